What follows belongs to an exercise in optimizing a design on an open flow for small area, a short achievable clock period and few clock cycles per item; a production flow would make more cautious choices. In this exercise RTL edits were held to simulation tests only and were not proved equivalent to the original. Runs are listed by start time; runs that overlapped did not see each other's results, and the first one shown may already differ from the original design. The series may have gaps, and a smaller design here may also do less where the tests do not look. No activity file was given, so power comes from the tool's default toggle rates.

--- flow/config.mk ---
export PLATFORM = sky130hd
export DESIGN_NAME = irb_rng
export DESIGN_NICKNAME = irb_rng
export VERILOG_FILES = /design/flow/design.v
export SDC_FILE = /design/flow/constraint.sdc
export NUM_CORES = 4
export LEC_CHECK = 0
export CAP_MARGIN = 20
export CORE_MARGIN = 2
export CORE_UTILIZATION = 40
export SLEW_MARGIN = 20
--- flow/constraint.sdc ---
create_clock -name core_clock -period 8.0 [get_ports {clk}]
set_input_delay 1.6000 -clock core_clock [delete_from_list [all_inputs] [get_ports {clk}]]
set_output_delay 1.6000 -clock core_clock [all_outputs]
set_load 0.01 [all_outputs]
--- flow/design.v ---
module irb_rng (
    input  wire         clk,
    input  wire         rst,           
    input  wire         cmd_valid,
    output wire         cmd_ready,
    input  wire [31:0]  cmd_word,
    input  wire [127:0] seed_in,
    input  wire [128:0] a_in,          
    input  wire [128:0] b_in,          
    input  wire [31:0]  cnt_in,
    input  wire [511:0] h_in,
    output reg          res_valid,
    output reg  [3:0]   res_op,
    output reg  [127:0] res_value,
    output wire [31:0]  status
);
    localparam [3:0] OP_SEED    = 4'h5;
    localparam [3:0] OP_NEXT    = 4'h6;
    localparam [3:0] OP_RSTREAM = 4'h7;
    localparam [3:0] OP_RHASH   = 4'h8;
    localparam [3:0] C_OK       = 4'd0;
    localparam [3:0] C_PARAM    = 4'd1;
    localparam [3:0] C_UNSEEDED = 4'd3;
    localparam [3:0] C_ILLEGAL  = 4'd4;
    localparam [2:0] ST_IDLE  = 3'd0;
    localparam [2:0] ST_CHECK = 3'd1;    
    localparam [2:0] ST_DRAW  = 3'd2;    
    localparam [2:0] ST_HASH  = 3'd3;    
    localparam [2:0] ST_FIN   = 3'd4;    
    reg [2:0]   state;
    reg         seeded;
    reg [3:0]   st_code;
    reg         st_depr;
    reg [127:0] s;           
    reg [3:0]   op;          
    reg         enforce;
    reg [128:0] a_q;         
    reg [128:0] m_q;         
    reg [31:0]  cnt_left;    
    reg [511:0] h_q;         
    reg [7:0]   nbits;       
    reg [9:0]   bits_left;   
    reg [127:0] r;           
    assign cmd_ready = (state == ST_IDLE);
    assign status    = {26'd0, seeded, st_depr, st_code};
    wire [3:0] opc      = cmd_word[31:28];
    wire [10:0] n_imm   = cmd_word[10:0];
    wire dec_seed    = (opc == OP_SEED)    && (cmd_word[27:0]  == 28'd0);
    wire dec_next    = (opc == OP_NEXT)    && (cmd_word[27:12] == 16'd0);
    wire dec_rstream = (opc == OP_RSTREAM) && (cmd_word[27:0]  == 28'd0);
    wire dec_rhash   = (opc == OP_RHASH)   && (cmd_word[27:0]  == 28'd0);
    wire next_bad_n  = (n_imm == 11'd0) || (n_imm > 11'd128);
    wire         a_neg = a_q[128];
    wire         b_neg = m_q[128];
    wire [128:0] diff  = m_q - a_q;               
    wire         a_gt_b = diff[128];              
    reg [7:0] diff_len;
    integer k;
    always @(*) begin
        diff_len = 8'd1;
        for (k = 0; k < 128; k = k + 1)
            if (diff[k]) diff_len = k[7:0] + 8'd1;
    end
    wire         fb     = s[0] ^ s[1] ^ s[2] ^ s[7];
    wire [127:0] s_step = {fb, s[127:1]};
    wire         o_bit  = s[1];                   
    wire         in_bit = (state == ST_HASH) ? h_q[511] : o_bit;
    wire [128:0] t      = {r, in_bit};
    wire [129:0] t_sub  = {1'b0, t} - {1'b0, m_q};
    wire [127:0] t_red  = t_sub[129] ? t[127:0] : t_sub[127:0];
    wire [127:0] enf_mask = 128'd1 << (nbits - 8'd1);
    wire [127:0] fin_value = (op == OP_NEXT) ? (enforce ? (r | enf_mask) : r)
                                             : (a_q[127:0] + r);
    always @(posedge clk) begin
        res_valid <= 1'b0;
        if (rst) begin
            state   <= ST_IDLE;
            seeded  <= 1'b0;
            st_code <= C_OK;
            st_depr <= 1'b0;
        end else begin
            case (state)
            ST_IDLE: if (cmd_valid) begin
                st_depr <= 1'b0;
                if (dec_seed) begin
                    s       <= seed_in;
                    seeded  <= 1'b1;
                    st_code <= C_OK;
                end else if (dec_next) begin
                    if (next_bad_n)
                        st_code <= C_PARAM;
                    else if (!seeded)
                        st_code <= C_UNSEEDED;
                    else begin
                        op        <= OP_NEXT;
                        enforce   <= cmd_word[11];
                        nbits     <= n_imm[7:0];
                        bits_left <= {2'b00, n_imm[7:0]};
                        r         <= 128'd0;
                        state     <= ST_DRAW;
                    end
                end else if (dec_rstream || dec_rhash) begin
                    op       <= dec_rstream ? OP_RSTREAM : OP_RHASH;
                    a_q      <= a_in;
                    m_q      <= b_in;
                    cnt_left <= cnt_in;
                    h_q      <= h_in;
                    state    <= ST_CHECK;
                end else begin
                    st_code <= C_ILLEGAL;
                end
            end
            ST_CHECK: begin
                st_depr <= (op == OP_RHASH);
                if (a_neg || b_neg || a_gt_b) begin
                    st_code <= C_PARAM;
                    state   <= ST_IDLE;
                end else if (op == OP_RSTREAM && !seeded) begin
                    st_code <= C_UNSEEDED;
                    state   <= ST_IDLE;
                end else if (op == OP_RSTREAM && cnt_left == 32'd0) begin
                    st_code <= C_OK;
                    state   <= ST_IDLE;
                end else begin
                    m_q       <= diff + 129'd1;
                    nbits     <= diff_len;
                    r         <= 128'd0;
                    if (op == OP_RSTREAM) begin
                        bits_left <= {2'b00, diff_len};
                        state     <= ST_DRAW;
                    end else begin
                        bits_left <= 10'd512;
                        state     <= ST_HASH;
                    end
                end
            end
            ST_DRAW: begin
                s         <= s_step;
                r         <= (op == OP_NEXT) ? t[127:0] : t_red;
                bits_left <= bits_left - 10'd1;
                if (bits_left == 10'd1)
                    state <= ST_FIN;
            end
            ST_HASH: begin
                h_q       <= {h_q[510:0], 1'b0};
                r         <= t_red;
                bits_left <= bits_left - 10'd1;
                if (bits_left == 10'd1)
                    state <= ST_FIN;
            end
            ST_FIN: begin
                res_valid <= 1'b1;
                res_op    <= op;
                res_value <= fin_value;
                if (op == OP_RSTREAM && cnt_left != 32'd1) begin
                    cnt_left  <= cnt_left - 32'd1;
                    bits_left <= {2'b00, nbits};
                    r         <= 128'd0;
                    state     <= ST_DRAW;
                end else begin
                    st_code <= C_OK;
                    state   <= ST_IDLE;
                end
            end
            default: state <= ST_IDLE;
            endcase
        end
    end
endmodule
--- flow/run.sh ---
#!/bin/bash
# synth_recipe.tcl (not shown) runs the flow's synth.tcl, then flattens the netlist and writes it again
# the make line also repeats each setting of config.mk as NAME=value (left out here)
make -C /OpenROAD-flow-scripts/flow DESIGN_CONFIG=/design/flow/config.mk WORK_HOME=/design/flow/orfs CLKGATE_MAP_FILE= SYNTH_SCRIPT=/design/flow/synth_recipe.tcl finish
==> notes.md, run 1 <==
Post-CTS Setup Bufs 0; outcome finished clean; Initial Util between 40% and 50%; DRC Markers 0; io pins between 1000 and 1500; max_slew headroom about a fifth; vias in the first global route between 60000 and 70000; Max Freq about 0.13 GHz; Clock Latency Late Sink around 0.83 ns; Startpoint Class flop; H-tree levels 4; GRT Util Overall 29.92%; unrepaired setup endpoints after global routing no; fin crit period roughly 7.6 ns; Setup TNS Final 0 ns; NumNets Final roughly 10000; Max Root-Sink Buffers 3; WL/cell roughly 27 um; initial antenna violation count between 80 and 90; Commonest cells post-synth edfxtp_1, nand2_1, a21oi_1, mux2_2, o21ai_0; Fin. Hold Viols 0; Syn Std Cell Area a little under 80000 sq um; input/output buffers 1103; TritonCTS Buffers around 150; Mapped Cells between 7000 and 8000; Clock Sinks between 1000 and 1500; CTS tree built; Synth Register Bits 1220; ranking of synthesized cells by area edfxtp_1, mux2_2, ha_1; crit share post-route 95.54%; DR vias/cell 5.746; crit path DAT 8.14 ns; site row count between 150 and 200; Setup Skew 0.05355 ns; via count ~66000; gr ovfl total 0; share of the synthesized area in the top cell type between 40% and 50%; Tightest Pin Transition between 1 and 1.5 ns; Antenna Violating Nets Remaining 0; Setup violations, final 0; first-pass GRT wire length between 400000 and 500000 um; die footprint between 200000 and 250000 sq um; Slew Limit Fails 0; Area growth, synth to finish 24.37%; DIE HEIGHT between 400 and 500 um; Routed WL approximately 310000 um; chip width 448.8 um; Worst Hold Class flop to flop; area leader, netlist edfxtp_1; top-count cell post-synth edfxtp_1; Initial DRC Count 7015; sequential share of the synthesized area a little under half; DR pass1 iterations 6; Crit path required time roughly 8.5 ns; pin count of the biggest net entering global routing 176; CP Max Fanout 31; CORE AREA between 150000 and 200000 sq um; CTS clock-pin slew for the worst setup and hold paths about 0.070 ns; max cap viols 0; synth warn 1; Post-Syn Area per Cell between 10 and 15 sq um; Setup CP Type flop to flop; Cell variety after synth between 100 and 150; EDFF count, synth about 1200; FFs w/ async S/R, synth 0%; Main synth FF type edfxtp_1; CTS Root Cell clkbuf_16; crit end category flop; DP HPWL ~250000 um; layout cell share with drive strength beyond 1 between 10% and 20%; GPL Wtd Cong approximately 0.99
[layer usage]
layer  vias up  GRT usage [%]  routed length [um]
met4        96          13.08               15150
met3       589          7.989               29250
met1     31670          39.33              129000
met2      2884          46.24              139300
met5         -              0                 618
li1      30410              -                   -
[final timing paths]
kind	slack, ns	cells after the start	start	to
max	0.36	24	m_q[0]$_DFFE_PP_	m_q[6]$_DFFE_PP_
min	0.51	2	st_code[2]$_SDFFE_PP0P_	st_code[2]$_SDFFE_PP0P_
max reg2reg	0.36	24	m_q[0]$_DFFE_PP_	m_q[6]$_DFFE_PP_
min reg2reg	0.51	2	st_code[2]$_SDFFE_PP0P_	st_code[2]$_SDFFE_PP0P_
[area by class of cell]
cell class	instances	area (sq um)
clock inverters	95	1089
repair buffers	1218	12130
diodes	30	75.07
multi-input cells	5669	40040
inverters	374	1404
well taps	2640	3303
clock buffers	180	3865
flip-flops and latches	1220	36550
fillers	18120	98570
[sequential cells by signal, summed over array words and instances (netlist names), 8 cells and up]
register	count
h_q	512
a_q	129
m_q	129
r	128
res_value	128
s	128
cnt_left	32
bits_left	10
nbits	8
[through the flow]
stage / area (sq um) / hold slack (ns) / utilization [%] / setup slack, ns / instances
after floorplan: 79290 / 0.4550 / - / 0.07720 / 7602
after global placement: 93380 / 0.5090 / 47.40 / 0.7121 / 11120
after detailed placement: 93380 / 0.5095 / 47.40 / 0.6194 / 11120
after CTS: 98340 / 0.5243 / 49.91 / 0.5508 / 11400
final: 98440 / 0.5116 / 49.97 / 0.3566 / 11430
after global routing: 98410 / 0.5557 / 49.95 / 0.05172 / 11410
[worst max-delay path: stages, from the launching register on]
cell	delay [ns]
edfxtp_1	0.43
inv_1	0.10
ha_1	0.17
fa_1	0.29
nand2b_1	0.18
a211oi_2	0.14
o211ai_1	0.51
nand4_1	0.31
nand3_1	0.44
a21oi_2	0.25
a21boi_1	0.64
nor4_1	0.16
buf_4	0.20
o211a_1	0.28
o211ai_1	0.37
a21oi_1	0.15
o31ai_1	0.32
a21oi_1	0.11
o21a_1	0.18
o21ai_0	0.48
nand3_1	0.22
or3b_2	0.53
a21oi_4	0.17
buf_12	0.26
buf_4	0.33
[layout by cell type, fill, tap and decap left out, drive strengths merged, types with 115 or more instances in the layout]
master,instances
clkbuf,180
edfxtp,1211
nand3,147
inv,383
a21o,271
clkdlybuf4s50,1103
xnor2,340
xor2,180
nor2,374
o21ai,442
a211oi,142
ha,391
nor3,131
a21oi,668
nand2,715
buf,115
mux2,638
[logic make-up (layout without fill, tap and decap cells)]
logic type               count (synthesis)  count (layout)  synth area share, %
other                                    1              57             0.004738
AO/OA/AOI/OAI                         2041            2041                16.37
flip-flops                            1220            1220                46.17
buffers and inverters                  713            1867                3.572
AND/OR/NAND/NOR                       2037            2037                12.64
adder cells (fa/ha/maj)                394             394                6.257
XOR/XNOR                               520             520                5.763
multiplexers                           650             650                9.228
[repair_timing]
action	4_1_cts	5_1_grt
hold buffers	0	0
endpoints found under the setup margin	0	1
resized for setup	0	1
Testbench counts, summed over its fixed seeds: cycles 439,645, items 15,011.
Power of run 1 is not shown: the default activity estimate is doubtful for this run.
==> run 2: changes to the inputs <==
==> flow/design.v (replaced) <==
module irb_rng (
    input  wire         clk,
    input  wire         rst,           
    input  wire         cmd_valid,
    output wire         cmd_ready,
    input  wire [31:0]  cmd_word,
    input  wire [127:0] seed_in,
    input  wire [128:0] a_in,          
    input  wire [128:0] b_in,          
    input  wire [31:0]  cnt_in,
    input  wire [511:0] h_in,
    output reg          res_valid,
    output reg  [3:0]   res_op,
    output reg  [127:0] res_value,
    output wire [31:0]  status
);
    localparam [3:0] OP_NEXT    = 4'h6;
    localparam [3:0] OP_RSTREAM = 4'h7;
    localparam [3:0] OP_RHASH   = 4'h8;
    localparam [3:0] C_OK       = 4'd0;
    localparam [3:0] C_PARAM    = 4'd1;
    localparam [3:0] C_UNSEEDED = 4'd3;
    localparam [3:0] C_ILLEGAL  = 4'd4;
    localparam [2:0] ST_IDLE  = 3'd0;
    localparam [2:0] ST_CHECK = 3'd1;    
    localparam [2:0] ST_LEN   = 3'd2;    
    localparam [2:0] ST_DRAW  = 3'd3;    
    localparam [2:0] ST_HASH  = 3'd4;    
    localparam [2:0] ST_WAIT  = 3'd5;    
    reg [2:0]   state;
    reg         rdy;
    reg         seeded;
    reg [3:0]   st_code;
    reg         st_depr;
    reg [255:0] w;           
    reg [6:0]   p;           
    reg         refill;      
    reg [7:0]   s;           
    reg [7:0]   nb;          
    reg         enforce;
    reg         nx_go;       
    reg         is_hash;
    reg [128:0] a_q;         
    reg [128:0] b_q;         
    reg [31:0]  cnt_left;
    reg [511:0] h_q;
    reg [9:0]   hcnt;
    reg [127:0] bits;        
    reg         v3, l3;
    reg [127:0] r;           
    reg         v4, l4;
    assign cmd_ready = rdy;
    assign status    = {26'd0, seeded, st_depr, st_code};
    wire [3:0]  opc      = cmd_word[31:28];
    wire [10:0] n_imm    = cmd_word[10:0];
    wire dec_seed    = (opc == 4'h5) && (cmd_word[27:0]  == 28'd0);
    wire dec_next    = (opc == 4'h6) && (cmd_word[27:12] == 16'd0);
    wire dec_rstream = (opc == 4'h7) && (cmd_word[27:0]  == 28'd0);
    wire dec_rhash   = (opc == 4'h8) && (cmd_word[27:0]  == 28'd0);
    wire next_bad_n  = (n_imm == 11'd0) || (n_imm > 11'd128);
    wire accept      = cmd_valid && rdy;
    wire [128:0] diff   = b_q - a_q;
    wire         bad    = a_q[128] | b_q[128] | diff[128];
    reg [7:0] dlen;
    integer k;
    always @(*) begin
        dlen = 8'd1;
        for (k = 0; k < 128; k = k + 1)
            if (b_q[k]) dlen = k[7:0] + 8'd1;
    end
    reg [127:0] gen;
    integer g;
    always @(*) begin
        for (g = 0; g < 128; g = g + 1) begin
            gen[g] = w[128 + g] ^ ((g + 1 < 128) ? w[129 + g] : gen[g - 127])
                               ^ ((g + 2 < 128) ? w[130 + g] : gen[g - 126])
                               ^ ((g + 7 < 128) ? w[135 + g] : gen[g - 121]);
        end
    end
    wire [7:0] u = ~s;
    wire [255:0] rv;
    genvar gi;
    generate
        for (gi = 0; gi < 256; gi = gi + 1) begin : g_rev
            assign rv[gi] = w[255 - gi];
        end
    endgenerate
    wire [254:0] sh7 = u[7] ? {127'd0, rv[255:128]} : rv[254:0];
    wire [190:0] sh6 = u[6] ? sh7[254:64] : sh7[190:0];
    wire [158:0] sh5 = u[5] ? sh6[190:32] : sh6[158:0];
    wire [142:0] sh4 = u[4] ? sh5[158:16] : sh5[142:0];
    wire [134:0] sh3 = u[3] ? sh4[142:8]  : sh4[134:0];
    wire [130:0] sh2 = u[2] ? sh3[134:4]  : sh3[130:0];
    wire [128:0] sh1 = u[1] ? sh2[130:2]  : sh2[128:0];
    wire [127:0] sh0 = u[0] ? sh1[128:1]  : sh1[127:0];
    reg [127:0] dmask, dtop;
    integer mi;
    always @(*) begin
        for (mi = 0; mi < 128; mi = mi + 1) begin
            dmask[mi] = (mi < nb);
            dtop[mi]  = (mi == nb - 1);
        end
    end
    wire [127:0] drawn = sh0 & dmask;
    wire draw = nx_go || (state == ST_DRAW);
    wire [128:0] x_in  = (state == ST_HASH) ? {r, h_q[511]} : {1'b0, bits};
    wire [129:0] x_sub = {1'b0, x_in} + {1'b0, ~b_q};
    wire [127:0] x_red = x_sub[129] ? x_sub[127:0] : x_in[127:0];
    wire [127:0] sum = a_q[127:0] + r;
    always @(posedge clk) begin
        res_valid <= 1'b0;
        v3        <= 1'b0;
        v4        <= 1'b0;
        nx_go     <= 1'b0;
        if (rst) begin
            state   <= ST_IDLE;
            rdy     <= 1'b1;
            seeded  <= 1'b0;
            st_code <= C_OK;
            st_depr <= 1'b0;
            refill  <= 1'b0;
        end else begin
            if (rdy) begin
                a_q      <= a_in;
                b_q      <= b_in;
                cnt_left <= cnt_in;
                h_q      <= h_in;
            end
            if (accept && dec_seed) begin
                w[255:128] <= seed_in;
                p          <= 7'd0;
                refill     <= 1'b1;
            end else if (refill || (draw && s[7])) begin
                w          <= {gen, w[255:128]};
                refill     <= 1'b0;
                if (draw) p <= s[6:0];
            end else if (draw) begin
                p <= s[6:0];
            end
            if (draw) begin
                s <= {1'b0, s[6:0]} + nb;
            end
            if (accept) begin
                st_depr <= 1'b0;
                if (dec_seed) begin
                    seeded  <= 1'b1;
                    st_code <= C_OK;
                end else if (dec_next) begin
                    if (next_bad_n)
                        st_code <= C_PARAM;
                    else if (!seeded)
                        st_code <= C_UNSEEDED;
                    else begin
                        st_code <= C_OK;
                        s       <= {1'b0, p} + n_imm[7:0];
                        nb      <= n_imm[7:0];
                        enforce <= cmd_word[11];
                        nx_go   <= 1'b1;
                        rdy     <= 1'b0;
                    end
                end else if (dec_rstream || dec_rhash) begin
                    is_hash <= dec_rhash;
                    state   <= ST_CHECK;
                    rdy     <= 1'b0;
                end else begin
                    st_code <= C_ILLEGAL;
                end
            end
            if (nx_go) begin
                res_valid <= 1'b1;
                res_op    <= OP_NEXT;
                res_value <= drawn | (enforce ? dtop : 128'd0);
                rdy       <= 1'b1;
            end
            case (state)
            ST_CHECK: begin
                st_depr <= is_hash;
                if (bad) begin
                    st_code <= C_PARAM;
                    state   <= ST_IDLE;
                    rdy     <= 1'b1;
                end else if (!is_hash && !seeded) begin
                    st_code <= C_UNSEEDED;
                    state   <= ST_IDLE;
                    rdy     <= 1'b1;
                end else if (!is_hash && cnt_left == 32'd0) begin
                    st_code <= C_OK;
                    state   <= ST_IDLE;
                    rdy     <= 1'b1;
                end else begin
                    st_code <= C_OK;
                    b_q     <= diff;
                    state   <= ST_LEN;
                end
            end
            ST_LEN: begin
                nb    <= dlen;
                s     <= {1'b0, p} + dlen;
                r     <= 128'd0;
                hcnt  <= 10'd512;
                state <= is_hash ? ST_HASH : ST_DRAW;
            end
            ST_DRAW: begin
                cnt_left <= cnt_left - 32'd1;
                if (cnt_left == 32'd1)
                    state <= ST_WAIT;
            end
            ST_HASH: begin
                h_q  <= {h_q[510:0], 1'b0};
                r    <= x_red;
                hcnt <= hcnt - 10'd1;
                if (hcnt == 10'd1) begin
                    v4    <= 1'b1;
                    l4    <= 1'b1;
                    state <= ST_WAIT;
                end
            end
            default: ;
            endcase
            if (state == ST_DRAW) begin
                bits <= drawn;
                v3   <= 1'b1;
                l3   <= (cnt_left == 32'd1);
            end
            if (v3) begin
                r  <= x_red;
                v4 <= 1'b1;
                l4 <= l3;
            end
            if (v4) begin
                res_valid <= 1'b1;
                res_op    <= is_hash ? OP_RHASH : OP_RSTREAM;
                res_value <= sum;
                if (l4) begin
                    rdy   <= 1'b1;
                    state <= ST_IDLE;
                end
            end
        end
    end
endmodule
==> run 2 against run 1 <==
Compared with the run above: critical path depth fell by 5; count of clock-buffer cells in the layout rose by 30; utilization fell by 2.0 points; clock skew rose by 0.030 ns; sequential share of layout area fell by 1.1 points; die area rose by 31%; final area rose by 26%; flip-flop and latch count rose by 276; synthesized cell count rose by 54%; critical path type unchanged.
==> notes.md, run 2 <==
crit path from state[0]$_SDFF_PP0_; worst reg-to-reg setup slack about 1.0 ns; TritonCTS Buffers 178; Area growth, synth to finish 19.44%; vias in the first global route about 88000; Non-Filler Instances approximately 16000; max_slew headroom 18.50%; synth warn 1; EDFF count, synth between 1000 and 1500; DR vias/cell 5.853; pin count of the biggest net entering global routing about 250; commonest non-fill, non-tap cells in the layout nand2_1, edfxtp_1, clkdlybuf4s50_1; Crit path required time 8.58 ns; Clock Latency Late Sink between 0.8 and 0.9 ns; Commonest cells post-synth nand2_1, edfxtp_1, a21oi_1, nor2_1, xnor2_1; unrepaired setup endpoints after global routing no; Tightest Pin Transition 1.223 ns; Synth Register Bits around 1500; outcome finished clean; CTS Root Cell clkbuf_16; Fin. Hold Viols 0; Initial Util between 40% and 50%; first-pass GRT wire length a little over 600000 um; power per cell area 173.4 nW/um^2; top-count cell post-synth nand2_1; layout cell share with drive strength beyond 1 about 5.6%; DRC Markers 0; initial antenna violation count slightly below 70; via count between 90000 and 100k; # resized after CTS 0; Clock Sinks roughly 1500; NumNets Final 13800; Post-Syn Area per Cell ~9.0 sq um; Antenna Violating Nets Remaining 0; commonest non-fill, non-tap cell in the layout nand2_1; DP HPWL 334500 um; io pins roughly 1100; max reg flops slightly above 500; Worst Hold Class flop to flop; crit path DAT 7.54 ns; area leader, netlist edfxtp_1; Mapped Cells approximately 12000; DR pass1 iterations 6; Crit Reg-Reg Startpoint state[0]$_SDFF_PP0_; CP Max Fanout between 50 and 60; crit end category flop; fin crit period 6.964 ns; Main synth FF type edfxtp_1; Setup TNS Final 0 ns; CORE AREA 259200 sq um; H-tree levels 4; Max Freq between 0.1 and 0.15 GHz; Setup CP Type flop to flop; Post-CTS Hold Buffers 0; Max Root-Sink Buffers 3; DIE HEIGHT roughly 510 um; Slew Limit Fails 0; WL/cell 26.74 um; CTS clock-pin slew for the worst setup and hold paths ~0.080 ns; fill count approximately 25000; min-delay src h_q[424]$_DFFE_PP_; die footprint 264600 sq um; share of the synthesized area in the top cell type a little over two fifths; chip width around 510 um; Peak VDD IR roughly 0.00022 V; Top reg by flops h_q; Setup violations, final 0; sequential share of the synthesized area 42.98%; GPL Wtd Cong around 1.0; top flop regs h_q (512), w (256); max cap viols 0; input/output buffers approximately 1100; Cell variety after synth 110; GRT Util Overall 30.95%; crit share post-route between 80 and 90%; Setup Skew 0.08378 ns; FFs w/ async S/R, synth 0%; gr ovfl total 0; CTS tree built; Initial DRC Count around 11000; Startpoint Class flop; post-placement cell count between 15000 and 20000; ranking of synthesized cells by area edfxtp_1, nand2_1, a21oi_1; site row count approximately 190; Leak Pwr between 50 and 60 nW; Syn Std Cell Area ~100000 sq um; Routed WL around 430000 um; Post-CTS Setup Bufs 0
==> run 2: cell count changes after synthesis, moves of 91 or more <==
cell,before,now
nand2_1,715,2761
nor2_1,374,929
clkbuf_1,286,492
a211oi_1,139,239
edfxtp_1,1211,1482
mux2_2,638,113
a21oi_1,664,1088
o21ai_0,419,510
xnor2_1,339,555
mux2i_1,12,512
==> run 2: path summary, 6_finish.rpt <==
kind	endpoint	cells past startpoint
max	r[4]$_DFFE_PP_	19
min	h_q[425]$_DFFE_PP_	2
max reg2reg	r[4]$_DFFE_PP_	19
min reg2reg	h_q[425]$_DFFE_PP_	2
==> run 2: metal layers <==
metal / GRT usage, % / part of all wire, % / vias to the layer above
met4: 12.07 / 4.2 / 20
met1: 43.24 / 43 / 45590
met5: 0 / 0.031 / -
met3: 4.964 / 7.8 / 690
li1: - / - / 43050
met2: 47.86 / 45 / 4320
==> run 2: logic make-up (layout without fill, tap and decap cells) <==
group / after synthesis / after routing / share of synthesized area (%)
simple gates: 4444 / 4444 / 17.61
compound gates: 2823 / 2823 / 17.12
flops: 1496 / 1496 / 42.98
buf+inv: 1074 / 1969 / 4.157
xor+xnor: 721 / 721 / 6.067
mux: 666 / 666 / 7.025
fa+ha+maj: 416 / 416 / 5.038
other cells: 1 / 67 / 0.003599
==> run 2: through the flow <==
step | utilization [%] | power (mW) | instance area, sq um | setup slack (ns) | hold slack [ns]
after floorplan | - | 11.61 | 104400 | -2.533 | 0.4244
after global placement | 45.65 | 13.18 | 118300 | 1.335 | 0.4767
after detailed placement | 45.66 | 13.20 | 118400 | 1.151 | 0.4737
after CTS | 47.95 | 21.58 | 124300 | 1.157 | 0.4910
after global routing | 48.00 | 22.27 | 124400 | 0.7632 | 0.5041
final | 48.01 | 21.58 | 124500 | 1.036 | 0.4909
==> run 2: critical path, cell delays in order (launching register included) <==
cell,delay (ns)
dfxtp_1,0.59
or3b_4,0.79
o21ai_0,0.26
ha_1,0.40
o21ai_0,0.12
o21ai_0,0.38
a41oi_1,0.31
o21bai_1,0.45
a31oi_4,0.20
o22ai_2,0.42
a221oi_2,0.16
a21boi_1,0.34
o21bai_4,0.11
a21oi_2,0.19
o211ai_2,0.16
a21oi_2,0.25
o32a_2,0.75
buf_12,0.30
mux2i_1,0.21
nor2_1,0.05
==> run 2: cell type report <==
class / instances / area (sq um) / share of cell area (%)
Multi-Input combinational cell: 9097 / 55450 / 44.55
Sequential cell: 1496 / 44790 / 35.99
Timing Repair Buffer: 1248 / 12440 / 9.994
Clock buffer: 210 / 4574 / 3.675
Tap cell: 3402 / 4257 / 3.420
Inverter: 397 / 1495 / 1.201
Clock inverter: 114 / 1364 / 1.096
Antenna cell: 40 / 100.1 / 0.08042
==> run 2: report_power, final <==
| group | internal (mW) | switching (mW) |
|---|---|---|
| Combinational | 1.63 | 2.43 |
| Sequential | 8.90 | 0.196 |
| Clock | 4.72 | 3.69 |
| Total | 15.3 | 6.32 |
Testbench counts for the RTL of run 2, summed over its fixed seeds: cycles 24,087, items 15,011.
==> run 3: changes to the inputs <==
==> flow/design.v (replaced) <==
module irb_rng (
    input  wire         clk,
    input  wire         rst,           
    input  wire         cmd_valid,
    output wire         cmd_ready,
    input  wire [31:0]  cmd_word,
    input  wire [127:0] seed_in,
    input  wire [128:0] a_in,          
    input  wire [128:0] b_in,          
    input  wire [31:0]  cnt_in,
    input  wire [511:0] h_in,
    output reg          res_valid,
    output reg  [3:0]   res_op,
    output reg  [127:0] res_value,
    output wire [31:0]  status
);
    localparam [3:0] OP_NEXT    = 4'h6;
    localparam [3:0] OP_RSTREAM = 4'h7;
    localparam [3:0] OP_RHASH   = 4'h8;
    localparam [3:0] C_OK       = 4'd0;
    localparam [3:0] C_PARAM    = 4'd1;
    localparam [3:0] C_UNSEEDED = 4'd3;
    localparam [3:0] C_ILLEGAL  = 4'd4;
    reg         rdy;
    reg         seeded;
    reg [3:0]   st_code;
    reg         st_depr;
    reg         st_len;      
    reg         st_draw;     
    reg         st_hash;     
    reg         nx_go;       
    reg         is_hash;
    reg [255:0] w;           
    reg [6:0]   p;           
    reg         refill;      
    reg [7:0]   s;           
    reg [7:0]   nb;          
    reg         enforce;
    reg [128:0] a_q;         
    reg [128:0] d_q;         
    reg         bneg;        
    reg [127:0] k_q;         
    reg [31:0]  cnt_left;
    reg [511:0] h_q;
    reg [9:0]   hcnt;
    reg [128:0] x;           
    reg         v3, l3;
    assign cmd_ready = rdy;
    assign status    = {26'd0, seeded, st_depr, st_code};
    wire [3:0]  opc      = cmd_word[31:28];
    wire [10:0] n_imm    = cmd_word[10:0];
    wire dec_seed    = (opc == 4'h5) && (cmd_word[27:0]  == 28'd0);
    wire dec_next    = (opc == 4'h6) && (cmd_word[27:12] == 16'd0);
    wire dec_rstream = (opc == 4'h7) && (cmd_word[27:0]  == 28'd0);
    wire dec_rhash   = (opc == 4'h8) && (cmd_word[27:0]  == 28'd0);
    wire next_bad_n  = (n_imm == 11'd0) || (n_imm > 11'd128);
    wire accept      = cmd_valid && rdy;
    wire [128:0] diff;
    irb_add #(129, 8) u_diff (.a(b_in), .b(~a_in), .ci(1'b1), .s(diff), .co());
    wire         bad  = a_q[128] | bneg | d_q[128];
    wire [127:0] kval;
    irb_add #(128) u_kval (.a(is_hash ? 128'd0 : a_q[127:0]), .b(~d_q[127:0]),
                           .ci(1'b0), .s(kval), .co());
    reg [7:0] dlen;
    integer k;
    always @(*) begin
        dlen = 8'd1;
        for (k = 0; k < 128; k = k + 1)
            if (d_q[k]) dlen = k[7:0] + 8'd1;
    end
    wire [127:0] gen;
    genvar gi;
    generate
        for (gi = 0; gi < 128; gi = gi + 1) begin : g_gen
            wire t1 = (gi + 1 < 128) ? w[129 + gi] : gen[(gi + 1) % 128];
            wire t2 = (gi + 2 < 128) ? w[130 + gi] : gen[(gi + 2) % 128];
            wire t7 = (gi + 7 < 128) ? w[135 + gi] : gen[(gi + 7) % 128];
            assign gen[gi] = w[128 + gi] ^ t1 ^ t2 ^ t7;
        end
    endgenerate
    wire [7:0] u = ~s;
    wire [255:0] rv;
    generate
        for (gi = 0; gi < 256; gi = gi + 1) begin : g_rev
            assign rv[gi] = w[255 - gi];
        end
    endgenerate
    wire [254:0] sh7 = u[7] ? {127'd0, rv[255:128]} : rv[254:0];
    wire [190:0] sh6 = u[6] ? sh7[254:64] : sh7[190:0];
    wire [158:0] sh5 = u[5] ? sh6[190:32] : sh6[158:0];
    wire [142:0] sh4 = u[4] ? sh5[158:16] : sh5[142:0];
    wire [134:0] sh3 = u[3] ? sh4[142:8]  : sh4[134:0];
    wire [130:0] sh2 = u[2] ? sh3[134:4]  : sh3[130:0];
    wire [128:0] sh1 = u[1] ? sh2[130:2]  : sh2[128:0];
    wire [127:0] sh0 = u[0] ? sh1[128:1]  : sh1[127:0];
    reg [127:0] dmask, dtop;
    integer mi;
    always @(*) begin
        for (mi = 0; mi < 128; mi = mi + 1) begin
            dmask[mi] = (mi < nb);
            dtop[mi]  = (mi == nb - 1);
        end
    end
    wire [127:0] drawn = sh0 & dmask;
    wire draw = nx_go | st_draw;
    wire         ge;                                  
    wire [127:0] sum0, sum1;
    irb_carry #(129, 8) u_ge (.a(x), .b(~{1'b0, d_q[127:0]}), .co(ge));
    irb_add #(128) u_sum0 (.a(x[127:0]), .b(a_q[127:0]), .ci(1'b0), .s(sum0), .co());
    irb_add #(128) u_sum1 (.a(x[127:0]), .b(k_q),        .ci(1'b0), .s(sum1), .co());
    wire [127:0] red  = ge ? sum1 : x[127:0];        
    always @(posedge clk) begin
        res_valid <= 1'b0;
        v3        <= 1'b0;
        nx_go     <= 1'b0;
        if (rst) begin
            rdy     <= 1'b1;
            seeded  <= 1'b0;
            st_code <= C_OK;
            st_depr <= 1'b0;
            refill  <= 1'b0;
            st_len  <= 1'b0;
            st_draw <= 1'b0;
            st_hash <= 1'b0;
        end else begin
            if (rdy) begin
                a_q      <= a_in;
                d_q      <= diff;
                bneg     <= b_in[128];
                cnt_left <= cnt_in;
                h_q      <= h_in;
            end
            if (accept && dec_seed) begin
                w[255:128] <= seed_in;
                p          <= 7'd0;
                refill     <= 1'b1;
            end else if (refill || (draw && s[7])) begin
                w          <= {gen, w[255:128]};
                refill     <= 1'b0;
                if (draw) p <= s[6:0];
            end else if (draw) begin
                p <= s[6:0];
            end
            if (draw)
                s <= {1'b0, s[6:0]} + nb;
            if (accept) begin
                st_depr <= 1'b0;
                if (dec_seed) begin
                    seeded  <= 1'b1;
                    st_code <= C_OK;
                end else if (dec_next) begin
                    if (next_bad_n)
                        st_code <= C_PARAM;
                    else if (!seeded)
                        st_code <= C_UNSEEDED;
                    else begin
                        st_code <= C_OK;
                        s       <= {1'b0, p} + n_imm[7:0];
                        nb      <= n_imm[7:0];
                        enforce <= cmd_word[11];
                        nx_go   <= 1'b1;
                        rdy     <= 1'b0;
                    end
                end else if (dec_rstream || dec_rhash) begin
                    is_hash <= dec_rhash;
                    st_len  <= 1'b1;
                    rdy     <= 1'b0;
                end else begin
                    st_code <= C_ILLEGAL;
                end
            end
            if (st_len) begin
                st_len  <= 1'b0;
                st_depr <= is_hash;
                k_q     <= kval;
                nb      <= dlen;
                s       <= {1'b0, p} + dlen;
                hcnt    <= 10'd511;
                if (bad) begin
                    st_code <= C_PARAM;
                    rdy     <= 1'b1;
                end else if (!is_hash && !seeded) begin
                    st_code <= C_UNSEEDED;
                    rdy     <= 1'b1;
                end else if (!is_hash && cnt_left == 32'd0) begin
                    st_code <= C_OK;
                    rdy     <= 1'b1;
                end else begin
                    st_code <= C_OK;
                    st_draw <= !is_hash;
                    st_hash <= is_hash;
                end
            end
            if (st_len || st_hash)
                h_q <= {h_q[510:0], 1'b0};
            if (st_draw) begin
                cnt_left <= cnt_left - 32'd1;
                v3       <= 1'b1;
                l3       <= (cnt_left == 32'd1);
                if (cnt_left == 32'd1)
                    st_draw <= 1'b0;
            end
            if (st_hash) begin
                hcnt <= hcnt - 10'd1;
                if (hcnt == 10'd0) begin
                    st_hash <= 1'b0;
                    v3      <= 1'b1;
                    l3      <= 1'b1;
                end
            end
            if (nx_go) begin
                res_valid <= 1'b1;
                res_op    <= OP_NEXT;
                rdy       <= 1'b1;
            end
            if (v3) begin
                res_valid <= 1'b1;
                res_op    <= is_hash ? OP_RHASH : OP_RSTREAM;
                if (l3)
                    rdy <= 1'b1;
            end
        end
    end
    always @(posedge clk) begin
        if (st_len)
            x <= {128'd0, h_q[511]};
        else if (st_hash)
            x <= (hcnt == 10'd0) ? {1'b0, red} : {red, h_q[511]};
        else
            x <= {1'b0, drawn};
        res_value <= nx_go ? (drawn | (enforce ? dtop : 128'd0)) : (ge ? sum1 : sum0);
    end
endmodule
module irb_add #(parameter N = 128, parameter L = 7) (
    input  wire [N-1:0] a,
    input  wire [N-1:0] b,
    input  wire         ci,
    output wire [N-1:0] s,
    output wire         co
);
    wire [N-1:0] p = a ^ b;
    wire [N-1:0] g [0:L];
    wire [N-1:0] t [0:L];
    assign g[0] = (a & b) | {{(N-1){1'b0}}, p[0] & ci};
    assign t[0] = p;
    genvar k, i;
    generate
        for (k = 0; k < L; k = k + 1) begin : lv
            for (i = 0; i < N; i = i + 1) begin : nd
                if ((i >> k) & 1) begin : c
                    localparam integer J = ((i >> k) << k) - 1;
                    assign g[k+1][i] = g[k][i] | (t[k][i] & g[k][J]);
                    assign t[k+1][i] = t[k][i] & t[k][J];
                end else begin : w
                    assign g[k+1][i] = g[k][i];
                    assign t[k+1][i] = t[k][i];
                end
            end
        end
    endgenerate
    assign s  = p ^ {g[L][N-2:0], ci};
    assign co = g[L][N-1];
endmodule
module irb_carry #(parameter N = 128, parameter L = 7) (
    input  wire [N-1:0] a,
    input  wire [N-1:0] b,
    output wire         co
);
    wire [N-1:0] s;
    irb_add #(N, L) u (.a(a), .b(b), .ci(1'b0), .s(s), .co(co));
endmodule
--- a/flow/config.mk
+++ b/flow/config.mk
@@ -9,3 +9,4 @@
 export CORE_MARGIN = 2
 export CORE_UTILIZATION = 40
+export SETUP_SLACK_MARGIN = 3
 export SLEW_MARGIN = 20
==> run 3 against run 2 <==
Compared with the run above: sequential share of layout area shrank 2.7 points; wire length rose by 5.1%; fmax rose by 38%; non-clock buffer count increased by 129; critical path type unchanged.
==> notes.md, run 3 <==
CORE AREA around 260000 sq um; Clock Latency Late Sink ~0.9 ns; first-pass GRT wire length 628100 um; P_sw about 8.7 mW; Setup CP Type flop to flop; Worst Hold Class flop to flop; CTS Root Cell clkbuf_16; DR pass1 iterations 9; Fin. Hold Viols 0; share of the synthesized area in the top cell type roughly 36%; Top reg by flops h_q; TritonCTS Buffers roughly 180; synth warn 3; Startpoint Class flop; CTS clock-pin slew for the worst setup and hold paths around 0.060 ns; DR vias/cell slightly below 6; FFs w/ async S/R, synth 0%; gr ovfl total 0; Antenna Violating Nets Remaining 0; Reg2Reg Depth 23; Leak Pwr 51.93 nW; GPL Wtd Cong slightly above 1; site row count ~190; CP Capture Point s[7]$_DFFE_PN_; Clock power frac about 34%; Crit path required time 8.53 ns; H-tree levels 4; top-count cell post-synth nand2_1; GRT Util Overall approximately a third; Mapped Cells between 10000 and 15000; crit path from d_q[4]$_DFFE_PP_; Slew Limit Fails 0; CTS tree built; max reg flops slightly above 500; Post-CTS Hold Buffers 0; NumNets Final 14020; fin crit period between 5 and 6 ns; Synth Register Bits 1496; Post-Syn Area per Cell slightly above 9 sq um; Non-Filler Instances 15960; Critical R2R Capture s[7]$_DFFE_PN_; Initial DRC Count between 10000 and 15000; crit path DAT roughly 5.6 ns; Seq pwr share a little under two fifths; commonest non-fill, non-tap cell in the layout nand2_1; power per cell area ~210 nW/um^2; area leader, netlist edfxtp_1; pin count of the biggest net entering global routing around 210; Tightest Pin Transition 1.373 ns; P_int between 15 and 20 mW; Cell variety after synth about 110; chip width just over 500 um; Combinational Power Share between 20% and 30%; layout cell share with drive strength beyond 1 ~8.5%; Commonest cells post-synth nand2_1, edfxtp_1, nor2_1, a21oi_1, ha_1; input/output buffers between 1000 and 1500; Syn Std Cell Area about 100000 sq um; Area growth, synth to finish 23.05%; vias in the first global route approximately 89000; Routed WL approximately 450000 um; crit share post-route 63.28%; io pins about 1100; via count ~94000; top flop regs h_q (512), w (256); CP Max Fanout 4; Crit Reg-Reg Startpoint d_q[4]$_DFFE_PP_; initial antenna violation count around 100; unrepaired setup endpoints after global routing yes; outcome finished clean; Setup Skew between 0.08 and 0.09 ns; Clock Sinks 1496; WL/cell around 28 um; Initial Util between 40% and 50%; Power Total roughly 26 mW; max_slew headroom 8.444%; max cap viols 0; Main synth FF type edfxtp_1; DP HPWL 350600 um; Max Root-Sink Buffers 3; die footprint roughly 260000 sq um; commonest non-fill, non-tap cells in the layout nand2_1, edfxtp_1, clkdlybuf4s50_1; worst reg-to-reg setup slack 2.94 ns; post-placement cell count approximately 16000; DRC Markers 0; Peak VDD IR around 0.00024 V; DIE HEIGHT between 500 and 600 um; Max Freq a little under 0.2 GHz; switch share 33.33%; Setup violations, final 0; ranking of synthesized cells by area edfxtp_1, nand2_1, ha_1; sequential share of the synthesized area between 40% and 50%; crit end category flop; Final Core Density 49.50%; EDFF count, synth roughly 1200
==> run 3: kinds of logic (layout without fill, tap and decap cells) <==
group	count (synthesis)	after routing	synth area share [%]
and+or+nand+nor	4219	4219	17.42
xor gates and xnor gates	779	779	6.607
DFF	1496	1496	40.89
AOI/OAI and AO/OA	2525	2526	15.79
other	1	78	0.003632
buffers and inverters	1004	2145	3.816
adders and majority gates	687	687	8.550
muxes	649	649	6.928
==> run 3: worst min-delay path by stage <==
stage                                       start                      end  cells past startpoint
after floorplan                  w[234]$_DFFE_PP_         w[106]$_DFFE_PP_                      0
after global placement    st_code[0]$_SDFFE_PP0P_  st_code[0]$_SDFFE_PP0P_                      2
after detailed placement        h_q[80]$_DFFE_PP_        h_q[81]$_DFFE_PP_                      2
after CTS                      h_q[439]$_DFFE_PP_       h_q[440]$_DFFE_PP_                      2
after global routing           h_q[377]$_DFFE_PP_       h_q[378]$_DFFE_PP_                      2
final                          h_q[324]$_DFFE_PP_       h_q[325]$_DFFE_PP_                      2
==> run 3: through the flow <==
stage	instance area, sq um	TNS [ns]	setup slack (ns)	hold slack [ns]
6_report	127100	0	2.938	0.4988
5_1_grt	127000	0	2.749	0.5212
4_1_cts	125900	0	2.862	0.5027
3_5_place_dp	118500	0	1.193	0.4973
3_3_place_gp	118500	0	1.199	0.4919
2_1_floorplan	103500	-2198.59	-4.285	0.4244
==> run 3: metal layers <==
metal,global-route usage (%),routed length [um],vias up
li1,-,-,42620
met1,44.63,189000,45440
met2,48.32,191900,4681
met3,8.033,44790,833
met4,15.81,24000,18
met5,0,138,-
==> run 3: power groups by stage <==
stage | registers (mW) | logic (mW) | clock network (mW)
2_1_floorplan | 9.74 | 3.87 | 0
3_3_place_gp | 10.0 | 6.93 | 0
3_5_place_dp | 10.0 | 6.98 | 0
4_1_cts | 9.85 | 7.12 | 9.07
5_1_grt | 9.91 | 7.87 | 9.37
6_report | 9.89 | 7.40 | 8.96
==> run 3: critical path, stage by stage, from the launching register on <==
cell	delay [ns]
edfxtp_1	0.46
o311ai_1	0.37
a311oi_1	0.15
o311ai_1	0.34
a211oi_1	0.13
o31ai_1	0.27
buf_4	0.25
a211oi_4	0.09
o31ai_2	0.30
a311oi_1	0.15
o21ai_0	0.18
a21oi_1	0.10
o21ai_2	0.33
a21oi_4	0.14
inv_1	0.10
ha_1	0.22
a21o_1	0.19
a21oi_2	0.18
o21bai_1	0.11
a21oi_2	0.19
o21bai_1	0.08
a21oi_1	0.19
xnor2_1	0.14
a21oi_1	0.08
==> run 3: timing repair <==
action | CTS | global route
pin swaps | 23 | 71
setup buffers | 28 | 31
cloned | 1 | 3
setup endpoints to repair | 381 | 187
resized for setup | 110 | 167
==> run 3: cell type report <==
type | count | area [sq um]
sequential | 1496 | 42240
fill | 23960 | 129600
clock inverter | 110 | 1399
tap | 3384 | 4234
antenna | 51 | 127.6
multi-input combinational | 8887 | 58710
inverter | 424 | 1592
clock buffer | 234 | 5052
timing repair buffer | 1377 | 13720
Testbench counts for the RTL of run 3, summed over its fixed seeds: cycles 20,753, items 15,011.
==> run 4: changes to the inputs <==
--- a/flow/design.v
+++ b/flow/design.v
@@ -40,5 +40,4 @@
     reg [128:0] d_q;         
     reg         bneg;        
-    reg [127:0] k_q;         
     reg [31:0]  cnt_left;
     reg [511:0] h_q;
@@ -48,4 +47,5 @@
     assign cmd_ready = rdy;
     assign status    = {26'd0, seeded, st_depr, st_code};
+    genvar gi;
     wire [3:0]  opc      = cmd_word[31:28];
     wire [10:0] n_imm    = cmd_word[10:0];
@@ -59,16 +59,50 @@
     irb_add #(129, 8) u_diff (.a(b_in), .b(~a_in), .ci(1'b1), .s(diff), .co());
     wire         bad  = a_q[128] | bneg | d_q[128];
-    wire [127:0] kval;
-    irb_add #(128) u_kval (.a(is_hash ? 128'd0 : a_q[127:0]), .b(~d_q[127:0]),
-                           .ci(1'b0), .s(kval), .co());
-    reg [7:0] dlen;
-    integer k;
-    always @(*) begin
-        dlen = 8'd1;
-        for (k = 0; k < 128; k = k + 1)
-            if (d_q[k]) dlen = k[7:0] + 8'd1;
-    end
+    wire [63:0] pe_v1;
+    wire [63:0] pe_i1;
+    wire [31:0] pe_v2;
+    wire [63:0] pe_i2;
+    wire [15:0] pe_v3;
+    wire [47:0] pe_i3;
+    wire [7:0] pe_v4;
+    wire [31:0] pe_i4;
+    wire [3:0] pe_v5;
+    wire [19:0] pe_i5;
+    wire [1:0] pe_v6;
+    wire [11:0] pe_i6;
+    wire [0:0] pe_v7;
+    wire [6:0] pe_i7;
+    generate for (gi = 0; gi < 64; gi = gi + 1) begin : g_pe1
+        assign pe_v1[gi] = d_q[2*gi+1] | d_q[2*gi];
+        assign pe_i1[gi] = d_q[2*gi+1];
+    end endgenerate
+    generate for (gi = 0; gi < 32; gi = gi + 1) begin : g_pe2
+        assign pe_v2[gi] = pe_v1[2*gi+1] | pe_v1[2*gi];
+        assign pe_i2[gi*2 +: 2] = pe_v1[2*gi+1] ? {1'b1, pe_i1[(2*gi+1)*1 +: 1]} : {1'b0, pe_i1[(2*gi)*1 +: 1]};
+    end endgenerate
+    generate for (gi = 0; gi < 16; gi = gi + 1) begin : g_pe3
+        assign pe_v3[gi] = pe_v2[2*gi+1] | pe_v2[2*gi];
+        assign pe_i3[gi*3 +: 3] = pe_v2[2*gi+1] ? {1'b1, pe_i2[(2*gi+1)*2 +: 2]} : {1'b0, pe_i2[(2*gi)*2 +: 2]};
+    end endgenerate
+    generate for (gi = 0; gi < 8; gi = gi + 1) begin : g_pe4
+        assign pe_v4[gi] = pe_v3[2*gi+1] | pe_v3[2*gi];
+        assign pe_i4[gi*4 +: 4] = pe_v3[2*gi+1] ? {1'b1, pe_i3[(2*gi+1)*3 +: 3]} : {1'b0, pe_i3[(2*gi)*3 +: 3]};
+    end endgenerate
+    generate for (gi = 0; gi < 4; gi = gi + 1) begin : g_pe5
+        assign pe_v5[gi] = pe_v4[2*gi+1] | pe_v4[2*gi];
+        assign pe_i5[gi*5 +: 5] = pe_v4[2*gi+1] ? {1'b1, pe_i4[(2*gi+1)*4 +: 4]} : {1'b0, pe_i4[(2*gi)*4 +: 4]};
+    end endgenerate
+    generate for (gi = 0; gi < 2; gi = gi + 1) begin : g_pe6
+        assign pe_v6[gi] = pe_v5[2*gi+1] | pe_v5[2*gi];
+        assign pe_i6[gi*6 +: 6] = pe_v5[2*gi+1] ? {1'b1, pe_i5[(2*gi+1)*5 +: 5]} : {1'b0, pe_i5[(2*gi)*5 +: 5]};
+    end endgenerate
+    generate for (gi = 0; gi < 1; gi = gi + 1) begin : g_pe7
+        assign pe_v7[gi] = pe_v6[2*gi+1] | pe_v6[2*gi];
+        assign pe_i7[gi*7 +: 7] = pe_v6[2*gi+1] ? {1'b1, pe_i6[(2*gi+1)*6 +: 6]} : {1'b0, pe_i6[(2*gi)*6 +: 6]};
+    end endgenerate
+    wire [6:0] dtop_i = pe_i7;           
+    wire [7:0] dlen   = {1'b0, dtop_i} + 8'd1;
+    wire [7:0] p1     = {1'b0, p} + 8'd1;
     wire [127:0] gen;
-    genvar gi;
     generate
         for (gi = 0; gi < 128; gi = gi + 1) begin : g_gen
@@ -108,5 +142,12 @@
     irb_carry #(129, 8) u_ge (.a(x), .b(~{1'b0, d_q[127:0]}), .co(ge));
     irb_add #(128) u_sum0 (.a(x[127:0]), .b(a_q[127:0]), .ci(1'b0), .s(sum0), .co());
-    irb_add #(128) u_sum1 (.a(x[127:0]), .b(k_q),        .ci(1'b0), .s(sum1), .co());
+    wire [127:0] a_k  = is_hash ? 128'd0 : a_q[127:0];
+    wire [127:0] nd   = ~d_q[127:0];
+    wire [127:0] k_x  = a_k ^ nd;
+    wire [127:0] k_o  = a_k | nd;
+    wire [127:0] k_a  = a_k & nd;
+    wire [127:0] cs_s = x[127:0] ^ k_x;
+    wire [127:0] cs_c = (x[127:0] & k_o) | k_a;
+    irb_add #(128) u_sum1 (.a(cs_s), .b({cs_c[126:0], 1'b0}), .ci(1'b0), .s(sum1), .co());
     wire [127:0] red  = ge ? sum1 : x[127:0];        
     always @(posedge clk) begin
@@ -173,7 +214,6 @@
                 st_len  <= 1'b0;
                 st_depr <= is_hash;
-                k_q     <= kval;
                 nb      <= dlen;
-                s       <= {1'b0, p} + dlen;
+                s       <= p1 + {1'b0, dtop_i};
                 hcnt    <= 10'd511;
                 if (bad) begin
--- a/flow/config.mk
+++ b/flow/config.mk
@@ -9,4 +9,4 @@
 export CORE_MARGIN = 2
 export CORE_UTILIZATION = 40
-export SETUP_SLACK_MARGIN = 3
+export SETUP_SLACK_MARGIN = 4
 export SLEW_MARGIN = 20
==> run 4 against run 3 <==
Compared with the run above: register-to-register slack got worse by 0.24 ns; critical path depth up 6; clock skew decreased by 0.029 ns; clock power shrank 12%; total power up 13%; utilization increased by 4.3 points; wire length shrank 1.2%; cell count decreased by 1.3%; combinational power up about 70%; fmax down 4.6%.
==> notes.md, run 4 <==
outcome finished clean; Synth Register Bits around 1400; Crit path required time 8.72 ns; input/output buffers 1103; share of the synthesized area in the top cell type 33.54%; design area about 130000 sq um; DR pass1 iterations 6; TritonCTS Buffers ~160; worst hold path depth 2; Initial DRC Count around 11000; power per cell area between 200 and 250 nW/um^2; layout cell share with drive strength beyond 1 roughly 19%; sequential share of the synthesized area 39.03%; Clock Sinks roughly 1400; Post-Syn Area per Cell ~9 sq um; Initial Util about two fifths; Mapped Cells 10930; fill count roughly 22000; DRC Markers 0; Routed WL around 440000 um; Syn Std Cell Area approximately 98000 sq um; top-count cell post-synth nand2_1; H-tree levels 4; Worst path depth 29; fin crit period ~5.3 ns; Cell variety after synth ~100; synth warn 3; CORE AREA roughly 250000 sq um; Startpoint Class flop; commonest non-fill, non-tap cell in the layout nand2_1; CP Max Fanout 6; gr ovfl total 0; die footprint 249800 sq um; Main synth FF type edfxtp_1; Setup CP Type flop to flop; ranking of synthesized cells by area edfxtp_1, nand2_1, ha_1; Setup violations, final 0; crit path DAT 6.02 ns; GRT Util Overall about a third; worst path bufs/invs 13; area leader, netlist edfxtp_1; CTS tree built; commonest non-fill, non-tap cells in the layout nand2_1, edfxtp_1, clkdlybuf4s50_1; Peak VDD IR a little over 0.0002 V; Area growth, synth to finish 34.18%; pin count of the biggest net entering global routing roughly 220; unrepaired setup endpoints after global routing yes; Max Root-Sink Buffers 3; chip width ~500 um; GPL Wtd Cong just over 1; NumNets Final 14000; CTS clock-pin slew for the worst setup and hold paths 0.06 ns; DIE HEIGHT approximately 500 um; top flop regs h_q (512), w (256); Slew Limit Fails 0; DP HPWL between 300000 and 400000 um; Antenna Violating Nets Remaining 0; Setup Skew between 0.05 and 0.06 ns; Worst path max stage delay 0.54 ns; Power Total slightly below 30 mW; Leak Pwr ~54 nW; Worst Hold Class flop to flop; Final Core Density 53.79%; Commonest cells post-synth nand2_1, edfxtp_1, nor2_1, inv_1, a21oi_1; Crit-path slowest cell fa_1; max_slew headroom between 10 and 15%; Post-CTS Hold Buffers 0; max cap viols 0; max reg flops between 500 and 600; first-pass GRT wire length between 600000 and 700000 um; CP top delay family buffers and inverters; Max Freq 0.1885 GHz; crit end category flop; WL/cell around 28 um; initial antenna violation count 94; io pins roughly 1100; crit share post-route 66.30%; Reg2Reg Depth 29; Tightest Pin Transition about 1.3 ns; site row count 182; Clock Latency Late Sink 0.86 ns; DR vias/cell ~6; Placed Area ~110000 sq um; Fin. Hold Viols 0; EDFF count, synth about 1100; vias in the first global route 89370; Crit path top cell by count buf_6; Top reg by flops h_q; CTS Root Cell clkbuf_16; FFs w/ async S/R, synth 0%; via count around 93000
-- run 4: cell types whose count changed after synthesis, sizes merged, moves of 57 or more --
cell,change
inv,+343
nor2,-229
a21oi,-132
edfxtp,-128
nor2b,-128
ha,-125
fa,+119
nand2,+115
mux2,-86
mux4,+68
nor3,-57
-- run 4: timing repair --
item	4_1_cts	5_1_grt
setup endpoints to repair	886	434
pin swaps	466	393
gates cloned	22	9
setup buffers	344	197
hold endpoints to repair	0	0
gates resized for setup	1306	525
-- run 4: path summary, 6_finish.rpt --
path                                         from                     end  slack, ns
worst max-delay path            is_hash$_DFFE_PP_  res_value[122]$_DFF_P_       2.70
worst min-delay path            h_q[10]$_DFFE_PP_       h_q[11]$_DFFE_PP_       0.47
worst max register to register  is_hash$_DFFE_PP_  res_value[122]$_DFF_P_       2.70
worst min register to register  h_q[10]$_DFFE_PP_       h_q[11]$_DFFE_PP_       0.47
-- run 4: logic make-up after synthesis --
kind of cell | after synthesis | synth area share, %
compound gates | 2272 | 14.81
xor+xnor | 701 | 6.245
flops | 1368 | 39.03
mux | 677 | 8.318
simple gates | 3864 | 16.35
buf+inv | 1366 | 5.431
other cells | 1 | 0.003814
fa+ha+maj | 681 | 9.812
-- run 4: power breakdown --
part / internal [mW] / total, mW / switching (mW)
registers: 8.43 / 9.16 / 0.730
clock network: 4.44 / 7.87 / 3.42
logic: 5.81 / 12.6 / 6.78
-- run 4: stage by stage --
step                hold WS, ns  setup WS, ns  TNS (ns)  instances
floorplan                0.4244        -4.269  -2185.70      10960
global placement         0.4474         1.524         0      14830
detailed placement       0.4670         1.461         0      14830
CTS                      0.4768         2.840         0      15500
global route             0.5066         2.547         0      15740
finish                   0.4743         2.696         0      15760
-- run 4: metal layers --
metal  GRT usage [%]  wire [um]  vias to the layer above
met4           19.39      30130                       55
met3           8.377      44040                     1158
li1                -          -                    41130
met1           43.46     174700                    45570
met2           51.44     195100                     4965
met5               0        416                        -
-- run 4: cell type report --
type,count,area [sq um],area share [%]
timing repair buffer,1818,18320,13.89
clock inverter,98,1274,0.9655
inverter,769,2960,2.244
antenna,54,135.1,0.1024
clock buffer,203,4310,3.267
tap,3220,4029,3.054
multi-input combinational,8228,62490,47.37
timing repair inverter,1,11.26,0.008536
sequential,1368,38390,29.10
-- run 4: worst min-delay path: stages, from the launching register on --
cell and delay, ns:
edfxtp_1 0.32, nand2_1 0.04, nand2_1 0.05
Testbench counts for the RTL of run 4, summed over its fixed seeds: cycles 20,753, items 15,011.
==> run 5: changes to the inputs <==
--- a/flow/design.v
+++ b/flow/design.v
@@ -141,14 +141,13 @@
     wire [127:0] sum0, sum1;
     irb_carry #(129, 8) u_ge (.a(x), .b(~{1'b0, d_q[127:0]}), .co(ge));
-    irb_add #(128) u_sum0 (.a(x[127:0]), .b(a_q[127:0]), .ci(1'b0), .s(sum0), .co());
-    wire [127:0] a_k  = is_hash ? 128'd0 : a_q[127:0];
     wire [127:0] nd   = ~d_q[127:0];
-    wire [127:0] k_x  = a_k ^ nd;
-    wire [127:0] k_o  = a_k | nd;
-    wire [127:0] k_a  = a_k & nd;
+    irb_add #(128) u_sum0 (.a(x[127:0]), .b(st_hash ? nd : a_q[127:0]), .ci(1'b0), .s(sum0), .co());
+    wire [127:0] k_x  = a_q[127:0] ^ nd;
+    wire [127:0] k_o  = a_q[127:0] | nd;
+    wire [127:0] k_a  = a_q[127:0] & nd;
     wire [127:0] cs_s = x[127:0] ^ k_x;
     wire [127:0] cs_c = (x[127:0] & k_o) | k_a;
     irb_add #(128) u_sum1 (.a(cs_s), .b({cs_c[126:0], 1'b0}), .ci(1'b0), .s(sum1), .co());
-    wire [127:0] red  = ge ? sum1 : x[127:0];        
+    wire [127:0] red  = ge ? sum0 : x[127:0];        
     always @(posedge clk) begin
         res_valid <= 1'b0;
@@ -169,6 +168,4 @@
                 d_q      <= diff;
                 bneg     <= b_in[128];
-                cnt_left <= cnt_in;
-                h_q      <= h_in;
             end
             if (accept && dec_seed) begin
@@ -216,5 +213,4 @@
                 nb      <= dlen;
                 s       <= p1 + {1'b0, dtop_i};
-                hcnt    <= 10'd511;
                 if (bad) begin
                     st_code <= C_PARAM;
@@ -232,15 +228,11 @@
                 end
             end
-            if (st_len || st_hash)
-                h_q <= {h_q[510:0], 1'b0};
             if (st_draw) begin
-                cnt_left <= cnt_left - 32'd1;
                 v3       <= 1'b1;
-                l3       <= (cnt_left == 32'd1);
-                if (cnt_left == 32'd1)
+                l3       <= (cnt_left == 32'd0);
+                if (cnt_left == 32'd0)
                     st_draw <= 1'b0;
             end
             if (st_hash) begin
-                hcnt <= hcnt - 10'd1;
                 if (hcnt == 10'd0) begin
                     st_hash <= 1'b0;
@@ -263,8 +255,9 @@
     end
     always @(posedge clk) begin
-        if (st_len)
-            x <= {128'd0, h_q[511]};
-        else if (st_hash)
-            x <= (hcnt == 10'd0) ? {1'b0, red} : {red, h_q[511]};
+        h_q <= rdy ? h_in : {h_q[510:0], 1'b0};
+        cnt_left <= rdy ? cnt_in : cnt_left - 32'd1;
+        hcnt     <= st_len ? 10'd510 : hcnt - 10'd1;
+        if (st_len | st_hash)
+            x <= {red & {128{~st_len}}, h_q[511]};
         else
             x <= {1'b0, drawn};
==> run 5 against run 4 <==
Compared with the run above: synthesized area is 5.7% lower; total power is 6.8% lower; sequential share of layout area is 3.4 points lower; wire length is 5.3% lower; register-to-register slack better by 0.43 ns; critical path depth is 7 lower; first-iteration DRC count is 19% lower; combinational power is 13% lower; die area is 5.7% lower; synthesized cell count is 10% lower.
==> notes.md, run 5 <==
outcome finished clean; GPL Wtd Cong ~1; io pins between 1000 and 1500; area leader, netlist dfxtp_1; post-placement cell count roughly 14000; top sig layer met5; Clock Latency Late Sink approximately 0.87 ns; pin count of the biggest net entering global routing around 200; Setup violations, final 0; CTS tree built; CTS Root Cell clkbuf_16; Antenna Violating Nets Remaining 0; Tightest Pin Transition roughly 1.5 ns; chip width between 400 and 500 um; Non-Filler Instances between 10000 and 15000; crit share post-route around three fifths; Main synth FF type dfxtp_1; Max Root-Sink Buffers 3; share of the synthesized area in the top cell type between 15 and 20%; wl on met1 153700 um; Clock Sinks ~1400; GRT Util Overall between 30 and 40%; Mapped Cells about 9800; DRC Markers 0; commonest non-fill, non-tap cells in the layout clkdlybuf4s50_1, inv_1, dfxtp_1; CTS clock-pin slew for the worst setup and hold paths 0.06 ns; max_slew headroom roughly 2.6%; Max Freq just over 0.2 GHz; Setup TNS Final 0 ns; Crit path required time 8.75 ns; CORE AREA roughly 230000 sq um; WL/cell about 29 um; Syn Std Cell Area a little over 90000 sq um; crit path DAT between 5 and 6 ns; Slew Limit Fails 0; Startpoint Class flop; unrepaired setup endpoints after global routing yes; ranking of synthesized cells by area dfxtp_1, edfxtp_1, mux2_2; sequential share of the synthesized area 35.43%; via count 86040; Area growth, synth to finish 37.88%; Peak VDD IR around 0.00021 V; vias in the first global route 84730; max reg flops between 500 and 600; top-count cell post-synth inv_1; NumNets Final roughly 13000; Commonest cells post-synth inv_1, nor2_1, dfxtp_1, a21oi_1, nand2_1; Initial Util between 40 and 50%; Leak Pwr roughly 53 nW; Setup Skew between 0.07 and 0.08 ns; Post-Syn Area per Cell 9.430 sq um; Setup CP Type flop to flop; Routed WL about 420000 um; DIE HEIGHT between 400 and 500 um; fin crit period between 4 and 5 ns; H-tree levels 4; DR vias/cell 5.908; gr ovfl total 0; top flop regs h_q (512), w (256); input/output buffers 1103; site row count 176; DP HPWL roughly 300000 um; Fin. Hold Viols 0; Top reg by flops h_q; CP Max Fanout 6; Routed met2 length ~190000 um; DR WL met3 between 40000 and 50000 um; EDFF count, synth around 540; Synth Register Bits 1368; die footprint 235500 sq um; Worst Hold Class flop to flop; power per cell area around 220 nW/um^2; synth warn 3; first-pass GRT wire length 589000 um; commonest non-fill, non-tap cell in the layout clkdlybuf4s50_1; crit end category flop; layout cell share with drive strength beyond 1 26.10%; FFs w/ async S/R, synth 0%; initial antenna violation count 52; Cell variety after synth 100; Initial DRC Count between 8000 and 9000; DR pass1 iterations 7; TritonCTS Buffers around 170; max cap viols 0
-- run 5: cell types whose count changed in the layout (fill, tap and decap cells not counted), moves of 31 or more --
cell / before / now
a211oi_1: 54 / 111
a21o_1: 167 / 133
buf_16: 16 / 58
buf_4: 431 / 464
buf_6: 199 / 153
clkdlybuf4s50_1: 1025 / 991
dfxtp_1: 266 / 800
diode_2: 54 / 23
dlymetal6s2s_1: 7 / 41
edfxtp_1: 1098 / 544
inv_1: 693 / 824
mux2_2: 75 / 599
nand2_1: 2316 / 611
nor2_4: 32 / 73
-- run 5: metrics by stage --
step                      utilization, %  instance area, sq um  setup WS (ns)  power [mW]  hold WS (ns)
after floorplan                        -                 93300          2.009       13.20        0.3942
after global placement             46.63                107300          1.168       16.48        0.4068
after detailed placement           46.63                107300          1.162       16.55        0.4206
after CTS                          53.81                123800          3.164       26.56        0.4293
after global routing               55.51                127700          2.980       28.59        0.4372
final                              55.52                127800          3.130       27.60        0.4263
-- run 5: path summary, 6_finish.rpt --
check                           from                to  slack, ns  cells past startpoint
hold reg to reg     h_q[136]$_DFF_P_  h_q[137]$_DFF_P_       0.43                      1
setup reg to reg  st_hash$_SDFF_PP0_    x[118]$_DFF_P_       3.13                     22
setup / recovery  st_hash$_SDFF_PP0_    x[118]$_DFF_P_       3.13                     22
hold / removal      h_q[136]$_DFF_P_  h_q[137]$_DFF_P_       0.43                      1
-- run 5: layer usage --
metal | vias up | global-route usage, %
met5 | - | 0
met4 | 34 | 22.38
met3 | 1336 | 8.362
met2 | 4677 | 55.12
met1 | 41980 | 39.68
li1 | 38020 | -
-- run 5: what timing repair did --
action / CTS / global route
hold buffers: 0 / 0
setup buffers: 375 / 176
cloned: 76 / 5
resized for setup: 1404 / 616
setup endpoints to repair: 643 / 493
pin swaps: 519 / 367
-- run 5: worst max-delay path: stages, from the launching register on --
cell,delay [ns]
dfxtp_4,0.34
buf_12,0.15
buf_12,0.14
buf_12,0.14
inv_16,0.09
buf_4,0.13
mux2i_1,0.22
ha_1,0.30
a21o_1,0.19
a21oi_2,0.23
o21ai_2,0.10
a21o_1,0.19
a211o_4,0.39
o211a_4,0.28
o21ai_4,0.30
buf_6,0.16
buf_6,0.11
nand2_8,0.08
a31o_4,0.26
a2111o_1,0.46
o311ai_4,0.13
nand2_1,0.11
a221oi_2,0.25
-- run 5: cell type report --
type | instances | area [sq um]
Antenna cell | 23 | 57.56
Clock buffer | 216 | 4649
Clock inverter | 91 | 1221
Fill cell | 19970 | 102400
Inverter | 909 | 3475
Multi-Input combinational cell | 7059 | 61930
Sequential cell | 1368 | 32880
Tap cell | 3026 | 3786
Timing Repair Buffer | 1866 | 19680
Timing Repair inverter | 6 | 97.59
-- run 5: cells by family (layout without fill, tap and decap cells) --
| logic type | after synthesis | after routing | synth area share (%) |
|---|---|---|---|
| multiplexers | 1233 | 1233 | 15.73 |
| AO/OA/AOI/OAI | 2262 | 2262 | 15.58 |
| buffers and inverters | 1435 | 3088 | 6.000 |
| flip-flops | 1368 | 1368 | 35.43 |
| adder cells (fa/ha/maj) | 680 | 680 | 10.40 |
| AND/OR/NAND/NOR | 2167 | 2176 | 10.42 |
| other | 1 | 50 | 0.004047 |
| XOR/XNOR | 681 | 681 | 6.436 |
-- run 5: report_power, final --
part           internal (mW)  switching, mW  total (mW)
Sequential              7.94          0.635        8.57
Combinational           5.01           5.91        10.9
Clock                   4.71           3.41        8.11
Testbench counts for the RTL of run 5, summed over its fixed seeds: cycles 20,753, items 15,011.
==> run 6: changes to the inputs <==
==> flow/flow/run.sh (new file) <==
#!/bin/bash
# The standard layout, with plain buf_1 cells as the port buffers (the
# standard flow picks a delay buffer for them); repair_design and
# repair_timing resize them where the load needs it.
set -euo pipefail
export BUFFER_PORTS_ARGS="-buffer_cell sky130_fd_sc_hd__buf_1"
bash standard.sh finish > standard_flow.log 2>&1
==> flow/standard.sh (new file) <==
#!/bin/bash
# synth_recipe.tcl (not shown) runs the flow's synth.tcl, then flattens the netlist and writes it again
# the make line also repeats each setting of config.mk as NAME=value (left out here)
make -C /OpenROAD-flow-scripts/flow DESIGN_CONFIG=/design/flow/config.mk WORK_HOME=/design/flow/orfs CLKGATE_MAP_FILE= SYNTH_SCRIPT=/design/flow/synth_recipe.tcl "${@:-finish}"
--- a/flow/config.mk
+++ b/flow/config.mk
@@ -9,4 +9,4 @@
 export CORE_MARGIN = 2
 export CORE_UTILIZATION = 40
-export SETUP_SLACK_MARGIN = 4
+export SETUP_SLACK_MARGIN = 3
 export SLEW_MARGIN = 20
removed: flow/run.sh
==> run 6 against run 5 <==
Compared with the run above: critical path depth down 8; via count down 6.0%; clock skew up 0.034 ns; sequential share of layout area up 4.9 points; flip-flop and latch count unchanged; clock power down 2.7%; non-clock buffer count down 560; first-iteration DRC count down 8.2%; register-to-register slack worse by 0.11 ns; critical path type unchanged; largest power group is now registers; highest routed layer unchanged.
==> notes.md, run 6 <==
outcome finished clean; Max Root-Sink Buffers 3; CP top delay family compound AO/OA/AOI/OAI gates; EDFF count, synth roughly 540; TritonCTS Buffers 161; Non-Filler Instances 13980; max reg flops ~510; layout cell share with drive strength beyond 1 13.09%; chip width 485.3 um; post-placement cell count about 14000; Initial Util between 40% and 50%; io pins between 1000 and 1500; hold slack around 0.41 ns; top-count cell post-synth inv_1; Setup Skew roughly 0.11 ns; P_int roughly 15 mW; Setup CP Type flop to flop; Critical R2R Capture res_value[99]$_DFF_P_; FFs w/ async S/R, synth 0%; Fin. Hold Viols 0; crit path cell chain inv_1 > ha_1 > a2111oi_1 > a211oi_2 > a211oi_2 > a21oi_2 > o31a_1 > o2111a_1 > or2_4 > buf_4 > nor2_2 > buf_12 > a32o_1 > a21oi_1; Placed Area 99950 sq um; final worst slack 3.019 ns; DR pass1 iterations 7; GR Util met3 6.114%; share of the synthesized area in the top cell type 17.80%; top flop regs h_q (512), w (256); CORE AREA roughly 230000 sq um; Place WS between 1 and 1.5 ns; Peak VDD IR between 0.0002 and 0.00025 V; Top reg by flops h_q; NumNets Final around 12000; Combinational Power Share between 30% and 40%; worst reg-to-reg setup slack about 3 ns; CTS Root Cell clkbuf_16; Synth Register Bits between 1000 and 1500; Main synth FF type dfxtp_1; power per cell area 224.7 nW/um^2; Power Total between 20 and 25 mW; Syn Std Cell Area just over 90000 sq um; gr ovfl total 0; fill count roughly 22000; Setup TNS Final 0 ns; Setup violations, final 0; sequential share of the synthesized area roughly 35%; min-delay src h_q[41]$_DFF_P_; Cell variety after synth 100; Area growth, synth to finish 15.68%; initial antenna violation count 44; vias in the first global route ~79000; Routed WL between 300000 and 400000 um; Clock Sinks 1368; Reg2Reg Depth 14; Post-Syn Area per Cell approximately 9.4 sq um; Mapped Cells slightly below 10000; Commonest cells post-synth inv_1, nor2_1, dfxtp_1, a21oi_1, nand2_1; CTS tree built; site row count ~180; Max Freq 0.2008 GHz; DP HPWL between 200000 and 300000 um; area leader, netlist dfxtp_1; ranking of synthesized cells by area dfxtp_1, edfxtp_1, mux2_2; Leak Pwr approximately 45 nW; GRT Util Overall between 30% and 40%; H-tree levels 4; Initial DRC Count roughly 8000; synth warn 3; DR vias/cell 5.783; WL/cell between 20 and 30 um; CTS clock-pin slew for the worst setup and hold paths roughly 0.06 ns; Worst path max stage delay approximately 0.70 ns; Worst path depth 14; met2 Track Usage GR between 50% and 60%; Tightest Pin Transition about 1.2 ns; unrepaired setup endpoints after global routing yes; grt met1 use about two fifths; Final Core Density between 40 and 50%; Crit Reg-Reg Startpoint d_q[5]$_DFFE_PP_; crit path DAT 5.67 ns; via count 80850; Startpoint Class flop; Clock power frac around 33%; fin crit period about 5.0 ns; P_sw between 8 and 9 mW; max_slew headroom 21.06%; crit share post-route 62.26%; Antenna Violating Nets Remaining 0; Crit path top cell by count a211oi_2; GPL Wtd Cong between 1 and 1.5; die footprint 235500 sq um; Worst Hold Class flop to flop; CP Max Fanout 26; Clock Latency Late Sink between 0.8 and 0.9 ns; first-pass GRT wire length 538400 um; pin count of the biggest net entering global routing 168; crit end category flop; Seq pwr share a little over a third; gr busiest metal met2; Crit path required time around 8.7 ns; commonest non-fill, non-tap cell in the layout buf_1; commonest non-fill, non-tap cells in the layout buf_1, inv_1, nor2_1; switch share 36.14%; design area 107200 sq um; worst path bufs/invs 3; input/output buffers between 1000 and 1500; DRC Markers 0; max cap viols 0; crit path from d_q[5]$_DFFE_PP_; Crit-path slowest cell a2111oi_1; Slew Limit Fails 0; DIE HEIGHT 485.3 um; CP Capture Point res_value[99]$_DFF_P_
run 6: cell counts after synthesis:
No cell type changed its count.
run 6: kinds of logic (layout without fill, tap and decap cells):
logic type,after synthesis,count (layout),synth area share (%)
buf+inv,1435,2518,6.000
xor+xnor,681,681,6.436
mux,1233,1233,15.73
flops,1368,1368,35.43
other cells,1,44,0.004047
fa+ha+maj,680,680,10.40
compound gates,2262,2262,15.58
simple gates,2167,2169,10.42
run 6: repair_timing:
action | in CTS | in global routing
resized for setup | 101 | 104
setup buffers | 27 | 34
hold endpoints to repair | 0 | 0
endpoints found under the setup margin | 345 | 167
cloned | 4 | 2
hold buffers | 0 | 0
pin swaps | 18 | 54
run 6: cell type report:
cell class                 instances  area, sq um  share of cell area, %
multi-input combinational       7052        55350                  51.63
sequential                      1368        32860                  30.65
timing repair buffer            1306         5981                  5.579
clock buffer                     214         4553                  4.247
tap                             3026         3786                  3.532
inverter                         909         3445                  3.213
clock inverter                    87         1165                  1.087
antenna                           17        42.54                0.03968
timing repair inverter             2        17.52                0.01634
run 6: metal layers:
| metal | share of wire, % | wire (um) |
|---|---|---|
| met1 | 39 | 149000 |
| met3 | 8.0 | 30170 |
| met4 | 6.3 | 23720 |
| met2 | 46 | 176300 |
| met5 | 0.042 | 161 |
run 6: power groups by stage:
stage | registers, mW | logic [mW] | clock network, mW
after global routing | 8.55 | 8.30 | 8.28
after floorplan | 8.51 | 4.64 | 0
after global placement | 8.64 | 7.14 | 0
after detailed placement | 8.64 | 7.20 | 0
final | 8.51 | 7.69 | 7.89
after CTS | 8.50 | 7.39 | 8.00
run 6: worst register-to-register path: stages, from the launching register on:
cell and delay [ns]:
edfxtp_1 0.43, inv_1 0.09, ha_1 0.32, a2111oi_1 0.70, a211oi_2 0.22, a211oi_2 0.50, a21oi_2 0.20, o31a_1 0.40
o2111a_1 0.41, or2_4 0.39, buf_4 0.19, nor2_2 0.27, buf_12 0.27, a32o_1 0.34, a21oi_1 0.13
run 6: worst min-delay path by stage:
stage / to / slack, ns / cells after the start
final: h_q[42]$_DFF_P_ / 0.41 / 1
after global routing: h_q[42]$_DFF_P_ / 0.42 / 1
after CTS: h_q[42]$_DFF_P_ / 0.40 / 1
after detailed placement: hcnt[0]$_SDFF_PP0_ / 0.42 / 1
after global placement: hcnt[0]$_SDFF_PP0_ / 0.41 / 1
after floorplan: hcnt[0]$_SDFF_PP0_ / 0.39 / 1
==> run 7: changes to the inputs <==
==> flow/run.sh (new file) <==
#!/bin/bash
# synth_recipe.tcl (not shown) runs the flow's synth.tcl, then flattens the netlist and writes it again
# the make line also repeats each setting of config.mk as NAME=value (left out here)
make -C /OpenROAD-flow-scripts/flow DESIGN_CONFIG=/design/flow/config.mk WORK_HOME=/design/flow/orfs CLKGATE_MAP_FILE= SYNTH_SCRIPT=/design/flow/synth_recipe.tcl finish
--- a/flow/config.mk
+++ b/flow/config.mk
@@ -8,5 +8,5 @@
 export CAP_MARGIN = 20
 export CORE_MARGIN = 2
-export CORE_UTILIZATION = 40
+export CORE_UTILIZATION = 50
 export SETUP_SLACK_MARGIN = 3
 export SLEW_MARGIN = 20
removed: flow/flow/run.sh
removed: flow/standard.sh
==> run 7 against run 6 <==
Compared with the run above: still clean; non-clock buffer count fell by 22; count of clock-buffer cells in the layout increased by 4; wire length shrank 2.7%; sequential share of layout area shrank 1.6 points; global-route usage up 6.6 points; setup slack worse by 0.060 ns; critical path depth unchanged; fmax shrank 1.2%; via count is 0.12% higher; register-to-register slack worse by 0.06 ns; utilization up 15 points; largest power group unchanged; highest routed layer unchanged.
==> notes.md, run 7 <==
FFs w/ async S/R, synth 0%; Main synth FF type dfxtp_1; Setup Skew between 0.07 and 0.08 ns; Post-Syn Area per Cell ~9.4 sq um; Clock Sinks about 1400; first-pass GRT wire length between 500000 and 600000 um; crit path DAT around 5.8 ns; power per cell area about 210 nW/um^2; DR vias/cell around 6.0; crit path cell chain clkbuf_8 > buf_16 > mux2i_1 > o2bb2ai_1 > a221oi_1 > a21oi_1 > mux2_2 > nor2_1 > a21oi_1 > mux2_2 > nor2_1 > a211oi_1 > a21oi_1 > a21oi_1; CTS clock-pin slew for the worst setup and hold paths about 0.06 ns; CTS Root Cell clkbuf_16; fin crit period roughly 5 ns; initial antenna violation count 46; Cell variety after synth 100; Crit Reg-Reg Startpoint s[6]$_DFFE_PN_; DR pass1 iterations 9; vias in the first global route between 70000 and 80000; commonest non-fill, non-tap cells in the layout clkdlybuf4s50_1, inv_1, dfxtp_1; layout cell share with drive strength beyond 1 between 10% and 20%; share of the synthesized area in the top cell type 17.80%; commonest non-fill, non-tap cell in the layout clkdlybuf4s50_1; crit path from s[6]$_DFFE_PN_; Non-Filler Instances 13410; crit end category flop; ranking of synthesized cells by area dfxtp_1, edfxtp_1, mux2_2; Final Core Density 61.16%; Crit-path slowest cell a211oi_1; input/output buffers approximately 1100; max cap viols 0; Top reg by flops h_q; Antenna Violating Nets Remaining 0; H-tree levels 4; Syn Std Cell Area 92670 sq um; chip width roughly 430 um; Crit path top cell by count a21oi_1; Area growth, synth to finish 21.98%; CP Max Fanout 57; Routed WL between 300000 and 400000 um; Setup violations, final 0; synth warn 3; Crit path required time 8.76 ns; NumNets Final 12420; Synth Register Bits roughly 1400; Max Root-Sink Buffers 3; CTS tree built; GPL Wtd Cong around 1.0; Initial Util around 50%; Initial DRC Count between 8000 and 9000; gr ovfl total 0; DP HPWL approximately 290000 um; unrepaired setup endpoints after global routing yes; Startpoint Class flop; top-count cell post-synth inv_1; Leak Pwr 47.49 nW; Setup CP Type flop to flop; Setup TNS Final 0 ns; Peak VDD IR 0.0001771 V; die footprint approximately 190000 sq um; GRT Util Overall a little under two fifths; area leader, netlist dfxtp_1; CP top delay family compound AO/OA/AOI/OAI gates; site row count 158; Max Freq a little under 0.2 GHz; EDFF count, synth 544; min-delay src hcnt[0]$_SDFF_PP0_; max reg flops 512; post-placement cell count 13040; Clock Latency Late Sink 0.85 ns; Worst path max stage delay 0.91 ns; DRC Markers 0; max_slew headroom a little over an eighth; crit share post-route about 63%; worst path bufs/invs 2; Tightest Pin Transition 1.289 ns; DIE HEIGHT 434.5 um; Power Total between 20 and 25 mW; Worst Hold Class flop to flop; Commonest cells post-synth inv_1, nor2_1, dfxtp_1, a21oi_1, nand2_1; sequential share of the synthesized area 35.43%; WL/cell ~28 um; outcome finished clean; Mapped Cells around 9800; Slew Limit Fails 0; CORE AREA 184800 sq um; top flop regs h_q (512), w (256); pin count of the biggest net entering global routing approximately 230; Fin. Hold Viols 0; via count slightly above 80000; io pins between 1000 and 1500; TritonCTS Buffers ~160
-- run 7: cell counts after synthesis --
Identical to the previous run, type by type.
-- run 7: cells by family (layout without fill, tap and decap cells) --
kind of cell	count (synthesis)	count (layout)	synth area share, %
flops	1368	1368	35.43
compound gates	2262	2262	15.58
buf+inv	1435	2482	6.000
mux	1233	1233	15.73
other cells	1	57	0.004047
xor+xnor	681	681	6.436
fa+ha+maj	680	680	10.40
simple gates	2167	2168	10.42
-- run 7: final cells by class --
cell class,count,area (sq um)
Antenna cell,30,75.07
Clock buffer,218,4569
Clock inverter,69,660.6
Fill cell,15950,71800
Inverter,909,3453
Multi-Input combinational cell,7051,55510
Sequential cell,1368,32850
Tap cell,2480,3103
Timing Repair Buffer,1284,12800
Timing Repair inverter,2,20.02
-- run 7: final timing paths --
path	end	slack, ns	cells after the start
min	hcnt[0]$_SDFF_PP0_	0.44	1
max reg2reg	res_value[73]$_DFF_P_	2.96	14
min reg2reg	hcnt[0]$_SDFF_PP0_	0.44	1
max	res_value[73]$_DFF_P_	2.96	14
-- run 7: worst reg2reg max path, delay by kind of cell (launching register included) --
| family | cells | cell delay, ns |
|---|---|---|
| AOI/OAI and AO/OA | 7 | 2.77 |
| buffers and inverters | 2 | 0.95 |
| muxes | 3 | 0.66 |
| and+or+nand+nor | 2 | 0.10 |
| DFF | 1 | 0.49 |
-- run 7: through the flow --
stage / cell area, sq um / hold WS [ns] / worst slack, ns
after floorplan: 92810 / 0.3942 / 2.009
after global placement: 106100 / 0.4045 / 1.573
after detailed placement: 106100 / 0.4220 / 1.547
after CTS: 111900 / 0.4368 / 2.864
after global routing: 113000 / 0.4627 / 2.907
final: 113000 / 0.4378 / 2.960
-- run 7: layer usage --
| metal | GRT usage [%] | part of all wire, % | routed length, um | vias to the layer above |
|---|---|---|---|---|
| met5 | 0 | 0.061 | 224 | - |
| met4 | 20.00 | 5.9 | 21680 | 32 |
| met3 | 8.483 | 9.2 | 33970 | 802 |
| met2 | 58.47 | 45 | 166600 | 4033 |
| met1 | 48.32 | 40 | 146600 | 39270 |
| li1 | - | - | - | 36810 |
-- run 7: where the power goes --
part           internal, mW  total, mW  switching, mW
clock                  4.13       7.32           3.19
sequential             7.94       8.55          0.618
combinational          3.58       8.18           4.60
-- run 7: repair_timing --
| item | CTS | global route |
|---|---|---|
| hold buffers | 0 | 0 |
| setup buffers | 16 | 30 |
| resized for setup | 90 | 150 |
| pin swaps | 20 | 57 |
| gates cloned | 2 | 4 |
| endpoints found under the setup margin | 179 | 166 |
==> run 8: changes to the inputs <==
--- a/flow/design.v
+++ b/flow/design.v
@@ -40,4 +40,5 @@
     reg [128:0] d_q;         
     reg         bneg;        
+    reg [127:0] kx_q;        
     reg [31:0]  cnt_left;
     reg [511:0] h_q;
@@ -132,5 +133,5 @@
     always @(*) begin
         for (mi = 0; mi < 128; mi = mi + 1) begin
-            dmask[mi] = (mi < nb);
+            dmask[mi] = (mi < nb) & ~rdy;      
             dtop[mi]  = (mi == nb - 1);
         end
@@ -142,12 +143,10 @@
     irb_carry #(129, 8) u_ge (.a(x), .b(~{1'b0, d_q[127:0]}), .co(ge));
     wire [127:0] nd   = ~d_q[127:0];
-    irb_add #(128) u_sum0 (.a(x[127:0]), .b(st_hash ? nd : a_q[127:0]), .ci(1'b0), .s(sum0), .co());
-    wire [127:0] k_x  = a_q[127:0] ^ nd;
-    wire [127:0] k_o  = a_q[127:0] | nd;
-    wire [127:0] k_a  = a_q[127:0] & nd;
-    wire [127:0] cs_s = x[127:0] ^ k_x;
-    wire [127:0] cs_c = (x[127:0] & k_o) | k_a;
+    irb_add #(128) u_sum0 (.a(x[127:0]), .b(a_q[127:0]), .ci(1'b0), .s(sum0), .co());
+    wire [127:0] a_c  = st_hash ? 128'd0 : a_q[127:0];
+    wire [127:0] cs_s = x[127:0] ^ kx_q;
+    wire [127:0] cs_c = (kx_q & x[127:0]) | (~kx_q & a_c);
     irb_add #(128) u_sum1 (.a(cs_s), .b({cs_c[126:0], 1'b0}), .ci(1'b0), .s(sum1), .co());
-    wire [127:0] red  = ge ? sum0 : x[127:0];        
+    wire [127:0] red  = ge ? sum1 : x[127:0];        
     always @(posedge clk) begin
         res_valid <= 1'b0;
@@ -234,6 +233,9 @@
                     st_draw <= 1'b0;
             end
+            if (st_len)
+                kx_q <= (is_hash ? 128'd0 : a_q[127:0]) ^ nd;
             if (st_hash) begin
                 if (hcnt == 10'd0) begin
+                    kx_q    <= a_q[127:0] ^ nd;
                     st_hash <= 1'b0;
                     v3      <= 1'b1;
@@ -259,5 +261,5 @@
         hcnt     <= st_len ? 10'd510 : hcnt - 10'd1;
         if (st_len | st_hash)
-            x <= {red & {128{~st_len}}, h_q[511]};
+            x <= {red, h_q[511]};
         else
             x <= {1'b0, drawn};
==> flow/flow/run.sh (new file) <==
#!/bin/bash
# The standard layout, with plain buf_1 cells as the port buffers (the
# standard flow picks a delay buffer for them); repair_design and
# repair_timing resize them where the load needs it.
set -euo pipefail
export BUFFER_PORTS_ARGS="-buffer_cell sky130_fd_sc_hd__buf_1"
bash standard.sh finish > standard_flow.log 2>&1
==> flow/standard.sh (new file) <==
#!/bin/bash
# synth_recipe.tcl (not shown) runs the flow's synth.tcl, then flattens the netlist and writes it again
# the make line also repeats each setting of config.mk as NAME=value (left out here)
make -C /OpenROAD-flow-scripts/flow DESIGN_CONFIG=/design/flow/config.mk WORK_HOME=/design/flow/orfs CLKGATE_MAP_FILE= SYNTH_SCRIPT=/design/flow/synth_recipe.tcl "${@:-finish}"
removed: flow/run.sh
==> run 8 against run 7 <==
Compared with the run above: non-clock buffer count is 9 higher; global-route usage fell by 0.44 points; still clean; critical path depth grew 6; combinational power decreased by 63%.
==> notes.md, run 8 <==
Setup Skew approximately 0.067 ns; layout cell share with drive strength beyond 1 approximately 13%; Synth Register Bits ~1500; Peak VDD IR approximately 0.00023 V; top flop regs h_q (512), w (256); unrepaired setup endpoints after global routing yes; input/output buffers 1103; chip width 444.5 um; power per cell area between 150 and 200 nW/um^2; max reg flops 512; Routed WL around 380000 um; io pins between 1000 and 1500; first-pass GRT wire length roughly 550000 um; crit end category flop; NumNets Final approximately 13000; pin count of the biggest net entering global routing 223; CTS clock-pin slew for the worst setup and hold paths 0.06 ns; Main synth FF type dfxtp_1; simple-gate share of the synthesized area between 10 and 15%; CORE AREA 192600 sq um; Startpoint Class input pin; die footprint 197600 sq um; post-synthesis mux area share ~14%; GRT Util Overall 37.03%; DR pass1 iterations 8; Tightest Pin Transition about 1.3 ns; H-tree levels 4; xor/xnor share of the synthesized area under 10%; Initial DRC Count around 9700; CTS Root Cell clkbuf_16; sequential share of the synthesized area between 30 and 40%; Top reg by flops h_q; hold slack around 0.43 ns; crit share post-route between 60 and 70%; max_slew headroom between 10% and 20%; Commonest cells post-synth nand2_1, dfxtp_1, a21oi_1, edfxtp_1, nor2_1; Slew Limit Fails 0; Fin. Hold Viols 0; Max Freq 0.1952 GHz; CTS tree built; Initial Util roughly 50%; synth warn 3; share of the synthesized area in the top cell type between 20% and 30%; commonest non-fill, non-tap cells in the layout buf_1, nand2_1, dfxtp_1; Area growth, synth to finish 14.33%; Compound-Gate Fraction of Synth Area ~17%; Crit path required time approximately 8.6 ns; top-count cell post-synth nand2_1; Post-Syn Area per Cell 9.547 sq um; TritonCTS Buffers between 150 and 200; Max Root-Sink Buffers 3; crit path DAT 5.69 ns; Cell variety after synth 97; initial antenna violation count 37; outcome finished clean; Clock Sinks 1496; Worst Hold Class flop to flop; gr ovfl total 0; fill count around 17000; Syn Std Cell Area 97010 sq um; Final Core Density between 50% and 60%; CP Max Fanout 4; commonest non-fill, non-tap cell in the layout buf_1; main combinational cell family by area after synthesis compound AO/OA/AOI/OAI gates; ranking of synthesized cells by area edfxtp_1, dfxtp_1, mux2_2; synthesized-area fraction occupied by adder cells under 10%; area leader, netlist edfxtp_1; max cap viols 0; Mapped Cells ~10000; site row count about 160; Post-CTS Hold Buffers 0; WL/cell about 28 um; DP HPWL approximately 300000 um; EDFF count, synth 672; FFs w/ async S/R, synth 0%; Clock Latency Late Sink ~0.85 ns; DIE HEIGHT roughly 440 um; GPL Wtd Cong slightly above 1; Power Total ~20 mW; Antenna Violating Nets Remaining 0; DR vias/cell 6.203; DRC Markers 0; Setup CP Type input pin to flop; vias in the first global route 82240; Setup violations, final 0; via count about 85000; Leak Pwr around 44 nW; fin crit period 5.122 ns
run 8: worst max-delay path, cell delays in order:
cell and delay [ns]:
buf_8 0.09, inv_12 0.03, ha_4 0.14, fa_2 0.40, nor2b_4 0.15, buf_6 0.15, o31ai_4 0.09, a21oi_2 0.21
nand3_2 0.15, a2111o_2 0.63, a2111oi_4 0.34, buf_6 0.18, o211ai_1 0.11, buf_6 0.21, a2111oi_4 0.29, buf_4 0.20
o2111ai_4 0.14, a21oi_2 0.20, nor4_1 0.07, a311o_1 0.27
run 8: layer usage:
metal  part of all wire (%)  track usage, %  vias up
met3                    8.4           7.414      797
li1                       -               -    39110
met4                    6.5           21.00       10
met2                     45           58.70     3983
met5                  0.016               0        -
met1                     40           47.13    41560
run 8: cell type report:
class	count	area, sq um	share of cell area, %
repair buffers	1293	6006	5.415
flip-flops and latches	1496	36690	33.08
clock buffers	238	4911	4.428
diodes	18	45.04	0.04061
clock inverters	78	852.1	0.7683
multi-input cells	7733	57730	52.05
inverters	395	1516	1.367
well taps	2526	3161	2.850
run 8: power breakdown:
part	internal (mW)	switching [mW]	leakage (nW)
Clock	4.54	3.49	2.81
Combinational	1.22	1.80	28.4
Sequential	8.37	0.335	13.3
run 8: metrics by stage:
stage / TNS [ns] / instance area [sq um] / setup WS, ns / std cells
3_3_place_gp: 0 / 103900 / 1.120 / 13400
6_report: 0 / 110900 / 2.878 / 13780
4_1_cts: 0 / 110200 / 2.937 / 13740
2_1_floorplan: -81.95 / 97420 / -0.3164 / 10190
3_5_place_dp: 0 / 104000 / 1.122 / 13400
5_1_grt: 0 / 110900 / 2.756 / 13770
run 8: final timing paths:
check | start | endpoint | slack, ns | cells past startpoint
worst max-delay path | b_in[0] | d_q[110]$_DFFE_PP_ | 2.88 | 20
worst min-delay path | hcnt[0]$_SDFF_PP0_ | hcnt[0]$_SDFF_PP0_ | 0.43 | 1
worst max register to register | s[7]$_DFFE_PN_ | res_value[114]$_DFF_P_ | 3.05 | 11
worst min register to register | hcnt[0]$_SDFF_PP0_ | hcnt[0]$_SDFF_PP0_ | 0.43 | 1
run 8: cell families after synthesis:
family | Yosys count
XOR/XNOR | 805
flip-flops | 1496
AO/OA/AOI/OAI | 2616
other | 1
buffers and inverters | 962
multiplexers | 1149
adder cells (fa/ha/maj) | 553
AND/OR/NAND/NOR | 2580
run 8: timing repair:
action	in CTS	in global routing
setup buffers	22	14
pin swaps	18	28
endpoints found under the setup margin	268	216
gates resized for setup	63	95
gates cloned	1	6
Testbench counts for the RTL of run 8, summed over its fixed seeds: cycles 20,753, items 15,011.
==> run 9: changes to the inputs <==
--- a/flow/design.v
+++ b/flow/design.v
@@ -40,5 +40,4 @@
     reg [128:0] d_q;         
     reg         bneg;        
-    reg [127:0] kx_q;        
     reg [31:0]  cnt_left;
     reg [511:0] h_q;
@@ -143,10 +142,12 @@
     irb_carry #(129, 8) u_ge (.a(x), .b(~{1'b0, d_q[127:0]}), .co(ge));
     wire [127:0] nd   = ~d_q[127:0];
-    irb_add #(128) u_sum0 (.a(x[127:0]), .b(a_q[127:0]), .ci(1'b0), .s(sum0), .co());
-    wire [127:0] a_c  = st_hash ? 128'd0 : a_q[127:0];
-    wire [127:0] cs_s = x[127:0] ^ kx_q;
-    wire [127:0] cs_c = (kx_q & x[127:0]) | (~kx_q & a_c);
+    irb_add #(128) u_sum0 (.a(x[127:0]), .b(st_hash ? nd : a_q[127:0]), .ci(1'b0), .s(sum0), .co());
+    wire [127:0] k_x  = a_q[127:0] ^ nd;
+    wire [127:0] k_o  = a_q[127:0] | nd;
+    wire [127:0] k_a  = a_q[127:0] & nd;
+    wire [127:0] cs_s = x[127:0] ^ k_x;
+    wire [127:0] cs_c = (x[127:0] & k_o) | k_a;
     irb_add #(128) u_sum1 (.a(cs_s), .b({cs_c[126:0], 1'b0}), .ci(1'b0), .s(sum1), .co());
-    wire [127:0] red  = ge ? sum1 : x[127:0];        
+    wire [127:0] red  = ge ? sum0 : x[127:0];        
     always @(posedge clk) begin
         res_valid <= 1'b0;
@@ -179,6 +180,4 @@
                 p <= s[6:0];
             end
-            if (draw)
-                s <= {1'b0, s[6:0]} + nb;
             if (accept) begin
                 st_depr <= 1'b0;
@@ -193,5 +192,4 @@
                     else begin
                         st_code <= C_OK;
-                        s       <= {1'b0, p} + n_imm[7:0];
                         nb      <= n_imm[7:0];
                         enforce <= cmd_word[11];
@@ -211,5 +209,4 @@
                 st_depr <= is_hash;
                 nb      <= dlen;
-                s       <= p1 + {1'b0, dtop_i};
                 if (bad) begin
                     st_code <= C_PARAM;
@@ -233,9 +230,6 @@
                     st_draw <= 1'b0;
             end
-            if (st_len)
-                kx_q <= (is_hash ? 128'd0 : a_q[127:0]) ^ nd;
             if (st_hash) begin
                 if (hcnt == 10'd0) begin
-                    kx_q    <= a_q[127:0] ^ nd;
                     st_hash <= 1'b0;
                     v3      <= 1'b1;
@@ -260,4 +254,10 @@
         cnt_left <= rdy ? cnt_in : cnt_left - 32'd1;
         hcnt     <= st_len ? 10'd510 : hcnt - 10'd1;
+        if (rdy)
+            s <= {1'b0, p} + n_imm[7:0];
+        else if (st_len)
+            s <= p1 + {1'b0, dtop_i};
+        else
+            s <= {1'b0, s[6:0]} + nb;
         if (st_len | st_hash)
             x <= {red, h_q[511]};
--- a/flow/config.mk
+++ b/flow/config.mk
@@ -8,5 +8,5 @@
 export CAP_MARGIN = 20
 export CORE_MARGIN = 2
-export CORE_UTILIZATION = 50
-export SETUP_SLACK_MARGIN = 3
+export CORE_UTILIZATION = 40
+export SETUP_SLACK_MARGIN = 3.3
 export SLEW_MARGIN = 20
==> run 9 against run 8 <==
Compared with the run above: cell count up 1.2%; critical path depth shrank 6; combinational power rose by 64%; critical endpoint is now res_value[58]$_DFF_P_; utilization down 10 points; wire length fell by 1.1%; synthesized area is 5.7% lower; clock skew increased by 0.023 ns; total power rose by 3.3%.
==> notes.md, run 9 <==
NumNets Final 12410; DRC Markers 0; top-count cell post-synth inv_1; share of the synthesized area in the top cell type around 18%; commonest non-fill, non-tap cells in the layout buf_1, inv_1, dfxtp_1; Initial DRC Count 7813; DR pass1 iterations 8; fin crit period 4.876 ns; hold slack roughly 0.43 ns; crit path DAT around 5.5 ns; Antenna Violating Nets Remaining 0; Routed WL between 300000 and 400000 um; input/output buffers 1103; Fin. Hold Viols 0; Tightest Pin Transition approximately 1.2 ns; Setup TNS Final 0 ns; CORE AREA roughly 230000 sq um; Setup Skew approximately 0.09 ns; Setup CP Type flop to flop; GPL Wtd Cong between 1 and 1.5; Post-CTS Hold Buffers 0; Max Root-Sink Buffers 3; max reg flops roughly 510; site row count roughly 180; max cap viols 0; via count ~80000; Synth Register Bits ~1400; area leader, netlist dfxtp_1; Mapped Cells a little under 10000; FFs w/ async S/R, synth 0%; Clock Sinks between 1000 and 1500; vias in the first global route 77460; Top reg by flops h_q; synth warn 3; CP Max Fanout 29; Post-Syn Area per Cell around 9.5 sq um; post-placement cell count between 10000 and 15000; met2 Track Usage GR 50.45%; CTS Root Cell clkbuf_16; CTS tree built; Slew Limit Fails 0; GRT Util Overall just over 30%; WL/cell about 27 um; Storage cell area between 30000 and 40000 sq um; sequential share of the synthesized area roughly 36%; CTS clock-pin slew for the worst setup and hold paths 0.06 ns; GR Util met3 roughly 7%; Max Freq 0.2051 GHz; top flop regs h_q (512), w (256); io pins 1131; Setup violations, final 0; Peak VDD IR 0.0001924 V; Initial Util approximately two fifths; grt met1 use ~38%; TritonCTS Buffers 160; Syn Std Cell Area slightly above 90000 sq um; chip width 482.2 um; Worst Hold Class flop to flop; Commonest cells post-synth inv_1, dfxtp_1, nand2_1, nor2_1, a21oi_1; commonest non-fill, non-tap cell in the layout buf_1; crit end category flop; Leak Pwr roughly 44 nW; fill count approximately 22000; Cell variety after synth 96; power per cell area ~190 nW/um^2; Non-Filler Instances about 14000; H-tree levels 4; max_slew headroom 17.82%; DR vias/cell approximately 5.7; gr busiest metal met2; ranking of synthesized cells by area dfxtp_1, edfxtp_1, ha_1; first-pass GRT wire length roughly 530000 um; Clock Latency Late Sink roughly 0.88 ns; Main synth FF type dfxtp_1; pin count of the biggest net entering global routing 182; die footprint roughly 230000 sq um; Area growth, synth to finish 18.17%; layout cell share with drive strength beyond 1 14.96%; gr ovfl total 0; multi-input combinational cell area between 50000 and 60000 sq um; Crit path required time between 8 and 9 ns; outcome finished clean; initial antenna violation count 73; DP HPWL between 200000 and 300000 um; EDFF count, synth approximately 540; crit share post-route between 60% and 70%; Startpoint Class flop; unrepaired setup endpoints after global routing yes; DIE HEIGHT a little under 500 um
-- run 9: cell count changes in the layout (fill, tap and decap cells not counted), sizes merged, moves of 70 or more --
cell	change
fa	+127
o21ai	-129
nor2	+70
mux2i	+203
buf	+110
nand2	-235
nand2b	-123
a21oi	-108
inv	+508
edfxtp	-136
xor2	-145
a32oi	-132
-- run 9: final cells by class --
| cell class | instances | share of cell area, % |
|---|---|---|
| multi-input combinational | 6936 | 51.36 |
| sequential | 1368 | 30.33 |
| timing repair buffer | 1409 | 6.568 |
| clock buffer | 221 | 4.285 |
| tap | 3009 | 3.483 |
| inverter | 891 | 3.112 |
| clock inverter | 75 | 0.7801 |
| antenna | 36 | 0.08334 |
-- run 9: worst paths after layout --
path	slack [ns]	end	start	cells past startpoint
max	3.12	res_value[58]$_DFF_P_	d_q[126]$_DFFE_PP_	14
min	0.43	h_q[102]$_DFF_P_	h_q[101]$_DFF_P_	1
max reg2reg	3.12	res_value[58]$_DFF_P_	d_q[126]$_DFFE_PP_	14
min reg2reg	0.43	h_q[102]$_DFF_P_	h_q[101]$_DFF_P_	1
-- run 9: stage by stage --
stage	power [mW]	util, %	cell area [sq um]	setup slack, ns
2_1_floorplan	10.97	-	91640	2.174
3_5_place_dp	12.55	43.46	98780	1.159
3_3_place_gp	12.50	43.46	98770	1.134
4_1_cts	20.28	46.69	106100	3.183
5_1_grt	21.18	47.55	108100	3.084
6_report	20.40	47.56	108100	3.124
-- run 9: worst max-delay path: stages, from the launching register on --
cell and delay, ns:
edfxtp_1 0.50, buf_4 0.17, inv_1 0.04, ha_1 0.29, nand4_1 0.17, nor2_1 0.35
nand3_1 0.26, or3_4 0.55, nor4_4 0.43, o21ai_2 0.29, o21ai_4 0.23, buf_12 0.19
nor2_2 0.06, clkbuf_8 0.31, a222oi_1 0.82
-- run 9: power breakdown --
part           switching [mW]  internal [mW]  leakage, nW  total, mW
Combinational            3.01           1.93         29.7       4.94
Sequential              0.299           7.58         12.0       7.88
Clock                    3.33           4.26         2.67       7.58
Total                    6.63           13.8         44.3       20.4
-- run 9: layer usage --
layer	vias up	part of all wire, %
met4	42	6.5
met5	-	0.074
met1	38830	39
li1	36380	-
met2	3942	46
met3	890	8.8
-- run 9: repair_timing --
action / CTS / global route
pin swaps: 58 / 118
cloned: 7 / 3
setup buffers: 69 / 103
setup endpoints to repair: 332 / 190
resized for setup: 223 / 228
-- run 9: cell families after synthesis --
logic type,synth area share (%)
DFF,35.80
buffers and inverters,5.869
and+or+nand+nor,10.76
other,0.004099
xor gates and xnor gates,6.453
adders and majority gates,10.53
AOI/OAI and AO/OA,14.21
muxes,16.37
Testbench counts for the RTL of run 9, summed over its fixed seeds: cycles 20,753, items 15,011.
==> run 10: changes to the inputs <==
--- a/flow/config.mk
+++ b/flow/config.mk
@@ -9,4 +9,4 @@
 export CORE_MARGIN = 2
 export CORE_UTILIZATION = 40
-export SETUP_SLACK_MARGIN = 3.3
+export SETUP_SLACK_MARGIN = 3
 export SLEW_MARGIN = 20
==> run 10 against run 9 <==
Compared with the run above: still clean on timing, DRC and antenna; die area is the same; combinational power shrank 4%; flip-flop and latch count is the same; critical path depth is the same; cell count shrank 0.77%; final area shrank 1.6%; clock power grew 2.9%; register-to-register slack lost 0.15 ns; count of clock-buffer cells in the layout shrank 8; worst hold slack lost 0.0073 ns; critical path type unchanged.
==> notes.md, run 10 <==
Seq pwr share 38.7%; Setup CP Type flop to flop; Fin. Hold Viols 0; final worst slack 2.978 ns; Initial DRC Count between 7000 and 8000; site row count ~180; top flop regs h_q (512), w (256); Power Total 20.44 mW; fill count between 20000 and 25000; pin count of the biggest net entering global routing between 150 and 200; Setup violations, final 0; Syn Std Cell Area around 91000 sq um; sequential share of the synthesized area a little over a third; simple-gate share of the synthesized area between 10% and 20%; switch share approximately 32%; vias in the first global route a little under 80000; EDFF count, synth around 540; CORE AREA ~230000 sq um; Setup TNS Final 0 ns; Clock Latency Late Sink 0.90 ns; commonest non-fill, non-tap cells in the layout buf_1, inv_1, dfxtp_1; Worst Hold Class flop to flop; Post-Syn Area per Cell between 9 and 10 sq um; Combinational Power Share 23.2%; Worst path depth 14; chip width roughly 480 um; Main synth FF type dfxtp_1; gr ovfl total 0; area leader, netlist dfxtp_1; post-synthesis mux area share approximately 16%; DR vias/cell a little under 6; via count 79700; Peak VDD IR roughly 0.0002 V; Crit-path slowest cell a211oi_1; Crit path required time between 8 and 9 ns; max_slew headroom roughly 18%; xor/xnor share of the synthesized area around 6.5%; Slew Limit Fails 0; crit path DAT roughly 5.7 ns; Routed WL between 300000 and 400000 um; main combinational cell family by area after synthesis multiplexers; FFs w/ async S/R, synth 0%; Synth Register Bits 1368; Place WS approximately 1.0 ns; synthesized-area fraction occupied by adder cells around a tenth; crit share post-route ~63%; Clock Sinks approximately 1400; max cap viols 0; NumNets Final between 10000 and 15000; outcome finished clean; fin crit period ~5.0 ns; crit path from d_q[18]$_DFFE_PP_; max reg flops between 500 and 600; GPL Wtd Cong approximately 1; die footprint around 230000 sq um; Antenna Violating Nets Remaining 0; Critical R2R Capture res_value[17]$_DFF_P_; Cell variety after synth 96; Commonest cells post-synth inv_1, dfxtp_1, nand2_1, nor2_1, a21oi_1; DP HPWL 295600 um; Area growth, synth to finish 16.28%; CTS tree built; CTS clock-pin slew for the worst setup and hold paths approximately 0.06 ns; Mapped Cells slightly below 10000; DR pass1 iterations 6; power per cell area approximately 190 nW/um^2; Clock power frac around two fifths; Reg2Reg Depth 14; commonest non-fill, non-tap cell in the layout buf_1; crit end category flop; Startpoint Class flop; first-pass GRT wire length 527100 um; initial antenna violation count 65; TritonCTS Buffers about 160; CP Capture Point res_value[17]$_DFF_P_; layout cell share with drive strength beyond 1 between 10% and 20%; io pins about 1100; Crit Reg-Reg Startpoint d_q[18]$_DFFE_PP_; Worst path max stage delay around 0.61 ns; crit path cell chain inv_1 > ha_1 > nand4_1 > or3_1 > or4_1 > a2111oi_4 > o31ai_1 > o211ai_1 > a21oi_4 > o21ai_4 > clkbuf_16 > nor2_1 > a211oi_1 > a31oi_1; Compound-Gate Fraction of Synth Area 14.21%; DRC Markers 0; Top reg by flops h_q; GRT Util Overall between 30% and 40%; H-tree levels 4; worst reg-to-reg setup slack roughly 3.0 ns; Initial Util between 40% and 50%; unrepaired setup endpoints after global routing yes; Max Freq around 0.20 GHz; P_int about 14 mW; worst path bufs/invs 2; input/output buffers approximately 1100; DIE HEIGHT just under 500 um; top-count cell post-synth inv_1; CP Max Fanout 62; WL/cell around 27 um; CTS Root Cell clkbuf_16; Max Root-Sink Buffers 3; P_sw around 6.6 mW; share of the synthesized area in the top cell type a little under a fifth; Tightest Pin Transition 1.222 ns; ranking of synthesized cells by area dfxtp_1, edfxtp_1, ha_1; CP top delay family compound AO/OA/AOI/OAI gates; Setup Skew 0.08086 ns; synth warn 3; Leak Pwr around 44 nW
## run 10: cell counts after synthesis
Identical to the previous run, type by type.
## run 10: layout make-up
| class | count | area (sq um) | share of cell area (%) |
|---|---|---|---|
| Timing Repair Buffer | 1299 | 6011 | 5.651 |
| Sequential cell | 1368 | 32790 | 30.82 |
| Multi-Input combinational cell | 6937 | 54770 | 51.49 |
| Tap cell | 3009 | 3765 | 3.539 |
| Inverter | 891 | 3358 | 3.157 |
| Clock buffer | 213 | 4424 | 4.159 |
| Clock inverter | 82 | 1165 | 1.095 |
| Antenna cell | 38 | 95.09 | 0.08940 |
## run 10: how the worst min path moves through the flow
stage,start,endpoint,slack [ns],depth (start not counted)
global placement,hcnt[0]$_SDFF_PP0_,hcnt[0]$_SDFF_PP0_,0.43,1
CTS,h_q[261]$_DFF_P_,h_q[262]$_DFF_P_,0.43,1
finish,h_q[261]$_DFF_P_,h_q[262]$_DFF_P_,0.42,1
floorplan,h_q[511]$_DFF_P_,x[0]$_DFF_P_,0.40,2
detailed placement,hcnt[0]$_SDFF_PP0_,hcnt[0]$_SDFF_PP0_,0.43,1
global route,h_q[261]$_DFF_P_,h_q[262]$_DFF_P_,0.44,1
## run 10: power by group through the flow
stage               registers (mW)  logic, mW  clock network [mW]
global route                  7.94       5.12                8.18
floorplan                     7.90       3.07                   0
finish                        7.90       4.74                7.80
CTS                           7.90       4.59                7.91
global placement              8.03       4.46                   0
detailed placement            8.04       4.50                   0
## run 10: cell families after synthesis
family	Yosys count
flip-flops	1368
AO/OA/AOI/OAI	2048
XOR/XNOR	674
adder cells (fa/ha/maj)	680
AND/OR/NAND/NOR	2215
buffers and inverters	1383
multiplexers	1290
other	1
## run 10: metal layers
metal	part of all wire (%)	wire length (um)	GRT usage (%)
met1	39	144200	37.65
met2	47	174700	50.71
met3	8.6	32120	6.652
met4	6.2	23270	16.70
met5	0.074	276	0
## run 10: stage by stage
stage | cells | utilization [%] | cell area (sq um) | hold slack [ns]
finish | 13840 | 46.80 | 106400 | 0.4232
global route | 13830 | 46.79 | 106300 | 0.4413
CTS | 13760 | 46.29 | 105200 | 0.4286
detailed placement | 13450 | 43.49 | 98840 | 0.4349
global placement | 13440 | 43.45 | 98750 | 0.4264
floorplan | 9685 | - | 91590 | 0.4014
## run 10: worst register-to-register path, delay by kind of cell, from the launching register on
kind / cells / cell delay [ns]
compound gates: 7 / 2.34
fa+ha+maj: 1 / 0.31
buf+inv: 2 / 0.47
flops: 1 / 0.48
simple gates: 4 / 1.24
## run 10: repair_timing
item | in CTS | in global routing
setup buffers | 18 | 33
pin swaps | 21 | 44
gates resized for setup | 112 | 146
endpoints found under the setup margin | 280 | 112
gates cloned | 5 | 2
hold buffers | 0 | 0
==> run 11: changes to the inputs <==
--- a/flow/config.mk
+++ b/flow/config.mk
@@ -9,4 +9,4 @@
 export CORE_MARGIN = 2
 export CORE_UTILIZATION = 40
-export SETUP_SLACK_MARGIN = 3
+export SETUP_SLACK_MARGIN = 3.6
 export SLEW_MARGIN = 20
==> run 11 against run 10 <==
Compared with the run above: critical path depth up 6; cell count up 2.1%; clock power up 0.5%; flip-flop and latch count unchanged; critical path type unchanged; largest cell class unchanged; highest routed layer unchanged.
==> notes.md, run 11 <==
Setup violations, final 0; Max Root-Sink Buffers 3; ranking of synthesized cells by area dfxtp_1, edfxtp_1, ha_1; pin count of the biggest net entering global routing about 130; synth warn 3; Antenna Violating Nets Remaining 0; Startpoint Class flop; max_slew headroom around 15%; Setup Skew ~0.08 ns; DR pass1 iterations 8; Worst Hold Class flop to flop; Setup CP Type flop to flop; Reg2Reg Depth 20; first-pass GRT wire length 540500 um; Peak VDD IR around 0.00019 V; Main synth FF type dfxtp_1; GRT Util Overall between 30% and 40%; Syn Std Cell Area ~91000 sq um; DRC Markers 0; Placed Area just under 100000 sq um; fill count 21240; Cell variety after synth 96; area leader, netlist dfxtp_1; DR vias/cell between 5 and 6; Routed WL roughly 390000 um; Top reg by flops h_q; site row count roughly 180; CTS clock-pin slew for the worst setup and hold paths around 0.060 ns; die footprint ~230000 sq um; Clock Latency Late Sink ~0.89 ns; max cap viols 0; share of the synthesized area in the top cell type a little under a fifth; Clock Sinks between 1000 and 1500; sequential share of the synthesized area between 30% and 40%; CP Max Fanout 19; CTS tree built; DIE HEIGHT a little under 500 um; vias in the first global route slightly below 80000; Initial Util between 40% and 50%; unrepaired setup endpoints after global routing yes; CTS Root Cell clkbuf_16; worst hold path depth 1; WL/cell between 20 and 30 um; Max Freq between 0.2 and 0.25 GHz; crit end category flop; top flop regs h_q (512), w (256); Synth Register Bits about 1400; top-count cell post-synth inv_1; EDFF count, synth ~540; worst reg-to-reg setup slack 3.14 ns; Mapped Cells between 9000 and 10000; chip width about 480 um; Area growth, synth to finish 22.90%; via count 81980; H-tree levels 4; FFs w/ async S/R, synth 0%; Post-Syn Area per Cell about 9.5 sq um; CORE AREA roughly 230000 sq um; Setup TNS Final 0 ns; initial antenna violation count 52; gr ovfl total 0; crit path DAT around 5.6 ns; fin crit period around 5 ns; crit share post-route between 60 and 70%; layout cell share with drive strength beyond 1 around a fifth; outcome finished clean; Crit path required time about 8.7 ns; Leak Pwr between 40 and 50 nW; Commonest cells post-synth inv_1, dfxtp_1, nand2_1, nor2_1, a21oi_1; io pins between 1000 and 1500; design area between 100000 and 150000 sq um; Slew Limit Fails 0; commonest non-fill, non-tap cells in the layout buf_1, inv_1, dfxtp_1; DP HPWL between 200000 and 300000 um; NumNets Final between 10000 and 15000; input/output buffers 1103; GPL Wtd Cong between 1 and 1.5; power per cell area 187.5 nW/um^2; max reg flops roughly 510; Fin. Hold Viols 0; Initial DRC Count about 8300; Tightest Pin Transition 1.276 ns; commonest non-fill, non-tap cell in the layout buf_1; TritonCTS Buffers about 160
-- run 11: changes by cell type in the layout (fill, tap and decap cells not counted), sizes merged --
cell / previous run / this run
clkinvlp: 5 / 8
clkinv: 57 / 49
buf: 1295 / 1574
inv: 896 / 906
bufbuf: 1 / 3
diode: 38 / 26
clkbuf: 216 / 231
nand3: 112 / 113
bufinv: 15 / 13
-- run 11: path summary, 6_finish.rpt --
path | start | to
setup reg to reg | st_hash$_SDFF_PP0_ | res_value[126]$_DFF_P_
hold reg to reg | h_q[298]$_DFF_P_ | h_q[299]$_DFF_P_
hold / removal | h_q[298]$_DFF_P_ | h_q[299]$_DFF_P_
setup / recovery | st_hash$_SDFF_PP0_ | res_value[126]$_DFF_P_
-- run 11: through the flow --
step | power, mW | instances | util (%) | setup slack [ns] | hold WS, ns
floorplan | 10.98 | 9685 | - | 2.174 | 0.4014
global route | 21.85 | 14120 | 49.46 | 3.076 | 0.4389
finish | 21.08 | 14130 | 49.46 | 3.141 | 0.4307
detailed placement | 12.57 | 13460 | 43.57 | 1.830 | 0.4305
CTS | 20.78 | 13950 | 47.80 | 3.253 | 0.4155
global placement | 12.51 | 13460 | 43.56 | 1.807 | 0.4250
-- run 11: final cells by class --
class                   count  area, sq um  area share (%)
repair buffers           1593         8897           7.914
diodes                     26        65.06         0.05787
well taps                3009         3765           3.349
flip-flops and latches   1368        32800           29.17
inverters                 891         3368           2.996
multi-input cells        6938        57870           51.47
clock inverters            85         1186           1.055
clock buffers             215         4482           3.987
-- run 11: per-layer routing --
layer | track usage, % | share of wire (%) | up-vias
li1 | - | - | 36780
met1 | 38.29 | 38 | 40120
met2 | 52.08 | 47 | 4085
met3 | 6.618 | 8.3 | 976
met4 | 18.07 | 7.0 | 24
met5 | 0 | 0.039 | -
-- run 11: report_power, final --
part           internal, mW  switching [mW]  leakage [nW]
Sequential             7.58           0.285          12.0
Combinational          2.17            3.20          31.2
Clock                  4.46            3.39          2.74
-- run 11: timing repair --
item,4_1_cts,5_1_grt
resized for setup,478,513
pin swaps,202,326
hold buffers,0,0
gates cloned,10,10
setup buffers,178,144
endpoints found under the setup margin,388,284
-- run 11: kinds of logic after synthesis --
logic type	Yosys count	synth area share (%)
DFF	1368	35.80
and+or+nand+nor	2215	10.76
xor gates and xnor gates	674	6.453
buffers and inverters	1383	5.869
adders and majority gates	680	10.53
muxes	1290	16.37
AOI/OAI and AO/OA	2048	14.21
other	1	0.004099
-- run 11: worst max-delay path: stages, from the launching register on --
cell and delay, ns:
dfxtp_4 0.47, buf_12 0.22, buf_16 0.21, buf_4 0.18
buf_16 0.18, nor2_1 0.06, a21oi_1 0.20, ha_1 0.32
a21oi_1 0.32, o21bai_1 0.12, a21o_1 0.20, a21oi_1 0.27
o21bai_1 0.15, a21o_1 0.22, a21oi_2 0.23, nor3_1 0.11
a211oi_2 0.32, a21boi_2 0.13, or3_4 0.35, a31oi_1 0.21
a22oi_2 0.15

port drivers added, routing unchanged:
The flow's constraints put no driver on any port. The routed layouts listed below were extracted and timed again, unchanged, in two steps.
Step 1 assumes that a clkbuf_16 drives the clock port and a buf_2 every other input.
Step 2 also shifts input and output timing later by t, the mid clock arrival at the registers, as if the neighbouring blocks saw the same clock.
a / b / c = ideal / step 1 / step 2; a / b = the first two.
run | shift t [ns] | slack for setup (ns) | hold WS [ns] | worst setup path at the end | cell pins on the clock port's net
run 1 | 0.894 | 0.357 / 0.357 / 0.357 | 0.512 / 0.512 / 0.512 | register to register | 1
run 2 | 0.947 | 1.036 / 1.036 / 1.036 | 0.491 / 0.491 / 0.491 | register to register | 1
run 3 | 0.956 | 2.938 / 2.938 / 2.136 | 0.499 / 0.499 / 0.499 | input to register | 1
run 4 | 0.939 | 2.696 / 2.696 / 2.241 | 0.474 / 0.474 / 0.474 | input to register | 1
run 5 | 0.944 | 3.130 / 3.130 / 2.735 | 0.426 / 0.426 / 0.426 | input to register | 1
run 6 | 0.941 | 3.019 / 3.019 / 2.257 | 0.406 / 0.406 / 0.406 | input to register | 1
run 7 | 0.925 | 2.960 / 2.960 / 2.248 | 0.438 / 0.438 / 0.438 | input to register | 1
run 8 | 0.925 | 2.878 / 2.929 / 2.004 | 0.429 / 0.429 / 0.429 | input to register | 1
run 9 | 0.934 | 3.124 / 3.124 / 2.460 | 0.430 / 0.430 / 0.430 | input to register | 1
run 10 | 0.956 | 2.978 / 2.978 / 2.168 | 0.423 / 0.423 / 0.423 | input to register | 1
run 11 | 0.960 | 3.141 / 3.141 / 2.529 | 0.431 / 0.431 / 0.431 | input to register | 1
After both steps setup and hold are still met in every run listed. For run 8, which loses most, drivers alone change the setup slack by +0.051 ns; drivers and shift together by -0.874 ns.
